What follows belongs to an exercise in optimizing a design on an open flow for a short achievable clock period; a production flow would make more cautious choices. RTL that was checked went through simulation tests only; none was proved equivalent to the original. The runs stand in the order in which they began. Some may have run side by side, so a run need not build on the results above it, and the first need not be the original design. Some runs may be left out. An edit can pass the tests and still lose a function that they never use. For runs 2 to 5, only the layout was checked, not whether the RTL still works. Power and IR drop assume default switching activity.

**flow/config.mk**
```make
export PLATFORM = sky130hd
export DESIGN_NAME = srvmux
export DESIGN_NICKNAME = srvmux
export VERILOG_FILES = /design/flow/design.v
export SDC_FILE = /design/flow/constraint.sdc
export NUM_CORES = 4
export LEC_CHECK = 0
export CAP_MARGIN = 20
export CELL_PAD_IN_SITES_DETAIL_PLACEMENT = 1
export CELL_PAD_IN_SITES_GLOBAL_PLACEMENT = 2
export CORE_MARGIN = 2
export CORE_UTILIZATION = 35
export PLACE_DENSITY = 0.5
export SLEW_MARGIN = 20
```
**flow/constraint.sdc**
```tcl
create_clock -name core_clock -period 10.0 [get_ports {clk}]
set_input_delay 2.0000 -clock core_clock [delete_from_list [all_inputs] [get_ports {clk}]]
set_output_delay 2.0000 -clock core_clock [all_outputs]
set_load 0.01 [all_outputs]
```
**flow/design.v**
```verilog
module srvmux (
    input  wire        clk,
    input  wire        rst,           
    input  wire        tick,
    input  wire        cmd_valid,
    input  wire [47:0] cmd,
    output reg         resp_valid,
    output reg  [39:0] resp,
    output wire        servo_out,
    output wire [3:0]  addr,
    output wire        step_out,
    output reg         ev_step_fire,
    output reg         ev_step_wrap,
    output reg         ev_div,
    output reg         ev_mux,
    output reg         ev_wdt
);
    localparam [31:0] MIN_PULSE      = 32'd600;
    localparam [31:0] MAX_PULSE_EXCL = 32'd2400;
    localparam [15:0] PW_RESET       = 16'd1500;
    localparam [31:0] MIN_DELAY      = 32'd17;
    localparam [31:0] EARLY          = 32'd10000;
    localparam [7:0]  DIV_T1         = 8'd10;
    localparam [7:0]  DIV_T2         = 8'd25;
    localparam [7:0]  DIV_T3         = 8'd4;
    localparam [15:0] DIV_PERIOD     = 16'd1000;
    localparam        P_STOP_DISABLES_DIVIDER = 1'b1;
    localparam [7:0] ST_OK      = 8'h00;
    localparam [7:0] ST_ILLEGAL = 8'h01;
    localparam [7:0] ST_RANGE   = 8'h02;
    localparam [7:0] ST_STATE   = 8'h03;
    localparam [31:0] TWO16 = 32'h0001_0000;
    reg [255:0] pw;           
    reg [3:0]   idx;
    reg [15:0]  period;
    reg [15:0]  pulse;
    reg [15:0]  scnt;
    reg [15:0]  tcnt;
    reg [15:0]  ocr_s;
    reg [31:0]  rem;
    reg         step_en;
    reg         deferred;
    reg         in_step;
    reg [15:0]  ocr_d;
    reg         div_en;
    reg [7:0]   cnt_ms;
    reg [7:0]   cnt_10ms;
    reg [7:0]   cnt_250ms;
    reg         f10ms;
    reg         f250ms;
    reg         f1s;
    assign servo_out = (scnt < pulse);
    assign addr      = idx;
    assign step_out  = in_step;
    wire [7:0]  op  = cmd[47:40];
    wire [7:0]  sel = cmd[39:32];
    wire [31:0] imm = cmd[31:0];
    reg [31:0] reg_value;
    always @(*) begin
        reg_value = 32'd0;
        if (sel < 8'h10) begin
            reg_value = {16'd0, pw[sel[3:0]*16 +: 16]};
        end else begin
            case (sel)
                8'h10: reg_value = {28'd0, idx};
                8'h11: reg_value = {16'd0, period};
                8'h12: reg_value = {16'd0, pulse};
                8'h13: reg_value = {16'd0, scnt};
                8'h14: reg_value = {16'd0, tcnt};
                8'h15: reg_value = {16'd0, ocr_s};
                8'h16: reg_value = rem;
                8'h17: reg_value = {29'd0, in_step, deferred, step_en};
                8'h18: reg_value = {16'd0, ocr_d};
                8'h19: reg_value = {31'd0, div_en};
                8'h1A: reg_value = {24'd0, cnt_ms};
                8'h1B: reg_value = {24'd0, cnt_10ms};
                8'h1C: reg_value = {24'd0, cnt_250ms};
                8'h1D: reg_value = {29'd0, f1s, f250ms, f10ms};
                8'h1E: reg_value = {24'd0, idx, 2'b00, step_out, servo_out};
                default: reg_value = 32'd0;
            endcase
        end
    end
    reg [255:0] n_pw;
    reg [3:0]   n_idx;
    reg [15:0]  n_period;
    reg [15:0]  n_pulse;
    reg [15:0]  n_scnt;
    reg [15:0]  n_tcnt;
    reg [15:0]  n_ocr_s;
    reg [31:0]  n_rem;
    reg         n_step_en;
    reg         n_deferred;
    reg         n_in_step;
    reg [15:0]  n_ocr_d;
    reg         n_div_en;
    reg [7:0]   n_cnt_ms;
    reg [7:0]   n_cnt_10ms;
    reg [7:0]   n_cnt_250ms;
    reg         n_f10ms;
    reg         n_f250ms;
    reg         n_f1s;
    reg [7:0]   r_status;
    reg [31:0]  r_data;
    reg         e_fire, e_wrap, e_div, e_mux;
    reg [31:0]  d_clamped;
    reg [15:0]  base;
    reg [31:0]  r;
    reg [15:0]  v;
    always @(*) begin
        n_pw        = pw;
        n_idx       = idx;
        n_period    = period;
        n_pulse     = pulse;
        n_scnt      = scnt;
        n_tcnt      = tcnt;
        n_ocr_s     = ocr_s;
        n_rem       = rem;
        n_step_en   = step_en;
        n_deferred  = deferred;
        n_in_step   = in_step;
        n_ocr_d     = ocr_d;
        n_div_en    = div_en;
        n_cnt_ms    = cnt_ms;
        n_cnt_10ms  = cnt_10ms;
        n_cnt_250ms = cnt_250ms;
        n_f10ms     = f10ms;
        n_f250ms    = f250ms;
        n_f1s       = f1s;
        r_status  = ST_OK;
        r_data    = 32'd0;
        e_fire    = 1'b0;
        e_wrap    = 1'b0;
        e_div     = 1'b0;
        e_mux     = 1'b0;
        d_clamped = 32'd0;
        base      = 16'd0;
        r         = 32'd0;
        v         = 16'd0;
        if (cmd_valid) begin
            case (op)
                8'h01: begin  
                    if (sel >= 8'd16 || imm < MIN_PULSE || imm >= MAX_PULSE_EXCL)
                        r_status = ST_RANGE;
                    else
                        n_pw[sel[3:0]*16 +: 16] = imm[15:0];
                end
                8'h02: begin  
                    if (imm != 32'd0)
                        r_status = ST_ILLEGAL;
                    else if (sel >= 8'd16)
                        r_status = ST_RANGE;
                    else
                        r_data = {16'd0, pw[sel[3:0]*16 +: 16]};
                end
                8'h03: begin  
                    if (sel != 8'd0) begin
                        r_status = ST_ILLEGAL;
                    end else begin
                        n_div_en  = 1'b1;
                        n_step_en = 1'b0;
                        if (imm == 32'd0) begin
                            n_rem      = 32'd0;
                            n_deferred = 1'b0;
                        end else begin
                            d_clamped = (imm < MIN_DELAY) ? MIN_DELAY : imm;
                            base      = (rem == 32'd0) ? tcnt : ocr_s;
                            if (d_clamped < TWO16) begin
                                n_ocr_s = base + d_clamped[15:0];
                                n_rem   = d_clamped;
                            end else if (d_clamped < TWO16 + EARLY) begin
                                n_ocr_s = base - EARLY[15:0];
                                n_rem   = d_clamped + EARLY;
                            end else begin
                                n_ocr_s = base;
                                n_rem   = d_clamped;
                            end
                            n_deferred = 1'b1;
                        end
                    end
                end
                8'h04: begin  
                    if (sel != 8'd0 || imm != 32'd0) begin
                        r_status = ST_ILLEGAL;
                    end else begin
                        n_step_en  = 1'b0;
                        n_deferred = 1'b0;
                        if (P_STOP_DISABLES_DIVIDER)
                            n_div_en = 1'b0;
                    end
                end
                8'h05: begin  
                    if (imm != 32'd0)
                        r_status = ST_ILLEGAL;
                    else if (sel > 8'd2)
                        r_status = ST_RANGE;
                    else if (sel == 8'd0) begin
                        r_data  = {31'd0, f10ms};
                        n_f10ms = 1'b0;
                    end else if (sel == 8'd1) begin
                        r_data   = {31'd0, f250ms};
                        n_f250ms = 1'b0;
                    end else begin
                        r_data = {31'd0, f1s};
                        n_f1s  = 1'b0;
                    end
                end
                8'h06: begin  
                    if (imm != 32'd0)
                        r_status = ST_ILLEGAL;
                    else if (sel > 8'h1E)
                        r_status = ST_RANGE;
                    else
                        r_data = reg_value;
                end
                8'h07: begin  
                    if (sel != 8'd0 || imm != 32'd0) begin
                        r_status = ST_ILLEGAL;
                    end else if (!in_step) begin
                        r_status = ST_STATE;
                    end else begin
                        n_in_step = 1'b0;
                        if (deferred) begin
                            n_step_en  = 1'b1;
                            n_deferred = 1'b0;
                        end
                    end
                end
                default: r_status = ST_ILLEGAL;
            endcase
        end
        if (tick) begin
            n_tcnt = n_tcnt + 16'd1;
            if (n_deferred && !n_in_step) begin
                n_step_en  = 1'b1;
                n_deferred = 1'b0;
            end
            if (n_step_en && n_tcnt == n_ocr_s) begin
                if (n_rem < TWO16) begin
                    n_in_step  = 1'b1;
                    n_step_en  = 1'b0;
                    n_deferred = 1'b0;
                    e_fire     = 1'b1;
                end else begin
                    r = n_rem - TWO16;
                    if (r < TWO16) begin
                        n_ocr_s = n_ocr_s + r[15:0];
                        n_rem   = r;
                    end else if (r < TWO16 + EARLY) begin
                        n_ocr_s = n_ocr_s - EARLY[15:0];
                        n_rem   = r + EARLY;
                    end else begin
                        n_rem   = r;
                    end
                    e_wrap = 1'b1;
                end
            end
            if (n_div_en && n_tcnt == n_ocr_d) begin
                n_ocr_d  = n_ocr_d + DIV_PERIOD;
                n_cnt_ms = n_cnt_ms + 8'd1;
                if (n_cnt_ms >= DIV_T1) begin
                    n_cnt_ms   = n_cnt_ms - DIV_T1;
                    n_f10ms    = 1'b1;
                    n_cnt_10ms = n_cnt_10ms + 8'd1;
                    if (n_cnt_10ms >= DIV_T2) begin
                        n_cnt_10ms  = n_cnt_10ms - DIV_T2;
                        n_f250ms    = 1'b1;
                        n_cnt_250ms = n_cnt_250ms + 8'd1;
                        if (n_cnt_250ms >= DIV_T3) begin
                            n_cnt_250ms = n_cnt_250ms - DIV_T3;
                            n_f1s       = 1'b1;
                        end
                    end
                end
                e_div = 1'b1;
            end
            n_scnt = n_scnt + 16'd1;
            if (n_scnt == n_period) begin
                n_scnt   = 16'd0;
                n_idx    = n_idx + 4'd1;
                v        = n_pw[n_idx*16 +: 16];
                n_period = v + 16'd1;
                n_pulse  = v;
                e_mux    = 1'b1;
            end
        end
    end
    always @(posedge clk) begin
        if (rst) begin
            pw           <= {16{PW_RESET}};
            idx          <= 4'd0;
            period       <= PW_RESET + 16'd1;
            pulse        <= PW_RESET;
            scnt         <= 16'd0;
            tcnt         <= 16'd0;
            ocr_s        <= 16'd0;
            rem          <= 32'd0;
            step_en      <= 1'b0;
            deferred     <= 1'b0;
            in_step      <= 1'b0;
            ocr_d        <= DIV_PERIOD;
            div_en       <= 1'b1;
            cnt_ms       <= 8'd0;
            cnt_10ms     <= 8'd0;
            cnt_250ms    <= 8'd0;
            f10ms        <= 1'b0;
            f250ms       <= 1'b0;
            f1s          <= 1'b0;
            resp_valid   <= 1'b0;
            resp         <= 40'd0;
            ev_step_fire <= 1'b0;
            ev_step_wrap <= 1'b0;
            ev_div       <= 1'b0;
            ev_mux       <= 1'b0;
            ev_wdt       <= 1'b0;
        end else begin
            pw           <= n_pw;
            idx          <= n_idx;
            period       <= n_period;
            pulse        <= n_pulse;
            scnt         <= n_scnt;
            tcnt         <= n_tcnt;
            ocr_s        <= n_ocr_s;
            rem          <= n_rem;
            step_en      <= n_step_en;
            deferred     <= n_deferred;
            in_step      <= n_in_step;
            ocr_d        <= n_ocr_d;
            div_en       <= n_div_en;
            cnt_ms       <= n_cnt_ms;
            cnt_10ms     <= n_cnt_10ms;
            cnt_250ms    <= n_cnt_250ms;
            f10ms        <= n_f10ms;
            f250ms       <= n_f250ms;
            f1s          <= n_f1s;
            resp_valid   <= cmd_valid;
            if (cmd_valid)
                resp     <= {r_status, r_data};
            ev_step_fire <= e_fire;
            ev_step_wrap <= e_wrap;
            ev_div       <= e_div;
            ev_mux       <= e_mux;
            ev_wdt       <= e_mux | e_div;
        end
    end
endmodule
```
**flow/run.sh**
```bash
#!/bin/bash
# synth_recipe.tcl (not shown) runs the flow's synth.tcl, then flattens the netlist and writes it again
# the make line also repeats each setting of config.mk as NAME=value (left out here)
make -C /OpenROAD-flow-scripts/flow DESIGN_CONFIG=/design/flow/config.mk WORK_HOME=/design/flow/orfs CLKGATE_MAP_FILE= SYNTH_SCRIPT=/design/flow/synth_recipe.tcl finish
```
==> implementation parameters, run 1 <==
Parameter                              Value

GRT
  Number of global-route vias before repair    32,100
  Largest net degree at the start of global routing    122
  Wire length of the first global-routing pass    228 mm
  Initial antenna violation count    12
  Global-route usage over all layers    roughly a third
  Remaining Overflow, GRT    0

Power and ir drop
  Total leakage power    13.8 nW
  Net load switching power    about 1.1 mW
  Power density over the cells    125 nW/µm²
  Power Internal    3.29 mW
  Worst vdd rail ir drop    0.131 mV
  Part of the power in the clock network    around 53%
  Sequential group share of total power    41.2%
  Part of the total power dissipated in combinational logic    about 6%
  Share of total power consumed by net switching    25.6%

Worst setup path
  Crit Path Class    input pin to register
  CP arrival    9240 ps
  Startpoint of the most critical setup path    cmd[12]
  Worst Path Max Fanout    8
  Nature of the critical path endpoint    register
  Destination of the critical timing path    ocr_s[15]
  Critical path startpoint category    input pin
  Reg-to-reg critical path startpoint    rem[9]
  Register-to-register setup slack    1890 ps
  CP required    10,570 ps
  Depth of the most critical reg-to-reg path    19
  Endpoint of the worst register-to-register path    rem[7]

Detailed routing
  Post-DRT Antenna Nets    0
  DRC violation count after routing    0
  Vias post-DR    ~32,000
  Wire per inst    approximately 32 µm
  Routed wire length    between 150 and 200 mm
  Length of the first detailed-routing pass in iterations    8
  Iteration-0 DRC count of the detailed router    3,141
  Number of vias per cell after detailed routing    between 6 and 7

Clock network
  Clock tree from TritonCTS    built
  Max H-tree Level    2
  Number of buffers added for setup after CTS    0
  Sink count of the clock tree    456
  Source-to-sink clock delay at the later pin of the worst-skew pair    690 ps
  Number of buffers between clock root and the deepest sink    3
  # resized after CTS    0
  Root Buffer Master    clkbuf_16
  Cts bufs inserted    between 50 and 60
  Clock slew at the register clock pins of the worst setup and hold paths    60 ps
  Count of hold buffers inserted by post-cts repair    0

Cells and area
  Number of nets in the final layout    about 3,800
  Count of fill cells added during filler insertion    10,200
  Syn-to-layout area delta    14.0%
  Top library cells by usage in the layout, fill and taps aside    455 x dfxtp_1, 367 x nand2_1, 321 x nor2_1
  Leading cell type in the layout, fill and taps excluded    dfxtp_1
  Final core utilization    between 40% and 50%
  Fraction of layout instances using a drive strength above 1    12.2%
  Sequential cell area    9130 µm²
  Area used by multi-input combinational logic    a little over 20,000 µm²

Die
  Overall die area    91,400 µm²
  Top Ports    between 100 and 150
  Effective utilization at floorplan    35.3%
  Core area    88,200 µm²
  Die Width    between 300 and 400 µm
  Number of placement rows    109
  Die height    302 µm

Synthesis
  Area share of the leading cell type in the synthesized netlist    29.3%
  Post-synthesis register bit count    456
  Largest area contributor in the netlist    dfxtp_1
  Post-synth EDFFs    0
  Cell area after technology mapping    ~31,000 µm²
  Unique cell type count in the Yosys netlist    105
  Leading cell types by total area after synthesis    dfxtp_1 29%, mux4_2 6.6%, nand2_1 4.4%, mux2i_1 4.1%, nor2_1 3.9%
  Sequential cell area fraction in the yosys report    approximately 30%
  Most used DFF post-synth    dfxtp_1
  Count of synthesis-stage warnings from yosys    1
  Synthesized area per cell    8.33 µm²
  Post-Synthesis Cells    3,739
  Fraction of registers with async set or reset after synthesis    0%

Timing
  Final hold violation count    0
  Post-Route Skew    54.3 ps
  Crit path setup slack, layout    ~1300 ps
  Slew at the pin with the worst max-slew slack    1120 ps
  Worst hold slack    between 400 and 500 ps
  Minimum clock period    8670 ps
  Total Negative Setup Slacks    0 ps
  Tcrit/Tclk final    86.7%
  F_max    0.115 GHz
  Slew headroom    about 25%
  RSZ-0062 raised after global routing    false
  Setup violators final    0
  Max Slew Vio Count    0

Placed design
  HPWL after DPL    115 mm
  Count of buffers from port buffering    97
  Worst setup timing slack at the placement stage    768 ps
  Final estimated routing congestion in global placement    around 0.96

Outcome
  Status    finished clean

Flow run
  Reported max-cap violation count    0

Hold path
  Hold crit path type    register to register
power groups by stage:
stage               Clock (mW)  Sequential (mW)  Combinational (mW)
CTS                       2.37             1.82               0.262
global placement             0             1.86               0.259
floorplan                    0             1.86               0.146
finish                    2.34             1.82               0.268
detailed placement           0             1.86               0.261
global route              2.45             1.82               0.280
area by class of cell:
cell class,count,share of cell area (%)
multi-input combinational,2849,57.7
sequential,456,25.7
timing repair buffer,232,5.58
clock buffer,76,4.59
tap,1165,4.11
clock inverter,31,1.29
inverter,92,0.987
antenna,4,0.0282
state kept, by name (all words and copies together), names as in the netlist, 4 cells and up:
signal     flops
ocr_d         13
ocr_s         16
idx            4
pulse         16
tcnt          16
scnt          16
cnt_10ms       8
resp          34
cnt_250ms      8
pw           256
rem           32
cnt_ms         8
period        16
cells in the mapped netlist, types with 17 or more instances:
library cell  instances
nand3_1             111
a2111oi_0            17
a22o_1               27
or4_1                26
and4_1               22
mux2i_1             126
ha_1                 74
dfxtp_1             456
and2_1               61
nand2b_1             25
and3_1              111
nor2_1              322
a22oi_1             103
a21o_1               34
nand2_1             367
or2_2                18
inv_1                88
xnor2_1             101
xor2_1               73
a32oi_1              18
a21oi_1             179
a211oi_1             28
clkbuf_1            292
nand4_1              60
nor4_1               51
buf_1                36
o31ai_1              30
a31oi_1              20
mux4_2               91
mux2_2               35
a221oi_1             56
o211ai_1             46
or3_1                37
nor3_1               94
o21ai_0              89
a221o_1              39
nor2b_1              29
logic make-up (layout without fill, tap and decap cells):
kind of cell | after synthesis | after routing | share of synthesized area [%]
AND/OR/NAND/NOR | 1417 | 1417 | 23.0
AO/OA/AOI/OAI | 914 | 914 | 21.6
flip-flops | 456 | 456 | 29.3
buffers and inverters | 439 | 431 | 5.48
multiplexers | 254 | 254 | 12.0
XOR/XNOR | 182 | 182 | 5.45
adder cells (fa/ha/maj) | 76 | 76 | 3.10
other | 1 | 10 | 0.0120
critical path: stages:
cell             delay (ps)
clkdlybuf4s50_1         620
nor4_1                  890
and4_1                  450
or2_2                   190
inv_1                    50
ha_1                    160
nor3b_1                 160
o211ai_1                650
nor4_1                  190
or3_1                   350
a31oi_1                 470
inv_1                   190
ha_1                    270
o41ai_1                 560
o21ai_0                 240
o41ai_1                 480
o21ai_0                 260
a31oi_1                 250
xor2_1                   90
o32a_1                  190
or3b_1                  350
a21oi_1                 180
metal layers:
metal / global-route usage [%] / vias to the layer above / part of all wire (%) / routed length (µm)
li1: - / 13900 / - / -
met1: 44.4 / 16300 / 43 / 67200
met2: 54.0 / 1342 / 45 / 71100
met3: 5.49 / 389 / 6.8 / 10700
met4: 16.7 / 8 / 5.5 / 8640
met5: 0 / - / 0.026 / 41
worst min-delay path by stage:
stage / from / depth (start not counted) / endpoint / slack (ps)
after global placement: resp[4] / 2 / resp[4] / 450
final: resp[5] / 2 / resp[5] / 470
after detailed placement: resp[6] / 2 / resp[6] / 460
after floorplan: pw[101] / 2 / pw[101] / 440
after CTS: resp[6] / 2 / resp[6] / 470
after global routing: resp[6] / 2 / resp[6] / 490
per-stage QoR:
stage	area [µm²]	power (mW)	cells
6_report	35500	4.43	4905
5_1_grt	35500	4.55	4903
4_1_cts	35500	4.46	4901
3_5_place_dp	33400	2.13	4794
3_3_place_gp	33400	2.12	4794
2_1_floorplan	31200	2.01	3744
==> run 2, diff against run 1 <==
==> flow/design.v (replaced) <==
module srvmux (
    input  wire        clk,
    input  wire        rst,           
    input  wire        tick,
    input  wire        cmd_valid,
    input  wire [47:0] cmd,
    output reg         resp_valid,
    output wire [39:0] resp,
    output wire        servo_out,
    output wire [3:0]  addr,
    output wire        step_out,
    output reg         ev_step_fire,
    output reg         ev_step_wrap,
    output reg         ev_div,
    output reg         ev_mux,
    output reg         ev_wdt
);
    reg [191:0] pw;           
    reg [3:0]   idx;
    reg [11:0]  pulse;        
    reg [11:0]  scnt;
    reg         servo;        
    reg [15:0]  tcnt;
    reg [15:0]  ocr_s;
    reg [31:0]  rem;
    reg         step_en;
    reg         deferred;
    reg         in_step;
    reg [15:0]  ocr_d;
    reg         div_en;
    reg [3:0]   cnt_ms;
    reg [4:0]   cnt_10ms;
    reg [1:0]   cnt_250ms;
    reg         f10ms;
    reg         f250ms;
    reg         f1s;
    reg [1:0]   rsp_status;
    reg [31:0]  rsp_data;
    assign resp      = {6'd0, rsp_status, rsp_data};
    assign servo_out = servo;
    assign addr      = idx;
    assign step_out  = in_step;
    wire [15:0] tp1    = tcnt + 16'd1;
    wire        rem_z  = (rem == 32'd0);
    wire        rem_lt = (rem[31:16] == 16'd0);            
    wire [15:0] base   = rem_z ? tcnt : ocr_s;
    wire [15:0] basem  = base - 16'd10000;
    wire [15:0] xa     = tp1 - base;                       
    wire        m0     = (tp1 == ocr_s);
    wire        mb     = (tp1 == basem);
    wire        mc     = (tp1 == base);
    wire        dm     = (tp1 == ocr_d);
    wire        w1     = (rem[31:17] == 15'd0);             
    wire        w2     = (rem < 32'd141072);                
    wire [15:0] wr_ocr = w1 ? (ocr_s + rem[15:0]) : w2 ? (ocr_s - 16'd10000) : ocr_s;
    wire [31:0] wr_rem = (w2 & ~w1) ? (rem - 32'd55536) : (rem - 32'd65536);
    wire [11:0] s1p    = scnt + 12'd1;
    wire        s1     = (s1p != pulse);
    wire [3:0]  idxp1  = idx + 4'd1;
    reg  [11:0] pwn;
    integer k;
    always @(*) begin
        pwn = 12'd0;
        for (k = 0; k < 16; k = k + 1)
            if (idxp1 == k) pwn = pw[12*k +: 12];
    end
    wire [11:0] period = pulse + 12'd1;
    wire [15:0] ocr_d_p = ocr_d + 16'd1000;
    reg [31:0] rv [0:31];
    integer j;
    always @(*) begin
        for (j = 0; j < 16; j = j + 1) rv[j] = {20'd0, pw[12*j +: 12]};
        rv[16] = {28'd0, idx};
        rv[17] = {20'd0, period};
        rv[18] = {20'd0, pulse};
        rv[19] = {20'd0, scnt};
        rv[20] = {16'd0, tcnt};
        rv[21] = {16'd0, ocr_s};
        rv[22] = rem;
        rv[23] = {29'd0, in_step, deferred, step_en};
        rv[24] = {16'd0, ocr_d};
        rv[25] = {31'd0, div_en};
        rv[26] = {28'd0, cnt_ms};
        rv[27] = {27'd0, cnt_10ms};
        rv[28] = {30'd0, cnt_250ms};
        rv[29] = {29'd0, f1s, f250ms, f10ms};
        rv[30] = {24'd0, idx, 2'b00, in_step, servo};
        rv[31] = 32'd0;
    end
    wire [7:0]  op  = cmd[47:40];
    wire [7:0]  sel = cmd[39:32];
    wire [31:0] imm = cmd[31:0];
    wire imm_z   = (imm == 32'd0);
    wire sel_z   = (sel == 8'd0);
    wire op1 = (op == 8'd1);
    wire op2 = (op == 8'd2);
    wire op3 = (op == 8'd3);
    wire op4 = (op == 8'd4);
    wire op5 = (op == 8'd5);
    wire op6 = (op == 8'd6);
    wire op7 = (op == 8'd7);
    wire opbad = ~(op1 | op2 | op3 | op4 | op5 | op6 | op7);
    wire sel_lt16 = (sel[7:4] == 4'd0);
    wire sel_le1e = (sel[7:5] == 3'd0) & ~(&sel[4:0]);
    wire sel_le2  = (sel[7:2] == 6'd0) & ~(&sel[1:0]);
    wire inrange  = (imm[31:12] == 20'd0) & (imm[11:0] >= 12'd600) & (imm[11:0] < 12'd2400);
    wire illegal = opbad | ((op2 | op5 | op6) & ~imm_z) | (op3 & ~sel_z) |
                   ((op4 | op7) & ~(sel_z & imm_z));
    wire range   = (op1 & ~(sel_lt16 & inrange)) | (op2 & ~sel_lt16) |
                   (op5 & ~sel_le2) | (op6 & ~sel_le1e);
    wire stateer = op7 & ~in_step;
    wire [1:0] status = illegal ? 2'd1 : range ? 2'd2 : stateer ? 2'd3 : 2'd0;
    wire rd_ok  = ~illegal & ~range & (op2 | op6);
    wire tst_ok = ~illegal & ~range & op5;
    wire [31:0] rdv = rv[sel[4:0]];
    wire        flv = (sel[1:0] == 2'd0) ? f10ms : (sel[1:0] == 2'd1) ? f250ms : f1s;
    wire [31:0] data = rd_ok ? rdv : tst_ok ? {31'd0, flv} : 32'd0;
    wire c_setpw = cmd_valid & op1 & sel_lt16 & inrange;
    wire c_arm   = cmd_valid & op3 & sel_z;
    wire c_stop  = cmd_valid & op4 & sel_z & imm_z;
    wire c_tst   = cmd_valid & tst_ok;
    wire c_sdone = cmd_valid & op7 & sel_z & imm_z & in_step;
    wire        lt17  = (imm[31:5] == 27'd0) & (imm[4:0] < 5'd17);
    wire [15:0] d16   = lt17 ? 16'd17 : imm[15:0];
    wire        caseA = (imm[31:16] == 16'd0);
    wire        caseB = ~caseA & (imm < 32'd75536);
    wire        ca1   = (imm < 32'd131072);
    wire        ca2   = (imm < 32'd141072);
    wire [15:0] ocr_a = base + d16;
    wire [31:0] rem_a = {imm[31:16], d16};
    wire [31:0] imm_p10k  = imm + 32'd10000;
    wire [31:0] imm_m55k  = imm - 32'd55536;
    wire [31:0] imm_m64k  = imm - 32'd65536;
    reg [15:0] n_ocr_s;
    reg [31:0] n_rem;
    reg        n_step_en, n_deferred, n_in_step;
    reg        e_fire, e_wrap;
    reg        en, mt;
    always @(*) begin
        n_ocr_s    = ocr_s;
        n_rem      = rem;
        n_step_en  = step_en;
        n_deferred = deferred;
        n_in_step  = in_step;
        e_fire     = 1'b0;
        e_wrap     = 1'b0;
        en         = 1'b0;
        mt         = 1'b0;
        if (c_arm) begin
            n_step_en = 1'b0;
            if (imm_z) begin
                n_rem      = 32'd0;
                n_deferred = 1'b0;
            end else begin
                n_deferred = 1'b1;
                if (caseA) begin
                    n_ocr_s = ocr_a;
                    n_rem   = rem_a;
                    if (tick && !in_step && d16 == xa) begin
                        n_deferred = 1'b0;
                        n_in_step  = 1'b1;
                        e_fire     = 1'b1;
                    end else if (tick && !in_step) begin
                        n_deferred = 1'b0;
                        n_step_en  = 1'b1;
                    end
                end else if (caseB) begin
                    if (tick && !in_step) begin
                        n_deferred = 1'b0;
                        n_step_en  = 1'b1;
                    end
                    if (tick && !in_step && mb) begin
                        n_ocr_s = ocr_a;
                        n_rem   = imm_m55k;
                        e_wrap  = 1'b1;
                    end else begin
                        n_ocr_s = basem;
                        n_rem   = imm_p10k;
                    end
                end else begin
                    if (tick && !in_step) begin
                        n_deferred = 1'b0;
                        n_step_en  = 1'b1;
                    end
                    if (tick && !in_step && mc) begin
                        e_wrap = 1'b1;
                        if (ca1) begin
                            n_ocr_s = ocr_a;
                            n_rem   = imm_m64k;
                        end else if (ca2) begin
                            n_ocr_s = basem;
                            n_rem   = imm_m55k;
                        end else begin
                            n_ocr_s = base;
                            n_rem   = imm_m64k;
                        end
                    end else begin
                        n_ocr_s = base;
                        n_rem   = imm;
                    end
                end
            end
        end else begin
            if (c_stop) begin
                en = 1'b0;
                n_step_en  = 1'b0;
                n_deferred = 1'b0;
            end else if (c_sdone) begin
                en = step_en | deferred;
                n_in_step  = 1'b0;
                n_step_en  = step_en | deferred;
                n_deferred = 1'b0;
            end else begin
                en = step_en | (deferred & ~in_step);
                if (tick && deferred && !in_step) begin
                    n_step_en  = 1'b1;
                    n_deferred = 1'b0;
                end
            end
            mt = tick & en & m0;
            if (mt) begin
                if (rem_lt) begin
                    n_in_step  = 1'b1;
                    n_step_en  = 1'b0;
                    n_deferred = 1'b0;
                    e_fire     = 1'b1;
                end else begin
                    n_ocr_s = wr_ocr;
                    n_rem   = wr_rem;
                    e_wrap  = 1'b1;
                end
            end
        end
    end
    wire div_en1 = c_arm ? 1'b1 : c_stop ? 1'b0 : div_en;
    wire e_div   = tick & div_en1 & dm;
    wire cm9     = (cnt_ms == 4'd9);
    wire c10_24  = (cnt_10ms == 5'd24);
    wire c250_3  = (cnt_250ms == 2'd3);
    wire clr10   = c_tst & (sel[1:0] == 2'd0);
    wire clr250  = c_tst & (sel[1:0] == 2'd1);
    wire clr1s   = c_tst & (sel[1:0] == 2'd2);
    wire e_mux   = tick & ~servo;
    wire hit     = c_setpw & (sel[3:0] == idxp1);
    integer i;
    always @(posedge clk) begin
        rsp_status <= status;
        rsp_data   <= data;
        if (rst) begin
            pw           <= {16{12'd1500}};
            idx          <= 4'd0;
            pulse        <= 12'd1500;
            scnt         <= 12'd0;
            servo        <= 1'b1;
            tcnt         <= 16'd0;
            ocr_s        <= 16'd0;
            rem          <= 32'd0;
            step_en      <= 1'b0;
            deferred     <= 1'b0;
            in_step      <= 1'b0;
            ocr_d        <= 16'd1000;
            div_en       <= 1'b1;
            cnt_ms       <= 4'd0;
            cnt_10ms     <= 5'd0;
            cnt_250ms    <= 2'd0;
            f10ms        <= 1'b0;
            f250ms       <= 1'b0;
            f1s          <= 1'b0;
            resp_valid   <= 1'b0;
            ev_step_fire <= 1'b0;
            ev_step_wrap <= 1'b0;
            ev_div       <= 1'b0;
            ev_mux       <= 1'b0;
            ev_wdt       <= 1'b0;
        end else begin
            for (i = 0; i < 16; i = i + 1)
                if (c_setpw && sel[3:0] == i)
                    pw[12*i +: 12] <= imm[11:0];
            if (tick) begin
                tcnt <= tp1;
                if (servo) begin
                    scnt  <= s1p;
                    servo <= s1;
                end else begin
                    scnt  <= 12'd0;
                    servo <= 1'b1;
                    idx   <= idxp1;
                    pulse <= hit ? imm[11:0] : pwn;
                end
            end
            ocr_s    <= n_ocr_s;
            rem      <= n_rem;
            step_en  <= n_step_en;
            deferred <= n_deferred;
            in_step  <= n_in_step;
            div_en   <= div_en1;
            if (e_div) begin
                ocr_d <= ocr_d_p;
                cnt_ms <= cm9 ? 4'd0 : cnt_ms + 4'd1;
                if (cm9) begin
                    cnt_10ms <= c10_24 ? 5'd0 : cnt_10ms + 5'd1;
                    if (c10_24)
                        cnt_250ms <= cnt_250ms + 2'd1;
                end
            end
            f10ms  <= (e_div & cm9) | (f10ms & ~clr10);
            f250ms <= (e_div & cm9 & c10_24) | (f250ms & ~clr250);
            f1s    <= (e_div & cm9 & c10_24 & c250_3) | (f1s & ~clr1s);
            resp_valid   <= cmd_valid;
            ev_step_fire <= e_fire;
            ev_step_wrap <= e_wrap;
            ev_div       <= e_div;
            ev_mux       <= e_mux;
            ev_wdt       <= e_mux | e_div;
        end
    end
endmodule
--- a/flow/config.mk
+++ b/flow/config.mk
@@ -7,2 +7,3 @@
 export LEC_CHECK = 0
+export ABC_CLOCK_PERIOD_IN_PS = 2500
 export CAP_MARGIN = 20
@@ -13,2 +14,3 @@
 export PLACE_DENSITY = 0.5
+export SETUP_SLACK_MARGIN = 5
 export SLEW_MARGIN = 20
==> run 2 against run 1 <==
Effect of this change:
- still clean on timing, DRC and antenna
- fmax up 60%
- final cell count down 7.0%
- cell area down 11%
- non-clock buffer count up 87
- critical path depth down 4
==> implementation parameters, run 2 <==
Parameter                              Value

Die
  Effective utilization at floorplan    35.3%
  Die Width    275 µm
  Top Ports    104
  Overall die area    75,600 µm²
  Die height    between 200 and 300 µm
  Number of placement rows    99
  Core area    ~73,000 µm²

Cells and area
  Register containing the most flip-flops in the final layout    pw
  Final standard cell count with taps included and fillers excluded    4,561
  Count of fill cells added during filler insertion    8,768
  Top library cells by usage in the layout, fill and taps aside    499 x nand2_1, 348 x dfxtp_1, 290 x nor2_1
  Syn-to-layout area delta    23.6%
  Leading cell type in the layout, fill and taps excluded    nand2_1
  Max reg flops    around 190
  Fraction of layout instances using a drive strength above 1    around 16%
  Largest registers    pw: 192 flops, rem: 32 flops, rsp_data: 32 flops
  Number of nets in the final layout    approximately 3,700

Detailed routing
  Wire per inst    34.5 µm
  Number of vias per cell after detailed routing    6.71
  Vias post-DR    30,600
  Uppermost signal routing layer after detailed routing    met5
  Iteration-0 DRC count of the detailed router    ~4,200
  Length of the first detailed-routing pass in iterations    6
  Routed wire length    between 150 and 200 mm
  Met2 wire length    approximately 64 mm
  DRC violation count after routing    0
  Wl on met1    ~67 mm
  Post-DRT Antenna Nets    0
  Total length of routed met3 wires    19.2 mm

Timing
  F_max    0.185 GHz
  Total Negative Setup Slacks    0 ps
  Post-Route Skew    18.1 ps
  RSZ-0062 raised after global routing    true
  Minimum clock period    5420 ps
  Tcrit/Tclk final    54.2%
  Final hold violation count    0
  Max Slew Vio Count    0
  Setup violators final    0
  Slew at the pin with the worst max-slew slack    1340 ps
  Slew headroom    9.90%

Worst setup path
  Reg-to-reg critical path startpoint    idx[1]
  CP arrival    5910 ps
  CP required    10,490 ps
  Nature of the critical path endpoint    register
  Register-to-register setup slack    ~5000 ps
  Worst Path Max Fanout    8
  Endpoint of the worst register-to-register path    pulse[0]
  Critical path startpoint category    input pin
  Depth of the most critical reg-to-reg path    9
  Crit Path Class    input pin to register

GRT
  Initial antenna violation count    4
  Largest net degree at the start of global routing    101
  Number of global-route vias before repair    roughly 29,000
  Global-route usage over all layers    roughly two fifths
  Wire length of the first global-routing pass    219 mm
  Remaining Overflow, GRT    0

Placed design
  Final estimated routing congestion in global placement    1.00
  Placed Cells    4,331
  Count of buffers from port buffering    between 90 and 100
  HPWL after DPL    112 mm

Synthesis
  Post-synthesis register bit count    356
  Top post-synthesis cells by count    525 x nand2_1, 356 x dfxtp_1, 317 x nor2_1, 253 x a21oi_1, 217 x clkbuf_1
  Cell area after technology mapping    25,700 µm²
  Most used DFF post-synth    dfxtp_1
  Fraction of registers with async set or reset after synthesis    0%
  Synthesized area per cell    7.43 µm²
  Post-synth EDFFs    0
  Count of synthesis-stage warnings from yosys    2
  Unique cell type count in the Yosys netlist    110
  Leading cell types by total area after synthesis    dfxtp_1 28%, nand2_1 7.7%, a21oi_1 4.9%, nor2_1 4.6%, xnor2_1 4.6%
  Sequential cell area fraction in the yosys report    27.8%
  Post-Synthesis Cells    3,458
  Largest area contributor in the netlist    dfxtp_1
  Area share of the leading cell type in the synthesized netlist    approximately 28%
  Most numerous cell in the Yosys netlist    nand2_1

Hold path
  Hold path depth    2
  Hold_sp    pw[36]
  Sink of the worst hold path    pw[36]
  Hold crit path type    register to register

Power and ir drop
  Total leakage power    11.9 nW
  Power density over the cells    around 110 nW/µm²
  Overall Power    about 3.6 mW
  Worst vdd rail ir drop    approximately 0.12 mV

Clock network
  Source-to-sink clock delay at the later pin of the worst-skew pair    ~600 ps
  Root Buffer Master    clkbuf_16
  Number of buffers between clock root and the deepest sink    3
  Count of hold buffers inserted by post-cts repair    0
  Clock tree from TritonCTS    built
  Cts bufs inserted    44
  Clock slew at the register clock pins of the worst setup and hold paths    60 ps
  Max H-tree Level    2
  Sink count of the clock tree    356

Flow run
  Reported max-cap violation count    0

Outcome
  Status    finished clean
run 2: changes by cell type in the layout (fill, tap and decap cells not counted), sizes merged, moves of 32 or more:
cell	change
a211o	+41
a21oi	+76
a221o	-33
and3	-77
buf	+87
clkdlybuf4s50	-33
dfxtp	-100
mux2i	-95
mux4	-90
nand2	+158
o21ai	+43
xnor2	+32
run 2: logic make-up after synthesis:
group           synth area share [%]
buf+inv                         5.26
xor+xnor                        7.61
flops                           27.8
mux                             2.05
other cells                   0.0146
fa+ha+maj                       3.14
simple gates                    28.3
compound gates                  25.9
run 2: worst max-delay path by stage:
stage          cells after the start         to     from  slack (ps)
2_1_floorplan                     20  ocr_s[11]  cmd[14]        4670
3_3_place_gp                      16    rem[27]   cmd[4]        2460
3_5_place_dp                      16    rem[27]   cmd[4]        2190
4_1_cts                           18  ocr_s[14]   cmd[2]        4730
6_report                          18  ocr_s[14]  cmd[22]        4580
5_1_grt                           18  ocr_s[10]   cmd[2]        4540
run 2: where the power goes:
part           total, mW  switching (mW)  internal (mW)
Clock               1.73           0.699           1.03
Sequential          1.43         0.00761           1.42
Combinational      0.430           0.287          0.143
run 2: final cells by class:
| cell class | instances | area, µm² | area share, % |
|---|---|---|---|
| clock buffer | 70 | 1360 | 4.29 |
| multi-input combinational | 2777 | 18500 | 58.2 |
| clock inverter | 10 | 169 | 0.532 |
| sequential | 356 | 7140 | 22.5 |
| tap | 959 | 1200 | 3.78 |
| antenna | 5 | 12.5 | 0.0394 |
| inverter | 65 | 255 | 0.804 |
| timing repair buffer | 319 | 3110 | 9.80 |
run 2: timing repair:
action	4_1_cts	5_1_grt
setup endpoints to repair	320	267
pin swaps	59	71
gates resized for setup	328	129
setup buffers	71	59
cloned	8	5
run 2: critical path, cell delays in order:
cell and delay, ps:
buf_2 130, or4_4 570, nor4_4 260, buf_4 180, nand3_4 190, buf_6 200
nand2_4 60, xnor2_2 110, ha_2 230, inv_2 40, a221o_1 310, o211ai_1 190
a41oi_2 270, a2111oi_4 510, o21ai_2 140, a21oi_1 150, a31oi_1 90, a31o_2 250
run 2: stage by stage:
stage	setup slack, ps	area (µm²)	utilization [%]	hold slack (ps)
after detailed placement	2190	27500	37.8	474
after CTS	4730	30800	42.3	482
after global placement	2460	27500	37.8	469
final	4580	31700	43.6	487
after floorplan	4670	25900	-	441
after global routing	4540	31700	43.6	506
run 2: layer usage:
metal	vias to the layer above	global-route usage, %
li1	12900	-
met1	15500	57.3
met2	1871	57.8
met3	336	11.1
met4	4	13.3
met5	-	0
==> run 3, diff against run 2 <==
==> flow/flow/run.sh (new file) <==
#!/bin/bash
# Standard ORFS layout, with timing repair aimed at a tighter target than the
# clock period: repair_timing keeps working until setup slack reaches the margin.
set -euo pipefail
bash standard.sh SETUP_SLACK_MARGIN=7.2 finish > standard_flow.log 2>&1
==> flow/standard.sh (new file) <==
#!/bin/bash
# synth_recipe.tcl (not shown) runs the flow's synth.tcl, then flattens the netlist and writes it again
# the make line also repeats each setting of config.mk as NAME=value (left out here)
make -C /OpenROAD-flow-scripts/flow DESIGN_CONFIG=/design/flow/config.mk WORK_HOME=/design/flow/orfs CLKGATE_MAP_FILE= SYNTH_SCRIPT=/design/flow/synth_recipe.tcl "${@:-finish}"
--- a/flow/config.mk
+++ b/flow/config.mk
@@ -14,3 +14,2 @@
 export PLACE_DENSITY = 0.5
-export SETUP_SLACK_MARGIN = 5
 export SLEW_MARGIN = 20
removed: flow/run.sh
==> run 3 against run 2 <==
Effect of this change:
- the layout now fails its checks (capacitance limit, slew limit)
- final cell count rose by 4.6%
- first-iteration DRC count down 0.50%
- clock-buffer cell count fell by 9
- sequential power hardly changed
- flip-flop and latch count stayed put
- combinational power grew 7.9%
- core utilization rose by 7.3 points
- power is 3.5% higher
- non-clock buffer count up 201
- critical path type unchanged
- critical endpoint unchanged
- largest power group unchanged
==> implementation parameters, run 3 <==
Parameter                              Value

Clock network
  Max H-tree Level    2
  Sink count of the clock tree    356
  Count of hold buffers inserted by post-cts repair    0
  Root Buffer Master    clkbuf_16
  Cts bufs inserted    44
  Clock tree from TritonCTS    built
  Clock slew at the register clock pins of the worst setup and hold paths    approximately 70 ps
  Source-to-sink clock delay at the later pin of the worst-skew pair    620 ps
  Number of buffers between clock root and the deepest sink    3

Worst setup path
  Buffer and inverter count on the worst path    4
  Nature of the critical path endpoint    register
  Critical path startpoint category    input pin
  Crit Path Class    input pin to register
  CP required    10,490 ps
  CP arrival    5810 ps
  Reg-to-reg critical path startpoint    tcnt[11]
  Endpoint of the worst register-to-register path    ev_step_fire
  CP max-delay cell    or4_4
  Crit path max-delay family    compound AO/OA/AOI/OAI gates
  Largest incremental delay on the critical path    460 ps
  Worst Path Max Fanout    14
  Worst-path cell chain    buf_2 > buf_12 > or4_4 > a211oi_4 > nand3_4 > buf_6 > nand2_4 > xnor2_2 > ha_2 > inv_2 > a221o_1 > o211ai_1 > a41oi_2 > a2111oi_4 > o21ai_2 > a21oi_2 > a31oi_1 > a31o_2
  Register-to-register setup slack    just under 5000 ps
  Depth of the most critical reg-to-reg path    16

Timing
  Slew at the pin with the worst max-slew slack    roughly 1700 ps
  Slew headroom    -12.0%
  Tcrit/Tclk final    53.1%
  RSZ-0062 raised after global routing    true
  Final hold violation count    0
  Total Negative Setup Slacks    0 ps
  Setup violators final    0
  Minimum clock period    around 5300 ps
  Post-Route Skew    between 20 and 30 ps
  F_max    0.188 GHz
  Max Slew Vio Count    5

Hold path
  Hold crit path type    register to register
  Hold_sp    pw[130]
  Hold path depth    2
  Sink of the worst hold path    pw[130]

Synthesis
  Post-Synthesis Cells    3,458
  Synthesized area per cell    7.43 µm²
  Sequential cell area fraction in the yosys report    27.8%
  Most numerous cell in the Yosys netlist    nand2_1
  Fraction of registers with async set or reset after synthesis    0%
  Post-synth EDFFs    0
  Unique cell type count in the Yosys netlist    110
  Post-synthesis register bit count    356
  Largest area contributor in the netlist    dfxtp_1
  Top post-synthesis cells by count    525 x nand2_1, 356 x dfxtp_1, 317 x nor2_1, 253 x a21oi_1, 217 x clkbuf_1
  Leading cell types by total area after synthesis    dfxtp_1 28%, nand2_1 7.7%, a21oi_1 4.9%, nor2_1 4.6%, xnor2_1 4.6%
  Cell area after technology mapping    roughly 26,000 µm²
  Most used DFF post-synth    dfxtp_1
  Count of synthesis-stage warnings from yosys    2
  Area share of the leading cell type in the synthesized netlist    27.8%

Die
  Effective utilization at floorplan    35.3%
  Core area    72,800 µm²
  Die height    275 µm
  Number of placement rows    99
  Overall die area    75,600 µm²
  Die Width    275 µm
  Top Ports    104

Cells and area
  Largest registers    pw: 192 flops, rem: 32 flops, rsp_data: 32 flops
  Syn-to-layout area delta    44.3%
  Number of nets in the final layout    approximately 3,900
  Final standard cell count with taps included and fillers excluded    4,771
  Register containing the most flip-flops in the final layout    pw
  Fraction of layout instances using a drive strength above 1    33.6%
  Top library cells by usage in the layout, fill and taps aside    325 x nand2_1, 322 x dfxtp_1, 253 x nor2_1
  Leading cell type in the layout, fill and taps excluded    nand2_1
  Max reg flops    ~190

Power and ir drop
  Part of the total power dissipated in combinational logic    between 10% and 20%
  Total leakage power    between 10 and 15 nW
  Power density over the cells    100 nW/µm²
  Share of total power consumed by net switching    about 28%
  Sequential group share of total power    about two fifths
  Worst vdd rail ir drop    0.124 mV
  Net load switching power    1.05 mW
  Part of the power in the clock network    49.2%
  Power Internal    2.66 mW

GRT
  Largest net degree at the start of global routing    68
  Wire length of the first global-routing pass    228 mm
  Initial antenna violation count    5
  Global-route usage over all layers    41.7%
  Number of global-route vias before repair    around 31,000
  Remaining Overflow, GRT    0

Outcome
  Status    complete, but fails checks
  Failing layout criteria      capacitance limit, slew limit

Detailed routing
  Number of vias per cell after detailed routing    6.76
  Post-DRT Antenna Nets    0
  Length of the first detailed-routing pass in iterations    6
  Iteration-0 DRC count of the detailed router    approximately 4,100
  Routed wire length    169 mm
  Vias post-DR    32,300
  DRC violation count after routing    0
  Wire per inst    35.4 µm

Placed design
  HPWL after DPL    111 mm
  Placed Cells    4,347
  Final estimated routing congestion in global placement    between 1 and 1.5
  Count of buffers from port buffering    between 90 and 100

Flow run
  Reported max-cap violation count    1
run 3: cell counts after synthesis:
Identical to the previous run, type by type.
run 3: cell families (layout without fill, tap and decap cells):
| group | count (synthesis) | after routing | synth area share, % |
|---|---|---|---|
| xor gates and xnor gates | 212 | 212 | 7.61 |
| muxes | 49 | 49 | 2.05 |
| adders and majority gates | 64 | 64 | 3.14 |
| DFF | 356 | 356 | 27.8 |
| and+or+nand+nor | 1476 | 1490 | 28.3 |
| other | 1 | 7 | 0.0146 |
| buffers and inverters | 331 | 665 | 5.26 |
| AOI/OAI and AO/OA | 969 | 969 | 25.9 |
run 3: layout make-up:
class                           count  area [µm²]
Clock inverter                     19         325
Inverter                           65         259
Tap cell                          959        1200
Antenna cell                        1        2.50
Clock buffer                       61        1260
Sequential cell                   356        7190
Multi-Input combinational cell   2790       20900
Fill cell                        8404       35800
Timing Repair Buffer              520        5890
run 3: worst max path at each step:
stage          startpoint        end  slack, ps  cells past startpoint
2_1_floorplan     cmd[14]  ocr_s[11]       4680                     20
3_3_place_gp       cmd[4]    rem[12]       2570                     13
3_5_place_dp       cmd[4]    rem[12]       2160                     13
4_1_cts            cmd[1]  ocr_s[14]       4820                     18
5_1_grt           cmd[21]  ocr_s[14]       4580                     17
6_report          cmd[11]  ocr_s[14]       4690                     18
run 3: metrics by stage:
| stage | hold slack, ps | power [mW] | setup WS, ps | util [%] | instance area, µm² |
|---|---|---|---|---|---|
| after floorplan | 441 | 1.65 | 4680 | - | 26200 |
| after global placement | 457 | 1.79 | 2570 | 38.3 | 27900 |
| after detailed placement | 465 | 1.79 | 2160 | 38.3 | 27900 |
| after CTS | 477 | 3.67 | 4820 | 47.1 | 34300 |
| after global routing | 504 | 3.78 | 4580 | 50.9 | 37100 |
| final | 489 | 3.72 | 4690 | 50.9 | 37100 |
run 3: what timing repair did:
action,in CTS,in global routing
resized for setup,974,518
setup buffers,229,79
cloned,26,9
pin swaps,227,268
endpoints found under the hold margin,0,0
setup endpoints to repair,391,378
run 3: power groups by stage:
stage	Clock [mW]	Sequential, mW	Combinational [mW]
6_report	1.83	1.42	0.464
5_1_grt	1.89	1.42	0.471
4_1_cts	1.83	1.42	0.419
3_5_place_dp	0	1.46	0.338
3_3_place_gp	0	1.46	0.335
2_1_floorplan	0	1.45	0.191
run 3: tightest hold or removal path, cell delays in order, from the launching register on:
cell and delay (ps):
dfxtp_1 320, nand2_1 60, nand3b_1 60
run 3: layer usage:
| layer | vias up | track usage [%] | part of all wire (%) |
|---|---|---|---|
| met5 | - | 0 | 0.012 |
| met4 | 4 | 20.9 | 6.0 |
| met3 | 514 | 12.9 | 13 |
| met2 | 2120 | 58.7 | 40 |
| met1 | 16300 | 57.1 | 41 |
| li1 | 13300 | - | - |
==> run 4, diff against run 3 <==
==> flow/design.v (replaced) <==
module srvmux (
    input  wire        clk,
    input  wire        rst,           
    input  wire        tick,
    input  wire        cmd_valid,
    input  wire [47:0] cmd,
    output reg         resp_valid,
    output wire [39:0] resp,
    output wire        servo_out,
    output wire [3:0]  addr,
    output wire        step_out,
    output reg         ev_step_fire,
    output reg         ev_step_wrap,
    output reg         ev_div,
    output reg         ev_mux,
    output reg         ev_wdt
);
    reg [191:0] pw;           
    reg         wr_p;         
    reg [3:0]   wr_sel;
    reg [31:0]  imm_r;        
    reg [3:0]   idx;
    reg [11:0]  pulse;        
    reg [11:0]  scnt;
    reg         servo;        
    reg [15:0]  tcnt;
    reg [15:0]  ocr_s;
    reg [31:0]  rem;
    reg         step_en;
    reg         deferred;
    reg         in_step;
    reg [15:0]  ocr_d;
    reg         div_en;
    reg [3:0]   cnt_ms;
    reg [4:0]   cnt_10ms;
    reg [1:0]   cnt_250ms;
    reg         f10ms;
    reg         f250ms;
    reg         f1s;
    reg [1:0]   rsp_status;
    reg [31:0]  rsp_data;
    assign resp      = {6'd0, rsp_status, rsp_data};
    assign servo_out = servo;
    assign addr      = idx;
    assign step_out  = in_step;
    wire         wr_ok = wr_p & (imm_r[31:12] == 20'd0) &
                         (imm_r[11:0] >= 12'd600) & (imm_r[11:0] < 12'd2400);
    reg  [191:0] pw_t;
    integer k;
    always @(*) begin
        pw_t = pw;
        for (k = 0; k < 16; k = k + 1)
            if (wr_ok && wr_sel == k) pw_t[12*k +: 12] = imm_r[11:0];
    end
    wire [11:0]  pulse_t = (ev_mux && wr_ok && wr_sel == idx) ? imm_r[11:0] : pulse;
    wire        cm9    = (cnt_ms == 4'd9);
    wire        c24    = (cnt_10ms == 5'd24);
    wire        c3     = (cnt_250ms == 2'd3);
    wire [15:0] ocr_d_t     = ev_div ? ocr_d + 16'd1000 : ocr_d;
    wire [3:0]  cnt_ms_t    = ev_div ? (cm9 ? 4'd0 : cnt_ms + 4'd1) : cnt_ms;
    wire [4:0]  cnt_10ms_t  = (ev_div & cm9) ? (c24 ? 5'd0 : cnt_10ms + 5'd1) : cnt_10ms;
    wire [1:0]  cnt_250ms_t = (ev_div & cm9 & c24) ? cnt_250ms + 2'd1 : cnt_250ms;
    wire        f10ms_t  = f10ms  | (ev_div & cm9);
    wire        f250ms_t = f250ms | (ev_div & cm9 & c24);
    wire        f1s_t    = f1s    | (ev_div & cm9 & c24 & c3);
    wire [15:0] tp1    = tcnt + 16'd1;
    wire        rem_z  = (rem == 32'd0);
    wire        rem_lt = (rem[31:16] == 16'd0);            
    wire [15:0] base   = rem_z ? tcnt : ocr_s;
    wire [15:0] base17 = base + 16'd17;
    wire [15:0] basem  = base - 16'd10000;
    wire [15:0] xa     = tp1 - base;                       
    wire        x17    = (xa == 16'd17);
    wire        m0     = (tp1 == ocr_s);
    wire        mb     = ~rem_z & (tcnt + 16'd10001 == ocr_s);    
    wire        mc     = ~rem_z & m0;                             
    wire        dm     = ~ev_div & (tp1 == ocr_d);
    wire        w1     = (rem[31:17] == 15'd0);             
    wire        w2     = (rem < 32'd141072);                
    wire [15:0] wr_ocr = w1 ? (ocr_s + rem[15:0]) : w2 ? (ocr_s - 16'd10000) : ocr_s;
    wire [31:0] wr_rem = (w2 & ~w1) ? (rem - 32'd55536) : (rem - 32'd65536);
    wire [11:0] s1p    = scnt + 12'd1;
    wire        s1     = (s1p != pulse_t);
    wire [3:0]  idxp1  = idx + 4'd1;
    reg  [11:0] pwn;
    integer m;
    always @(*) begin
        pwn = 12'd0;
        for (m = 0; m < 16; m = m + 1)
            if (idxp1 == m) pwn = pw_t[12*m +: 12];
    end
    wire [11:0] period = pulse_t + 12'd1;
    reg [31:0] rv [0:31];
    integer j;
    always @(*) begin
        for (j = 0; j < 16; j = j + 1) rv[j] = {20'd0, pw_t[12*j +: 12]};
        rv[16] = {28'd0, idx};
        rv[17] = {20'd0, period};
        rv[18] = {20'd0, pulse_t};
        rv[19] = {20'd0, scnt};
        rv[20] = {16'd0, tcnt};
        rv[21] = {16'd0, ocr_s};
        rv[22] = rem;
        rv[23] = {29'd0, in_step, deferred, step_en};
        rv[24] = {16'd0, ocr_d_t};
        rv[25] = {31'd0, div_en};
        rv[26] = {28'd0, cnt_ms_t};
        rv[27] = {27'd0, cnt_10ms_t};
        rv[28] = {30'd0, cnt_250ms_t};
        rv[29] = {29'd0, f1s_t, f250ms_t, f10ms_t};
        rv[30] = {24'd0, idx, 2'b00, in_step, servo};
        rv[31] = 32'd0;
    end
    wire [7:0]  op  = cmd[47:40];
    wire [7:0]  sel = cmd[39:32];
    wire [31:0] imm = cmd[31:0];
    wire imm_z   = (imm == 32'd0);
    wire sel_z   = (sel == 8'd0);
    wire op1 = (op == 8'd1);
    wire op2 = (op == 8'd2);
    wire op3 = (op == 8'd3);
    wire op4 = (op == 8'd4);
    wire op5 = (op == 8'd5);
    wire op6 = (op == 8'd6);
    wire op7 = (op == 8'd7);
    wire opbad = ~(op1 | op2 | op3 | op4 | op5 | op6 | op7);
    wire sel_lt16 = (sel[7:4] == 4'd0);
    wire sel_le1e = (sel[7:5] == 3'd0) & ~(&sel[4:0]);
    wire sel_le2  = (sel[7:2] == 6'd0) & ~(&sel[1:0]);
    wire inrange  = (imm[31:12] == 20'd0) & (imm[11:0] >= 12'd600) & (imm[11:0] < 12'd2400);
    wire illegal = opbad | ((op2 | op5 | op6) & ~imm_z) | (op3 & ~sel_z) |
                   ((op4 | op7) & ~(sel_z & imm_z));
    wire range   = (op1 & ~(sel_lt16 & inrange)) | (op2 & ~sel_lt16) |
                   (op5 & ~sel_le2) | (op6 & ~sel_le1e);
    wire stateer = op7 & ~in_step;
    wire [1:0] status = illegal ? 2'd1 : range ? 2'd2 : stateer ? 2'd3 : 2'd0;
    wire rd_ok  = ~illegal & ~range & (op2 | op6);
    wire tst_ok = ~illegal & ~range & op5;
    wire [31:0] rdv = rv[sel[4:0]];
    wire        flv = (sel[1:0] == 2'd0) ? f10ms_t : (sel[1:0] == 2'd1) ? f250ms_t : f1s_t;
    wire [31:0] data = rd_ok ? rdv : tst_ok ? {31'd0, flv} : 32'd0;
    wire c_arm   = cmd_valid & op3 & sel_z;
    wire c_armnz = c_arm & ~imm_z;
    wire c_stop  = cmd_valid & op4 & sel_z & imm_z;
    wire c_tst   = cmd_valid & tst_ok;
    wire c_sdone = cmd_valid & op7 & sel_z & imm_z & in_step;
    wire        lt17  = (imm[31:5] == 27'd0) & (imm[4:0] < 5'd17);
    wire        caseA = (imm[31:16] == 16'd0);
    wire        caseB = ~caseA & (imm < 32'd75536);
    wire        caseC = ~caseA & ~caseB;
    wire        ca1   = (imm < 32'd131072);
    wire        ca2   = (imm < 32'd141072);
    wire [15:0] base_i   = base + imm[15:0];
    wire [15:0] ocr_a    = lt17 ? base17 : base_i;
    wire        eqa      = lt17 ? x17 : (imm[15:0] == xa);
    wire [31:0] rem_a    = lt17 ? 32'd17 : imm;
    wire [31:0] imm_p10k = imm + 32'd10000;
    wire [31:0] imm_m55k = imm - 32'd55536;
    wire [31:0] imm_m64k = {imm[31:16] - 16'd1, imm[15:0]};
    wire tk     = tick & ~in_step;                  
    wire a_fire = c_armnz & tk & caseA & eqa;
    wire a_wrap = c_armnz & tk & ((caseB & mb) | (caseC & mc));
    wire en_na  = ~c_stop & (step_en | (deferred & (~in_step | c_sdone)));
    wire mt     = tick & ~c_arm & en_na & m0;
    wire n_fire = mt & rem_lt;
    wire n_wrap = mt & ~rem_lt;
    wire e_fire = a_fire | n_fire;
    wire e_wrap = a_wrap | n_wrap;
    reg [15:0] n_ocr_s;
    reg [31:0] n_rem;
    always @(*) begin
        n_ocr_s = ocr_s;
        n_rem   = rem;
        if (c_arm) begin
            if (imm_z) begin
                n_rem = 32'd0;
            end else if (caseA) begin
                n_ocr_s = ocr_a;
                n_rem   = rem_a;
            end else if (caseB) begin
                n_ocr_s = a_wrap ? base_i : basem;
                n_rem   = a_wrap ? imm_m55k : imm_p10k;
            end else begin
                if (a_wrap && ca1) begin
                    n_ocr_s = base_i;
                    n_rem   = imm_m64k;
                end else if (a_wrap && ca2) begin
                    n_ocr_s = basem;
                    n_rem   = imm_m55k;
                end else begin
                    n_ocr_s = base;
                    n_rem   = a_wrap ? imm_m64k : imm;
                end
            end
        end else if (n_wrap) begin
            n_ocr_s = wr_ocr;
            n_rem   = wr_rem;
        end
    end
    wire n_in_step = e_fire | (in_step & ~c_sdone);
    reg  n_step_en, n_deferred;
    always @(*) begin
        if (c_arm) begin
            n_step_en  = ~imm_z & tk & ~a_fire;
            n_deferred = ~imm_z & ~tk;
        end else if (c_stop) begin
            n_step_en  = 1'b0;
            n_deferred = 1'b0;
        end else if (n_fire) begin
            n_step_en  = 1'b0;
            n_deferred = 1'b0;
        end else if (c_sdone) begin
            n_step_en  = step_en | deferred;
            n_deferred = 1'b0;
        end else if (tick & deferred & ~in_step) begin
            n_step_en  = 1'b1;
            n_deferred = 1'b0;
        end else begin
            n_step_en  = step_en;
            n_deferred = deferred;
        end
    end
    wire div_en1 = c_arm | (div_en & ~c_stop);
    wire e_div   = tick & dm & div_en1;
    wire clr10   = c_tst & (sel[1:0] == 2'd0);
    wire clr250  = c_tst & (sel[1:0] == 2'd1);
    wire clr1s   = c_tst & (sel[1:0] == 2'd2);
    wire e_mux   = tick & ~servo;
    always @(posedge clk) begin
        rsp_status <= status;
        rsp_data   <= data;
        imm_r      <= imm;
        wr_sel     <= sel[3:0];
        if (rst) begin
            pw           <= {16{12'd1500}};
            wr_p         <= 1'b0;
            idx          <= 4'd0;
            pulse        <= 12'd1500;
            scnt         <= 12'd0;
            servo        <= 1'b1;
            tcnt         <= 16'd0;
            ocr_s        <= 16'd0;
            rem          <= 32'd0;
            step_en      <= 1'b0;
            deferred     <= 1'b0;
            in_step      <= 1'b0;
            ocr_d        <= 16'd1000;
            div_en       <= 1'b1;
            cnt_ms       <= 4'd0;
            cnt_10ms     <= 5'd0;
            cnt_250ms    <= 2'd0;
            f10ms        <= 1'b0;
            f250ms       <= 1'b0;
            f1s          <= 1'b0;
            resp_valid   <= 1'b0;
            ev_step_fire <= 1'b0;
            ev_step_wrap <= 1'b0;
            ev_div       <= 1'b0;
            ev_mux       <= 1'b0;
            ev_wdt       <= 1'b0;
        end else begin
            pw    <= pw_t;
            wr_p  <= cmd_valid & op1 & sel_lt16;
            if (tick) begin
                tcnt <= tp1;
                if (servo) begin
                    scnt  <= s1p;
                    servo <= s1;
                end else begin
                    scnt  <= 12'd0;
                    servo <= 1'b1;
                    idx   <= idxp1;
                end
            end
            pulse    <= (tick & ~servo) ? pwn : pulse_t;
            ocr_s    <= n_ocr_s;
            rem      <= n_rem;
            step_en  <= n_step_en;
            deferred <= n_deferred;
            in_step  <= n_in_step;
            div_en   <= div_en1;
            ocr_d     <= ocr_d_t;
            cnt_ms    <= cnt_ms_t;
            cnt_10ms  <= cnt_10ms_t;
            cnt_250ms <= cnt_250ms_t;
            f10ms  <= f10ms_t  & ~clr10;
            f250ms <= f250ms_t & ~clr250;
            f1s    <= f1s_t    & ~clr1s;
            resp_valid   <= cmd_valid;
            ev_step_fire <= e_fire;
            ev_step_wrap <= e_wrap;
            ev_div       <= e_div;
            ev_mux       <= e_mux;
            ev_wdt       <= e_mux | e_div;
        end
    end
endmodule
==> run 4 against run 3 <==
Effect of this change:
- critical endpoint is now ocr_s[7]
- fmax is 18% higher
- sequential power is 12% higher
- largest power group unchanged
- highest routed layer unchanged
- register-to-register slack better by 680 ps
- now clean on timing, DRC and antenna
- sequential share of layout area is 0.86 points higher
- die area is 2.7% higher
- critical path type unchanged
==> implementation parameters, run 4 <==
Parameter                              Value

Die
  Overall die area    77,600 µm²
  Core area    74,600 µm²
  Top Ports    104
  Die height    279 µm
  Effective utilization at floorplan    35.4%
  Number of placement rows    100
  Die Width    279 µm

Cells and area
  Leading cell type in the layout, fill and taps excluded    nand2_1
  Final standard cell count with taps included and fillers excluded    4,821
  Number of nets in the final layout    3,942
  Max reg flops    between 150 and 200
  Top library cells by usage in the layout, fill and taps aside    363 x nand2_1, 355 x buf_4, 344 x dfxtp_1
  Fraction of layout instances using a drive strength above 1    36.4%
  Final core utilization    52.7%
  Register containing the most flip-flops in the final layout    pw
  Syn-to-layout area delta    48.9%

Clock network
  Max H-tree Level    2
  Source-to-sink clock delay at the later pin of the worst-skew pair    630 ps
  Sink count of the clock tree    393
  Count of hold buffers inserted by post-cts repair    0
  Number of buffers between clock root and the deepest sink    3
  Clock tree from TritonCTS    built
  Root Buffer Master    clkbuf_16
  Cts bufs inserted    50
  Clock slew at the register clock pins of the worst setup and hold paths    60 ps

Worst setup path
  Largest incremental delay on the critical path    340 ps
  Nature of the critical path endpoint    register
  Buffer and inverter count on the worst path    5
  Critical path startpoint category    input pin
  Crit path max-delay family    compound AO/OA/AOI/OAI gates
  CP arrival    roughly 5100 ps
  Endpoint of the worst register-to-register path    step_en
  Crit Path Class    input pin to register
  Destination of the critical timing path    ocr_s[7]
  Most frequent cell on the critical path    buf_6
  Startpoint of the most critical setup path    cmd[22]
  CP max-delay cell    a311o_1
  Worst Path Max Fanout    5
  CP required    10,540 ps
  Worst-path cell chain    buf_12 > nor4_4 > nand4_1 > buf_6 > a211o_4 > buf_6 > nor2_4 > nand2_2 > a2111oi_4 > buf_4 > buf_6 > o211ai_1 > nand2_1 > a22oi_2 > a311o_1 > a21oi_1
  Depth of the most critical reg-to-reg path    19
  Register-to-register setup slack    roughly 5500 ps
  CP Depth    16
  Reg-to-reg critical path startpoint    rem[3]

Synthesis
  Most numerous cell in the Yosys netlist    nand2_1
  Post-Synthesis Cells    3,387
  Largest area contributor in the netlist    dfxtp_1
  Most used DFF post-synth    dfxtp_1
  Post-synthesis register bit count    393
  Unique cell type count in the Yosys netlist    ~100
  Count of synthesis-stage warnings from yosys    2
  Cell area after technology mapping    26,400 µm²
  Sequential cell area fraction in the yosys report    between 20% and 30%
  Post-synth EDFFs    0
  Fraction of registers with async set or reset after synthesis    0%
  Top post-synthesis cells by count    403 x nand2_1, 393 x dfxtp_1, 359 x nor2_1, 228 x mux2i_1, 184 x clkbuf_1
  Area share of the leading cell type in the synthesized netlist    29.8%
  Leading cell types by total area after synthesis    dfxtp_1 30%, mux2i_1 8.7%, nand2_1 5.7%, nor2_1 5.1%, xnor2_1 4.6%
  Synthesized area per cell    7.79 µm²

GRT
  Wire length of the first global-routing pass    219 mm
  Initial antenna violation count    4
  Remaining Overflow, GRT    0
  Global-route usage over all layers    between 30% and 40%
  Largest net degree at the start of global routing    149
  Number of global-route vias before repair    30,600

Timing
  F_max    0.222 GHz
  Total Negative Setup Slacks    0 ps
  Final hold violation count    0
  Post-Route Skew    30.1 ps
  Slew at the pin with the worst max-slew slack    1050 ps
  Max Slew Vio Count    0
  Worst hold slack    around 500 ps
  Tcrit/Tclk final    45.0%
  Slew headroom    29.5%
  Setup violators final    0
  Crit path setup slack, layout    between 5000 and 6000 ps
  Minimum clock period    4500 ps
  RSZ-0062 raised after global routing    true

Power and ir drop
  Total leakage power    ~15 nW
  Power density over the cells    around 100 nW/µm²
  Worst vdd rail ir drop    0.125 mV

Hold path
  Hold crit path type    register to register
  Hold path depth    2

Placed design
  HPWL after DPL    about 110 mm
  Placed Cells    4,303
  Worst setup timing slack at the placement stage    2700 ps
  Count of buffers from port buffering    between 90 and 100
  Final estimated routing congestion in global placement    ~0.98

Detailed routing
  Length of the first detailed-routing pass in iterations    6
  Routed wire length    157 mm
  Vias post-DR    around 31,000
  Number of vias per cell after detailed routing    6.36
  Post-DRT Antenna Nets    0
  Iteration-0 DRC count of the detailed router    between 2,000 and 3,000
  Wire per inst    32.5 µm
  DRC violation count after routing    0

Outcome
  Status    finished clean

Flow run
  Reported max-cap violation count    0
==> run 4: changes by cell type after synthesis, moves of 33 or more <==
cell,delta
a21oi_1,-94
o22ai_1,+78
a211o_1,-43
a22oi_1,-60
nor2_1,+42
nand2_1,-122
dfxtp_1,+37
a221oi_1,-43
mux2i_1,+197
clkbuf_1,-33
==> run 4: repair_timing <==
action | in CTS | in global routing
setup endpoints to repair | 298 | 235
resized for setup | 1098 | 437
setup buffers | 252 | 158
cloned | 12 | 5
pin swaps | 203 | 199
==> run 4: per-stage QoR <==
stage,cell area [µm²],power [mW]
2_1_floorplan,27600,1.80
3_3_place_gp,29000,1.93
3_5_place_dp,29100,1.93
4_1_cts,35800,3.96
5_1_grt,39300,4.09
6_report,39300,3.99
==> run 4: kinds of logic after synthesis <==
family                   after synthesis  share of synthesized area (%)
multiplexers                         234                           8.92
flip-flops                           393                           29.8
AO/OA/AOI/OAI                        819                           21.1
other                                  1                         0.0142
buffers and inverters                326                           4.95
adder cells (fa/ha/maj)               77                           3.74
AND/OR/NAND/NOR                     1337                           24.6
XOR/XNOR                             200                           6.86
==> run 4: area by class of cell <==
class / instances / area (µm²)
fill: 8407 / 35300
tap: 969 / 1210
clock buffer: 61 / 1340
timing repair buffer: 616 / 6120
antenna: 1 / 2.50
inverter: 75 / 319
clock inverter: 29 / 404
multi-input combinational: 2677 / 21900
sequential: 393 / 7950
==> run 4: tightest hold or removal path, delay by kind of cell, from the launching register on <==
| family | cells | cell delay [ps] |
|---|---|---|
| AND/OR/NAND/NOR | 1 | 60 |
| flip-flops | 1 | 320 |
| multiplexers | 1 | 80 |
==> run 4: how the worst min path moves through the flow <==
stage | to | from | slack (ps)
after floorplan | pw[150] | pw[150] | 450
after global placement | pw[150] | pw[150] | 470
after detailed placement | pw[66] | pw[66] | 480
after CTS | pw[66] | pw[66] | 500
after global routing | pw[66] | pw[66] | 530
final | pw[66] | pw[66] | 500
==> run 4: routing by layer <==
| metal | global-route usage (%) | up-vias | share of wire [%] |
|---|---|---|---|
| li1 | - | 13300 | - |
| met1 | 46.0 | 15400 | 39 |
| met2 | 62.7 | 1430 | 46 |
| met3 | 6.26 | 534 | 7.0 |
| met4 | 27.5 | 4 | 8.5 |
| met5 | 0 | - | 0.013 |
==> run 4: power by group <==
part	switching, mW	total (mW)	internal [mW]
Sequential	0.0133	1.59	1.57
Clock	0.807	1.97	1.16
Combinational	0.277	0.433	0.156
Total	1.10	3.99	2.89
==> run 5, diff against run 4 <==
--- a/flow/design.v
+++ b/flow/design.v
@@ -28,2 +28,5 @@
     reg [31:0]  rem;
+    reg         rem_z;        
+    reg         rem_lt;       
+    reg [15:0]  xa;           
     reg         step_en;
@@ -32,2 +35,3 @@
     reg [15:0]  ocr_d;
+    reg [15:0]  odm1;         
     reg         div_en;
@@ -59,2 +63,3 @@
     wire [15:0] ocr_d_t     = ev_div ? ocr_d + 16'd1000 : ocr_d;
+    wire [15:0] odm1_t      = ev_div ? odm1 + 16'd1000 : odm1;
     wire [3:0]  cnt_ms_t    = ev_div ? (cm9 ? 4'd0 : cnt_ms + 4'd1) : cnt_ms;
@@ -66,4 +71,2 @@
     wire [15:0] tp1    = tcnt + 16'd1;
-    wire        rem_z  = (rem == 32'd0);
-    wire        rem_lt = (rem[31:16] == 16'd0);            
     wire [15:0] base   = rem_z ? tcnt : ocr_s;
@@ -71,8 +74,10 @@
     wire [15:0] basem  = base - 16'd10000;
-    wire [15:0] xa     = tp1 - base;                       
+    wire [15:0] xb     = rem_z ? 16'd1 : xa;
+    wire [15:0] xa1    = xa + 16'd1;
+    wire [15:0] xb1    = rem_z ? 16'd2 : xa1;
     wire        x17    = (xa == 16'd17);
-    wire        m0     = (tp1 == ocr_s);
-    wire        mb     = ~rem_z & (tcnt + 16'd10001 == ocr_s);    
+    wire        m0     = (xa == 16'd0);                           
+    wire        mb     = ~rem_z & (xa == 16'd55536);              
     wire        mc     = ~rem_z & m0;                             
-    wire        dm     = ~ev_div & (tp1 == ocr_d);
+    wire        dm     = ~ev_div & (tcnt == odm1);
     wire        w1     = (rem[31:17] == 15'd0);             
@@ -80,2 +85,3 @@
     wire [15:0] wr_ocr = w1 ? (ocr_s + rem[15:0]) : w2 ? (ocr_s - 16'd10000) : ocr_s;
+    wire [15:0] wr_xa  = w1 ? (xa1 - rem[15:0]) : w2 ? xa_p10k1 : xa1;
     wire [31:0] wr_rem = (w2 & ~w1) ? (rem - 32'd55536) : (rem - 32'd65536);
@@ -153,5 +159,13 @@
     wire [15:0] base_i   = base + imm[15:0];
-    wire [15:0] ocr_a    = lt17 ? base17 : base_i;
-    wire        eqa      = lt17 ? x17 : (imm[15:0] == xa);
-    wire [31:0] rem_a    = lt17 ? 32'd17 : imm;
+    wire        eqa      = ~rem_z & (lt17 ? x17 : (imm[15:0] == xa));
+    wire [15:0] xbi0     = xb  - imm[15:0];         
+    wire [15:0] xbi1     = xb1 - imm[15:0];         
+    wire [15:0] xa_m17   = xa + 16'hFFEF;
+    wire [15:0] xa_m16   = xa + 16'hFFF0;
+    wire [15:0] xa_p10k  = xa + 16'd10000;
+    wire [15:0] xa_p10k1 = xa + 16'd10001;
+    wire [15:0] xb17_0   = rem_z ? 16'hFFF0 : xa_m17;    
+    wire [15:0] xb17_1   = rem_z ? 16'hFFF1 : xa_m16;
+    wire [15:0] xbm_0    = rem_z ? 16'd10001 : xa_p10k;   
+    wire [15:0] xbm_1    = rem_z ? 16'd10002 : xa_p10k1;
     wire [31:0] imm_p10k = imm + 32'd10000;
@@ -168,33 +182,34 @@
     wire e_wrap = a_wrap | n_wrap;
-    reg [15:0] n_ocr_s;
-    reg [31:0] n_rem;
-    always @(*) begin
-        n_ocr_s = ocr_s;
-        n_rem   = rem;
-        if (c_arm) begin
-            if (imm_z) begin
-                n_rem = 32'd0;
-            end else if (caseA) begin
-                n_ocr_s = ocr_a;
-                n_rem   = rem_a;
-            end else if (caseB) begin
-                n_ocr_s = a_wrap ? base_i : basem;
-                n_rem   = a_wrap ? imm_m55k : imm_p10k;
-            end else begin
-                if (a_wrap && ca1) begin
-                    n_ocr_s = base_i;
-                    n_rem   = imm_m64k;
-                end else if (a_wrap && ca2) begin
-                    n_ocr_s = basem;
-                    n_rem   = imm_m55k;
-                end else begin
-                    n_ocr_s = base;
-                    n_rem   = a_wrap ? imm_m64k : imm;
-                end
-            end
-        end else if (n_wrap) begin
-            n_ocr_s = wr_ocr;
-            n_rem   = wr_rem;
-        end
-    end
+    wire sA   = c_armnz & caseA;                        
+    wire sBw  = c_armnz & caseB & a_wrap;               
+    wire sBn  = c_armnz & caseB & ~a_wrap;              
+    wire sC1  = c_armnz & caseC & a_wrap & ca1;         
+    wire sC2  = c_armnz & caseC & a_wrap & ~ca1 & ca2;  
+    wire sC3  = c_armnz & caseC & a_wrap & ~ca2;        
+    wire sCn  = c_armnz & caseC & ~a_wrap;              
+    wire sZ   = c_arm & imm_z;                          
+    wire sW   = n_wrap;                                 
+    wire sH   = ~c_arm & ~n_wrap;                       
+    wire o_i   = sBw | sC1 | (sA & ~lt17);              
+    wire o_17  = sA & lt17;                             
+    wire o_m   = sBn | sC2;                             
+    wire o_b   = sC3 | sCn;                             
+    wire o_h   = sZ | sH;                               
+    wire [15:0] n_ocr_s = ({16{o_i}}  & base_i) | ({16{o_17}} & base17) |
+                          ({16{o_m}}  & basem)  | ({16{o_b}}  & base)   |
+                          ({16{sW}}   & wr_ocr) | ({16{o_h}}  & ocr_s);
+    wire [15:0] n_xa    = ({16{o_i  & ~tick}} & xbi0)   | ({16{o_i  & tick}} & xbi1)   |
+                          ({16{o_17 & ~tick}} & xb17_0) | ({16{o_17 & tick}} & xb17_1) |
+                          ({16{o_m  & ~tick}} & xbm_0)  | ({16{o_m  & tick}} & xbm_1)  |
+                          ({16{o_b  & ~tick}} & xb)     | ({16{o_b  & tick}} & xb1)    |
+                          ({16{sW}} & wr_xa) |
+                          ({16{o_h  & ~tick}} & xa)     | ({16{o_h  & tick}} & xa1);
+    wire [31:0] n_rem   = ({32{sA & ~lt17}} & imm)      | ({32{sA & lt17}} & 32'd17) |
+                          ({32{sBw | sC2}}  & imm_m55k) | ({32{sBn}} & imm_p10k)     |
+                          ({32{sC1 | sC3}}  & imm_m64k) | ({32{sCn}} & imm)          |
+                          ({32{sW}} & wr_rem) | ({32{sH}} & rem);
+    wire n_rem_z  = c_arm ? imm_z :
+                    n_wrap ? (rem == 32'h0001_0000) : rem_z;
+    wire n_rem_lt = c_arm ? (imm_z | caseA | (caseB & a_wrap) | (caseC & a_wrap & ca1)) :
+                    n_wrap ? w1 : rem_lt;
     wire n_in_step = e_fire | (in_step & ~c_sdone);
@@ -243,2 +258,5 @@
             rem          <= 32'd0;
+            rem_z        <= 1'b1;
+            rem_lt       <= 1'b1;
+            xa           <= 16'd1;
             step_en      <= 1'b0;
@@ -247,2 +265,3 @@
             ocr_d        <= 16'd1000;
+            odm1         <= 16'd999;
             div_en       <= 1'b1;
@@ -277,2 +296,5 @@
             rem      <= n_rem;
+            rem_z    <= n_rem_z;
+            rem_lt   <= n_rem_lt;
+            xa       <= n_xa;
             step_en  <= n_step_en;
@@ -282,2 +304,3 @@
             ocr_d     <= ocr_d_t;
+            odm1      <= odm1_t;
             cnt_ms    <= cnt_ms_t;
==> run 5 against run 4 <==
Effect of this change:
- still clean
- first-iteration DRC count grew 16%
- synthesized cell count rose by 12%
- worst hold slack got worse by 8.3 ps
==> implementation parameters, run 5 <==
Parameter                              Value

Outcome
  Status    finished clean

Worst setup path
  Startpoint of the most critical setup path    cmd[13]
  Reg-to-reg critical path startpoint    xa[5]
  CP required    10,510 ps
  CP max-delay cell    o211ai_1
  Crit Path Class    input pin to register
  Crit path max-delay family    compound AO/OA/AOI/OAI gates
  Worst Path Max Fanout    5
  Nature of the critical path endpoint    register
  Buffer and inverter count on the worst path    6
  Largest incremental delay on the critical path    540 ps
  Most frequent cell on the critical path    buf_6
  Critical path startpoint category    input pin
  CP arrival    5120 ps
  Worst-path cell chain    buf_8 > buf_12 > buf_6 > buf_6 > nand4_1 > o211ai_1 > nand3_2 > buf_6 > nand3_1 > a211oi_4 > o31ai_4 > buf_6 > o21ai_0 > a31oi_1

GRT
  Initial antenna violation count    1
  Number of global-route vias before repair    around 34,000
  Largest net degree at the start of global routing    88
  Wire length of the first global-routing pass    247 mm
  Remaining Overflow, GRT    0
  Global-route usage over all layers    38.9%

Timing
  Max Slew Vio Count    0
  Tcrit/Tclk final    46.1%
  Crit path setup slack, layout    5390 ps
  Setup violators final    0
  Post-Route Skew    29.7 ps
  Total Negative Setup Slacks    0 ps
  Slew headroom    roughly 36%
  Minimum clock period    around 4600 ps
  Worst hold slack    490 ps
  RSZ-0062 raised after global routing    true
  Slew at the pin with the worst max-slew slack    953 ps
  Final hold violation count    0
  F_max    0.217 GHz

Power and ir drop
  Overall Power    ~4.3 mW
  Worst vdd rail ir drop    around 0.16 mV
  Power density over the cells    101 nW/µm²
  Total leakage power    16.6 nW

Synthesis
  Post-Synthesis Cells    3,797
  Dominant combinational cell family by area after synthesis    simple AND/OR/NAND/NOR gates
  Adder-cell share of the synthesized area    about 5.3%
  Most numerous cell in the Yosys netlist    dfxtp_1
  Leading cell types by total area after synthesis    dfxtp_1 29%, mux2i_1 7.0%, nand2_1 5.2%, nor2_1 5.0%, ha_1 4.9%
  Multiplexer fraction of the synthesized cell area    7.71%
  Most used DFF post-synth    dfxtp_1
  Compound-gate portion of the synthesized area    between 20% and 30%
  Post-synth EDFFs    0
  Synthesized-area fraction occupied by and/or/nand/nor cells    24.6%
  Unique cell type count in the Yosys netlist    107
  Area share of the leading cell type in the synthesized netlist    28.7%
  Fraction of registers with async set or reset after synthesis    0%
  Sequential cell area fraction in the yosys report    28.7%
  Count of synthesis-stage warnings from yosys    2
  Post-synthesis register bit count    424
  Top post-synthesis cells by count    424 x dfxtp_1, 412 x nand2_1, 396 x nor2_1, 207 x mux2i_1, 199 x a21oi_1
  Largest area contributor in the netlist    dfxtp_1
  Cell area after technology mapping    29,500 µm²
  Synthesized area per cell    7.78 µm²
  Xor and xnor area share after synthesis    6.11%

Detailed routing
  Length of the first detailed-routing pass in iterations    5
  DRC violation count after routing    0
  Vias post-DR    34,500
  Post-DRT Antenna Nets    0
  Iteration-0 DRC count of the detailed router    2,998
  Number of vias per cell after detailed routing    6.47
  Wire per inst    approximately 34 µm
  Routed wire length    180 mm

Cells and area
  Max reg flops    192
  Number of nets in the final layout    4,388
  Syn-to-layout area delta    44.4%
  Leading cell type in the layout, fill and taps excluded    nand2_1
  Fraction of layout instances using a drive strength above 1    32.8%
  Count of fill cells added during filler insertion    between 9,000 and 10,000
  Top library cells by usage in the layout, fill and taps aside    374 x nand2_1, 370 x dfxtp_1, 359 x nor2_1
  Register containing the most flip-flops in the final layout    pw
  Final core utilization    51.1%

Die
  Top Ports    104
  Overall die area    86,800 µm²
  Die Width    295 µm
  Effective utilization at floorplan    between 30% and 40%
  Core area    83,600 µm²
  Number of placement rows    approximately 110
  Die height    295 µm

Placed design
  Worst setup timing slack at the placement stage    ~3200 ps
  Count of buffers from port buffering    97
  Final estimated routing congestion in global placement    about 1.0
  HPWL after DPL    117 mm

Clock network
  Max H-tree Level    2
  Root Buffer Master    clkbuf_16
  Sink count of the clock tree    424
  Source-to-sink clock delay at the later pin of the worst-skew pair    650 ps
  Clock slew at the register clock pins of the worst setup and hold paths    approximately 60 ps
  Clock tree from TritonCTS    built
  Cts bufs inserted    53
  Number of buffers between clock root and the deepest sink    3

Flow run
  Reported max-cap violation count    0

Hold path
  Hold_sp    pw[148]
  Hold crit path type    register to register
[run 5: changes by cell type after synthesis, sizes merged, moves of 13 or more]
| cell | delta |
|---|---|
| a22oi | +16 |
| inv | +21 |
| or3 | +19 |
| a31oi | +34 |
| xor2 | +22 |
| o21ai | +28 |
| mux2i | -21 |
| xnor2 | -13 |
| a21oi | +41 |
| ha | +42 |
| nor2 | +39 |
| dfxtp | +31 |
| and3 | +17 |
[run 5: routing by layer]
layer | vias to the layer above | share of wire, % | track usage, %
met1 | 17200 | 37 | 45.6
met3 | 709 | 7.2 | 6.36
li1 | 14900 | - | -
met2 | 1778 | 46 | 63.9
met5 | - | 0 | 0
met4 | 0 | 9.5 | 29.6
[run 5: area by class of cell]
cell class / count / area [µm²] / area share [%]
antenna: 1 / 2.50 / 0.00587
clock buffer: 76 / 1550 / 3.64
clock inverter: 18 / 251 / 0.589
inverter: 98 / 418 / 0.980
multi-input combinational: 3033 / 24100 / 56.6
sequential: 424 / 8600 / 20.1
tap: 1080 / 1350 / 3.17
timing repair buffer: 604 / 6340 / 14.9
timing repair inverter: 1 / 8.76 / 0.0205
[run 5: where the power goes]
part	switching [mW]	internal (mW)
Sequential	0.0277	1.70
Clock	0.859	1.18
Combinational	0.366	0.188
[run 5: path summary, 6_finish.rpt]
kind / to / slack [ps] / depth (start not counted)
worst min-delay path: pw[148] / 490 / 2
worst max-delay path: rem[14] / 5390 / 14
worst max register to register: rem[14] / 5890 / 11
worst min register to register: pw[148] / 490 / 2
[run 5: cells by family after synthesis]
family	count (synthesis)
xor+xnor	206
simple gates	1471
buf+inv	350
other cells	1
flops	424
fa+ha+maj	121
compound gates	1000
mux	224
[run 5: what timing repair did]
action / in CTS / in global routing
hold buffers: 0 / 0
hold endpoints to repair: 0 / 0
resized for setup: 1162 / 417
setup buffers: 264 / 142
cloned: 19 / 6
pin swaps: 195 / 183
endpoints found under the setup margin: 363 / 321
[run 5: through the flow]
step | cell area [µm²] | instances
after floorplan | 30400 | 3802
after global placement | 32000 | 4809
after detailed placement | 32000 | 4809
after CTS | 39500 | 5186
after global routing | 42700 | 5334
final | 42700 | 5335
[run 5: worst reg2reg max path: stages, from the launching register on]
cell and delay, ps:
dfxtp_2 410, clkinvlp_4 280, ha_1 220, or4b_1 510
nor4_2 730, nand4_1 420, buf_6 240, o21a_4 300
o21a_4 210, nor2_1 170, o21ai_0 140, a31oi_1 360

[afterwards: timing with drivers on the ports]
No port has a modelled driver above. Below, the same layouts with a new extraction and two added sets of constraints. Step 1 sets driving cells, clkbuf_16 on the clock port and buf_2 on the other inputs (assumed; they add their load-dependent delay and slew). Step 2 times the ports against the registers' clock, not the clock port: input delays grow and output delays shrink by t, the midpoint of the rising clock arrivals with the driver on. a / b / c = ideal / step 1 / step 2; a / b = the first two.
run | t (ns) | slack for setup (ns) | slew at the worst register clock pin (ns)
run 1 | 0.731 | 1.326 / 1.367 / 0.636 | 0.07 / 0.07
run 2 | 0.656 | 4.584 / 4.618 / 3.962 | 0.07 / 0.07
run 3 | 0.670 | 4.685 / 4.727 / 4.057 | 0.07 / 0.07
run 4 | 0.683 | 5.496 / 5.512 / 4.829 | 0.07 / 0.07
run 5 | 0.704 | 5.395 / 5.370 / 4.666 | 0.07 / 0.07
The setup slack of run 5, which loses most, moves by -0.025 ns with the drivers and by -0.729 ns with both steps.
